Background: an optimization exercise with open tools, aiming at small area, a short achievable clock period and few clock cycles per item. Do not read the settings as production practice. RTL that was checked went through simulation tests only; none was proved equivalent to the original. Runs are listed by start time; runs that overlapped did not see each other's results, and the first one shown may already differ from the original design. Not every run is shown, and edits may drop behaviour that the tests do not exercise. No functional check of the RTL was part of runs 1 and 2. Power and IR drop assume default switching activity.

==> design.v <==
module med5 (
    input  wire [15:0] h0,
    input  wire [15:0] h1,
    input  wire [15:0] h2,
    input  wire [15:0] h3,
    input  wire [15:0] h4,
    input  wire        lt12, lt13, lt14, lt23, lt24, lt34,
    output wire        lt01, lt02, lt03,
    output wire [15:0] med
);
    function lt16(input [15:0] a, input [15:0] b);
        reg [3:0] glt, geq;
        integer g, i;
        reg l, e;
        begin
            for (g = 0; g < 4; g = g + 1) begin
                l = 1'b0;
                e = 1'b1;
                for (i = 0; i < 4; i = i + 1) begin
                    l = (~a[4*g+i] & b[4*g+i]) | (~(a[4*g+i] ^ b[4*g+i]) & l);
                    e = e & ~(a[4*g+i] ^ b[4*g+i]);
                end
                glt[g] = l;
                geq[g] = e;
            end
            l = glt[0];
            for (g = 1; g < 4; g = g + 1)
                l = glt[g] | (geq[g] & l);
            lt16 = l;
        end
    endfunction
    assign lt01 = lt16(h0, h1);
    assign lt02 = lt16(h0, h2);
    assign lt03 = lt16(h0, h3);
    wire   lt04 = lt16(h0, h4);
    function two4(input b0, input b1, input b2, input b3);
        two4 = ((b0 ^ b1) & (b2 ^ b3)) | (b0 & b1 & ~b2 & ~b3) | (~b0 & ~b1 & b2 & b3);
    endfunction
    wire s0 = two4(~lt01, ~lt02, ~lt03, ~lt04);
    wire s1 = two4( lt01, ~lt12, ~lt13, ~lt14);
    wire s2 = two4( lt02,  lt12, ~lt23, ~lt24);
    wire s3 = two4( lt03,  lt13,  lt23, ~lt34);
    wire s4 = two4( lt04,  lt14,  lt24,  lt34);
    assign med = ({16{s0}} & h0) | ({16{s1}} & h1) | ({16{s2}} & h2)
               | ({16{s3}} & h3) | ({16{s4}} & h4);
endmodule
module ppm_median_filter (
    input  wire         clk,
    input  wire         rst,
    input  wire         in_valid,
    output wire         in_ready,
    input  wire         in_init,
    input  wire [255:0] in_data,
    output reg          out_valid,
    output reg  [255:0] out_data
);
    localparam NCH = 16;
    reg  [255:0] h0, h1, h2, h3, h4;
    reg  [3:0]   fill;           
    reg          ready;
    reg  [15:0]  dflt;           
    reg          got;            
    reg  [NCH-1:0] lt12, lt13, lt14, lt23, lt24, lt34;
    assign in_ready = ready;
    wire busy   = fill[0];
    wire sample = in_valid & ready & ~in_init & ~rst;
    wire init   = in_valid & ready &  in_init & ~rst;
    wire shift  = got | busy;
    always @(posedge clk) begin
        if (rst) begin
            fill  <= 4'b0000;
            ready <= 1'b1;
        end else if (init) begin
            fill  <= 4'b1111;
            ready <= 1'b0;
        end else begin
            fill  <= {1'b0, fill[3:1]};
            ready <= ~fill[2];
        end
    end
    always @(posedge clk)
        if (init)
            dflt <= in_data[15:0];
    always @(posedge clk) begin
        got       <= sample;
        out_valid <= got & ~rst;
    end
    always @(posedge clk)
        h0 <= in_data;
    always @(posedge clk)
        if (shift) begin
            h1 <= busy ? {NCH{dflt}} : h0;
            h2 <= h1;
            h3 <= h2;
            h4 <= h3;
        end
    wire [NCH-1:0] lt01, lt02, lt03;
    wire [255:0]   med;
    genvar gc;
    generate
        for (gc = 0; gc < NCH; gc = gc + 1) begin : ch
            med5 u_med5 (
                .h0(h0[gc*16 +: 16]), .h1(h1[gc*16 +: 16]), .h2(h2[gc*16 +: 16]),
                .h3(h3[gc*16 +: 16]), .h4(h4[gc*16 +: 16]),
                .lt12(lt12[gc]), .lt13(lt13[gc]), .lt14(lt14[gc]),
                .lt23(lt23[gc]), .lt24(lt24[gc]), .lt34(lt34[gc]),
                .lt01(lt01[gc]), .lt02(lt02[gc]), .lt03(lt03[gc]),
                .med(med[gc*16 +: 16])
            );
        end
    endgenerate
    always @(posedge clk)
        if (shift) begin
            lt12 <= busy ? {NCH{1'b0}} : lt01;
            lt13 <= busy ? {NCH{1'b0}} : lt02;
            lt14 <= busy ? {NCH{1'b0}} : lt03;
            lt23 <= busy ? {NCH{1'b0}} : lt12;
            lt24 <= busy ? {NCH{1'b0}} : lt13;
            lt34 <= busy ? {NCH{1'b0}} : lt23;
        end
    always @(posedge clk)
        out_data <= med;
endmodule
==> run.sh <==
#!/bin/bash
# synth_recipe.tcl (not shown) runs the flow's synth.tcl, then flattens the netlist and writes it again
# the make line also repeats each setting of config.mk as NAME=value (left out here)
make -C /OpenROAD-flow-scripts/flow DESIGN_CONFIG=/design/flow/config.mk WORK_HOME=/design/flow/orfs CLKGATE_MAP_FILE= SYNTH_SCRIPT=/design/flow/synth_recipe.tcl finish
==> config.mk <==
export PLATFORM = sky130hd
export DESIGN_NAME = ppm_median_filter
export DESIGN_NICKNAME = ppm_median_filter
export VERILOG_FILES = /design/flow/design.v
export SDC_FILE = /design/flow/constraint.sdc
export NUM_CORES = 4
export LEC_CHECK = 0
export CAP_MARGIN = 20
export CORE_MARGIN = 2
export CORE_UTILIZATION = 40
export SLEW_MARGIN = 20
==> constraint.sdc <==
create_clock -name core_clock -period 13.5 [get_ports {clk}]
set_input_delay 2.7000 -clock core_clock [delete_from_list [all_inputs] [get_ports {clk}]]
set_output_delay 2.7000 -clock core_clock [all_outputs]
set_load 0.01 [all_outputs]
==> reports/results.tsv, run 1 <==
stage	metric	value	unit
sta	Worst Tran Pin Value	1.144	ns
setup_path	CP startpoint kind	register	
clocking	CTS tree	built	
power_and_ir_drop	Max IR drop VDD	0.1353	mV
die	# rows	163	
sta	Final setup violation count	0	
logic_synthesis	synth top area cells	edfxtp_1 (43%), ha_1 (18%), dfxtp_1 (13%)	
place	Port Buf Inserts	517	
logic_synthesis	post-synthesis compound-gate area fraction	16.54	%
clocking	Hold Buf Count CTS	0	
global_routing	overflow left after global routing	0	
setup_path	critical-path cell list	clkdlybuf4s50_1	
setup_path	CP arrival	2.11	ns
setup_path	critical path class	reg -> out	
power_and_ir_drop	switching share of power	29.41	%
setup_path	Buf+Inv Stages, Crit Path	1	
global_routing	antenna violations before repair	26	
clocking	post-CTS sizing	0	
drt	Avg WL per Cell	22.94	um
logic_synthesis	Yosys warning count	2	
sta	final hold vios	0	
drt	ANT nets after route	0	
sta	Achievable Freq	208.0	MHz
logic_synthesis	Synth Flop Type	edfxtp_1	
clocking	clk root buf	clkbuf_16	
place	placed cell areas	88050	um2
setup_path	CP delay by family, top	buffers and inverters	
logic_synthesis	cell taking the most area after synthesis	edfxtp_1	
drt	DR iter-0 viols	4400	
place	half-perimeter wire length after placement	152.5	mm
drt	final wirelength	224.9	mm
logic_synthesis	sequential share of the synthesized area	56.05	%
die	Die W	449.5	um
power_and_ir_drop	leakage power total	40.14	nW
die	die area	202100	um2
drt	via count	53910	
final_layout	Multi-input gate area	33040	um2
run_status	status	complete, no violations	
drt	drt pass-1 iters	5	
sta	Setup TNS Final	0	ns
setup_path	Worst EP required	10.80	ns
drt	DRC	0	
logic_synthesis	main combinational cell family by area after synthesis	adder cells	
sta	post-route clock period utilization	35.62	%
power_and_ir_drop	Net Sw Power	4.347	mW
final_layout	area grow syn2layout	19.06	%
power_and_ir_drop	Clk pwr share	35.4	%
global_routing	GR Util All Layers	21.71	%
logic_synthesis	Cells after Synth	6350	
logic_synthesis	library cells used by synthesis	63	
power_and_ir_drop	Flop pwr share	43.9	%
drt	Vias/cell	5.499	
logic_synthesis	Avg Cell Area, Syn	12.50	um2
power_and_ir_drop	Comb power frac	20.7	%
logic_synthesis	mux contribution to synthesized area	0.4286	%
setup_path	Worst path slowest cell	clkdlybuf4s50_1	
clocking	number of CTS-inserted buffers	182	
die	Die Ht	449.5	um
sta	RSZ-0062 raised after global routing	false	
sta	Tmin final	4.809	ns
power_and_ir_drop	Internal Pwr Total	10.43	mW
place	routability congestion estimate	0.8581	
final_layout	Final nets	8351	
logic_synthesis	top cell type's share of synthesized area	42.96	%
setup_path	crit-path max cell delay	0.66	ns
sta	Rel. slew slack	23.46	%
logic_synthesis	Post-Synthesis Cell Area	79400	um2
final_layout	register area	44510	um2
clocking	clock slew at reported path FFs	0.06	ns
logic_synthesis	Syn Nets	7730	
global_routing	pin count of the biggest net entering global routing	199	
logic_synthesis	Post-synth EDFFs	1136	
final_layout	Final Instance Area	94530	um2
logic_synthesis	simple-gate share of the synthesized area	6.256	%
logic_synthesis	FF+latch count, synth	1655	
setup_path	crit path max fanout	1	
final_layout	layout cell share with drive strength beyond 1	7.348	%
setup_path	CP Capture Type	output port	
clocking	number of setup buffers added after CTS	0	
clocking	H-tree Lvls	4	
clocking	Clk Latency, worst-skew pair	0.84	ns
power_and_ir_drop	Power Density	156.4	nW/um2
final_layout	number of fill cells in the layout	17640	
global_routing	global-route wire length before repair	338.0	mm
sta	Slew Viols, Final	0	
die	Initial Util	40.26	%
logic_synthesis	FFs w/ async S/R, synth	0	%
flow_run	max-cap violation count	0	
sta	Fin Clk Skew	0.05577	ns
global_routing	vias in the first global route	54550	
hold_path	Worst Hold Class	reg -> reg	
logic_synthesis	adder-cell share of the synthesized area	17.65	%
die	Top Ports	518	
clocking	clk sinks	1655	
die	Core ar.	197200	um2
clocking	worst-case clock buffer depth	3	
logic_synthesis	XOR/XNOR Fraction of Synth Area	0.4081	%
cell usage in the layout, fill, tap and decap left out, types with 32 or more instances in the layout:
cell and instances:
mux2i_1 34, a22oi_1 512, nor3_1 63, xnor2_1 36
diode_2 32, dfxtp_1 518, buf_4 60, nor2_1 249
o21ai_0 411, nand4_1 126, nand2_1 360, clkbuf_16 192
edfxtp_1 1136, clkdlybuf4s50_1 517, ha_1 1120, a21o_1 468
nor2b_1 48, clkinv_2 32, inv_1 380, clkbuf_1 36
a21oi_1 251, a211oi_1 76
logic make-up (layout without fill, tap and decap cells):
family,count (synthesis),count (layout)
AO/OA/AOI/OAI,1935,1935
XOR/XNOR,37,37
adder cells (fa/ha/maj),1120,1120
buffers and inverters,540,1321
flip-flops,1655,1655
multiplexers,34,34
other,0,32
AND/OR/NAND/NOR,1029,1029
cell type report:
| type | instances | area share (%) |
|---|---|---|
| clock inverter | 87 | 1.084 |
| timing repair buffer | 584 | 6.098 |
| tap | 2640 | 3.494 |
| sequential | 1655 | 47.08 |
| inverter | 393 | 1.561 |
| clock buffer | 257 | 5.648 |
| antenna | 32 | 0.08471 |
| multi-input combinational | 4155 | 34.95 |
flip-flops by register name, summed over array words and instances (netlist names), 256 cells and up:
name      flops
h2          256
h3          256
h0          256
h4          256
h1          256
out_data    256
routing by layer:
metal	global-route usage, %	share of wire, %
met1	27.72	42
met4	9.023	3.6
met5	0	0
met2	37.02	49
met3	2.827	5.3
power groups by stage:
| stage | clock (mW) | combinational [mW] | sequential [mW] |
|---|---|---|---|
| after global routing | 5.53 | 3.36 | 6.55 |
| after CTS | 5.34 | 3.09 | 6.50 |
| final | 5.23 | 3.07 | 6.49 |
| after global placement | 0 | 3.03 | 6.59 |
| after floorplan | 0 | 1.63 | 6.62 |
| after detailed placement | 0 | 3.07 | 6.59 |
synthesized netlist by cell type (all sizes together), types with 3 or more instances:
library cell	instances
and2	12
a22oi	512
ha	1120
a211oi	83
and3b	27
and4	13
a21oi	289
nor3	77
o21a	30
o311a	12
a31oi	11
o31ai	4
and4b	12
a21o	468
nand4b	17
o22ai	9
xnor2	36
buf	20
edfxtp	1136
a221oi	13
a2111oi	21
nor2	257
nand2b	21
nor2b	48
nor3b	3
inv	393
or2	11
mux2i	34
a221o	13
nor4	3
dfxtp	519
nand4	126
and3	13
nand3	13
o211ai	19
o31a	15
o21ai	422
a31o	11
clkbuf	127
nand2	376
through the flow:
step                power [mW]  setup slack [ns]  instances  utilization [%]  hold WS, ns
floorplan                8.257             4.115       6350                -       0.4075
global placement         9.615             9.231       9426            44.64       0.4159
detailed placement       9.661             9.188       9426            44.65       0.4205
CTS                      14.92             8.522       9770            47.87       0.4191
global route             15.44             8.633       9789            47.91       0.4423
finish                   14.78             8.691       9803            47.93       0.4120
final timing paths:
path / depth (start not counted) / from / slack [ns] / endpoint
hold reg to reg: 1 / h0[248]$_DFF_P_ / 0.41 / out_data[248]$_DFF_P_
hold / removal: 1 / h0[248]$_DFF_P_ / 0.41 / out_data[248]$_DFF_P_
setup / recovery: 1 / out_data[239]$_DFF_P_ / 8.69 / out_data[239]
setup reg to reg: 4 / fill[0]$_SDFF_PP0_ / 9.06 / h4[94]$_DFFE_PP_
==> run 2: changes to the inputs <==
==> flow/run.sh (new file) <==
#!/bin/bash
# The standard layout, with timing repair asked to leave a setup slack of
# flow/setup_margin ns (the clock period less the achieved period), and
# port buffers of the cell named in flow/port_buffer.
set -euo pipefail
SETUP_MARGIN=$(cat flow/setup_margin)
PORT_BUF=$(cat flow/port_buffer)
bash standard.sh synth > synth.log 2>&1
bash standard.sh SETUP_SLACK_MARGIN=$SETUP_MARGIN \
    "BUFFER_PORTS_ARGS=-buffer_cell $PORT_BUF" finish > layout.log 2>&1
==> flow/port_buffer (new file) <==
sky130_fd_sc_hd__buf_2
==> flow/setup_margin (new file) <==
9.6
==> standard.sh (new file) <==
#!/bin/bash
# synth_recipe.tcl (not shown) runs the flow's synth.tcl, then flattens the netlist and writes it again
# the make line also repeats each setting of config.mk as NAME=value (left out here)
make -C /OpenROAD-flow-scripts/flow DESIGN_CONFIG=/design/flow/config.mk WORK_HOME=/design/flow/orfs CLKGATE_MAP_FILE= SYNTH_SCRIPT=/design/flow/synth_recipe.tcl "${@:-finish}"
removed: run.sh
==> run 2 against run 1 <==
Compared with the run above:
- die area is the same
- total power is 1.2% lower
- cell count up 0.31%
- critical path depth is the same
- clock skew down 0.0013 ns
- critical path type unchanged
- routed wire length shrank 2.0%
- area after synthesis is the same
- register-to-register slack improved by 0.70 ns
- largest power group unchanged
- worst hold slack gained 0.018 ns
- synthesized cell count did not move
==> reports/results.tsv, run 2 <==
stage	metric	value	unit	change
run_status	status	complete, no violations		
logic_synthesis	Cells after Synth	6350		unchanged
drt	DR iter-0 viols	4447		+1.1%
logic_synthesis	FF+latch count, synth	1655		unchanged
setup_path	worst reg2reg path depth	15		+11
clocking	CTS tree	built		
setup_path	reg-to-reg slack, setup	9.76	ns	+0.70 ns
logic_synthesis	Post-synth EDFFs	1136		unchanged
logic_synthesis	library cells used by synthesis	63		unchanged
logic_synthesis	Yosys warning count	2		unchanged
setup_path	crit path max fanout	1		unchanged
drt	final wirelength	220.5	mm	-2.0%
sta	Worst Tran Pin Value	1.100	ns	-0.04415 ns
global_routing	antenna violations before repair	37		+42%
setup_path	CP delay by family, top	flip-flops		
place	Post-Place Cells	9435		+0.095%
setup_path	CP Capture Type	output port		
logic_synthesis	most common cell in the netlist	edfxtp_1		
die	Core ar.	197200	um2	unchanged
final_layout	most frequent cells in the layout	edfxtp_1 (1136), ha_1 (1120), a22oi_1 (512)		
clocking	clk root buf	clkbuf_16		
sta	Final setup violation count	0		unchanged
place	routability congestion estimate	0.8658		+0.90%
final_layout	Multi-input gate area	33160	um2	+0.38%
drt	drt pass-1 iters	6		+1
logic_synthesis	Syn Nets	7730		unchanged
sta	RSZ-0062 raised after global routing	true		
global_routing	vias in the first global route	55040		+0.90%
setup_path	critical path class	reg -> out		
setup_path	critical-path cell list	buf_6		
place	Port Buf Inserts	517		unchanged
final_layout	register area	44840	um2	+0.75%
setup_path	worst reg2reg startpoint	h0[1]$_DFF_P_		
power_and_ir_drop	Max IR drop VDD	0.1278	mV	-5.6%
drt	DRC	0		unchanged
final_layout	number of fill cells in the layout	17640		+0.023%
global_routing	global-route wire length before repair	335.3	mm	-0.79%
global_routing	GR Util All Layers	21.39	%	-0.32 points
die	Die Ht	449.5	um	unchanged
clocking	clk sinks	1655		unchanged
drt	via count	54230		+0.60%
die	# rows	163		unchanged
final_layout	Final nets	8361		+0.12%
flow_run	max-cap violation count	0		unchanged
clocking	clock slew at reported path FFs	0.06	ns	about the same
setup_path	Worst path slowest cell	dfxtp_4		
die	die area	202100	um2	unchanged
sta	Achievable Freq	244.3	MHz	+17%
setup_path	worst setup path endpoint	out_data[227]		
setup_path	crit-path max cell delay	0.43	ns	-0.23 ns
setup_path	CP startpoint kind	register		
sta	final hold vios	0		unchanged
sta	Fin Clk Skew	0.05444	ns	-0.001327 ns
hold_path	Worst Hold Class	reg -> reg		
setup_path	CP Depth	1		unchanged
power_and_ir_drop	leakage power total	40.32	nW	+0.46%
logic_synthesis	Post-Synthesis Cell Area	79400	um2	unchanged
global_routing	pin count of the biggest net entering global routing	176		-12%
clocking	Clk Latency, worst-skew pair	0.87	ns	+0.03 ns
setup_path	Buf+Inv Stages, Crit Path	1		unchanged
sta	Setup TNS Final	0	ns	unchanged
setup_path	Critical Path Start	out_data[227]$_DFF_P_		
power_and_ir_drop	Power Density	156.3	nW/um2	about the same
final_layout	area grow syn2layout	17.68	%	
setup_path	capturing point of the worst reg2reg path	out_data[12]$_DFF_P_		
logic_synthesis	top cell type's share of synthesized area	42.96	%	unchanged
drt	ANT nets after route	0		unchanged
final_layout	Post-Layout Cell Count	9833		+0.31%
clocking	Hold Buf Count CTS	0		unchanged
setup_path	CP arrival	1.39	ns	-0.72 ns
drt	Avg WL per Cell	22.42	um	-2.3%
die	Die W	449.5	um	unchanged
sta	Rel. slew slack	26.65	%	+3.2 points
final_layout	commonest non-fill, non-tap cell in the layout	edfxtp_1		
clocking	H-tree Lvls	4		unchanged
die	Initial Util	40.26	%	unchanged
global_routing	overflow left after global routing	0		unchanged
setup_path	Worst EP required	10.80	ns	about the same
logic_synthesis	Avg Cell Area, Syn	12.50	um2	unchanged
drt	Vias/cell	5.515		+0.29%
logic_synthesis	Synth Flop Type	edfxtp_1		
logic_synthesis	cell taking the most area after synthesis	edfxtp_1		
logic_synthesis	synth cell count leaders	edfxtp_1 (1136), ha_1 (1120), dfxtp_1 (519), a22oi_1 (512), a21o_1 (468)		
clocking	number of CTS-inserted buffers	182		unchanged
sta	Tmin final	4.094	ns	-0.7146 ns
final_layout	layout cell share with drive strength beyond 1	16.98	%	+9.6 points
place	half-perimeter wire length after placement	148.4	mm	-2.7%
clocking	number of setup buffers added after CTS	0		unchanged
sta	post-route clock period utilization	30.33	%	-5.3 points
logic_synthesis	synth top area cells	edfxtp_1 (43%), ha_1 (18%), dfxtp_1 (13%)		
die	Top Ports	518		unchanged
clocking	worst-case clock buffer depth	3		unchanged
logic_synthesis	FFs w/ async S/R, synth	0	%	unchanged
sta	Slew Viols, Final	0		unchanged
logic_synthesis	sequential share of the synthesized area	56.05	%	unchanged
-- run 2: cell counts after synthesis --
Identical to the previous run, type by type.
-- run 2: timing repair --
item	in CTS	in global routing
pin swaps	1	0
resized for setup	327	134
gates cloned	1	1
endpoints found under the setup margin	666	738
hold endpoints to repair	0	0
-- run 2: worst register-to-register path: cells and delay by family, from the launching register on --
kind                       cells  cell delay (ns)
AOI/OAI and AO/OA              8             2.05
adders and majority gates      2             0.62
buffers and inverters          1             0.11
DFF                            1             0.33
muxes                          1             0.09
and+or+nand+nor                3             0.49
-- run 2: worst min path at each step --
stage / endpoint / startpoint / depth (start not counted) / slack (ns)
floorplan: ready$_SDFF_PP1_ / fill[2]$_SDFF_PP0_ / 1 / 0.41
global placement: fill[0]$_SDFF_PP0_ / fill[1]$_SDFF_PP0_ / 1 / 0.42
detailed placement: fill[0]$_SDFF_PP0_ / fill[1]$_SDFF_PP0_ / 1 / 0.42
CTS: fill[0]$_SDFF_PP0_ / fill[1]$_SDFF_PP0_ / 1 / 0.43
global route: out_data[51]$_DFF_P_ / h0[51]$_DFF_P_ / 1 / 0.46
finish: fill[0]$_SDFF_PP0_ / fill[1]$_SDFF_PP0_ / 1 / 0.43
-- run 2: layout make-up --
cell class / instances / share of cell area [%]
diodes: 51 / 0.1366
clock buffers: 272 / 5.779
clock inverters: 73 / 0.8155
inverters: 393 / 1.579
multi-input cells: 4156 / 35.49
flip-flops and latches: 1655 / 47.99
well taps: 2640 / 3.535
repair buffers: 593 / 4.676
-- run 2: power by group --
part	switching (mW)	total (mW)	leakage, nW	internal, mW
sequential	0.430	6.57	15.1	6.14
clock	2.19	5.07	3.00	2.88
combinational	1.74	2.97	22.3	1.23
-- run 2: logic make-up after synthesis --
logic type,after synthesis,share of synthesized area (%)
simple gates,1029,6.256
flops,1655,56.05
xor+xnor,37,0.4081
buf+inv,540,2.673
compound gates,1935,16.54
fa+ha+maj,1120,17.65
mux,34,0.4286
-- run 2: metrics by stage --
stage	power [mW]	utilization (%)	cell area, um2	setup slack [ns]	hold WS (ns)
after floorplan	8.258	-	79430	4.354	0.4075
after global placement	9.299	43.32	85440	8.914	0.4175
after detailed placement	9.355	43.34	85470	8.780	0.4194
after CTS	14.65	47.03	92740	9.303	0.4329
after global routing	15.30	47.34	93360	9.341	0.4610
final	14.61	47.38	93440	9.406	0.4298
-- run 2: routing by layer --
| layer | part of all wire [%] | vias to the layer above | track usage, % |
|---|---|---|---|
| li1 | - | 25590 | - |
| met1 | 42 | 26520 | 27.73 |
| met2 | 49 | 1785 | 35.54 |
| met3 | 6.0 | 339 | 2.948 |
| met4 | 3.6 | 2 | 9.612 |
| met5 | 0.0059 | - | 0 |
==> run 3: changes to the inputs <==
--- a/design.v
+++ b/design.v
@@ -9,23 +9,12 @@
     output wire [15:0] med
 );
     function lt16(input [15:0] a, input [15:0] b);
-        reg [3:0] glt, geq;
-        integer g, i;
-        reg l, e;
+        integer i;
+        reg l;
         begin
-            for (g = 0; g < 4; g = g + 1) begin
-                l = 1'b0;
-                e = 1'b1;
-                for (i = 0; i < 4; i = i + 1) begin
-                    l = (~a[4*g+i] & b[4*g+i]) | (~(a[4*g+i] ^ b[4*g+i]) & l);
-                    e = e & ~(a[4*g+i] ^ b[4*g+i]);
-                end
-                glt[g] = l;
-                geq[g] = e;
-            end
-            l = glt[0];
-            for (g = 1; g < 4; g = g + 1)
-                l = glt[g] | (geq[g] & l);
+            l = 1'b0;
+            for (i = 0; i < 16; i = i + 1)
+                l = (~a[i] & b[i]) | (~a[i] & l) | (b[i] & l);
             lt16 = l;
         end
     endfunction
@@ -33,16 +22,20 @@
     assign lt02 = lt16(h0, h2);
     assign lt03 = lt16(h0, h3);
     wire   lt04 = lt16(h0, h4);
-    function two4(input b0, input b1, input b2, input b3);
-        two4 = ((b0 ^ b1) & (b2 ^ b3)) | (b0 & b1 & ~b2 & ~b3) | (~b0 & ~b1 & b2 & b3);
+    function [1:0] cnt3(input b0, input b1, input b2);
+        cnt3 = {1'b0, b0} + {1'b0, b1} + {1'b0, b2};
     endfunction
-    wire s0 = two4(~lt01, ~lt02, ~lt03, ~lt04);
-    wire s1 = two4( lt01, ~lt12, ~lt13, ~lt14);
-    wire s2 = two4( lt02,  lt12, ~lt23, ~lt24);
-    wire s3 = two4( lt03,  lt13,  lt23, ~lt34);
-    wire s4 = two4( lt04,  lt14,  lt24,  lt34);
-    assign med = ({16{s0}} & h0) | ({16{s1}} & h1) | ({16{s2}} & h2)
-               | ({16{s3}} & h3) | ({16{s4}} & h4);
+    wire [1:0] o1 = cnt3(~lt12, ~lt13, ~lt14);
+    wire [1:0] o2 = cnt3( lt12, ~lt23, ~lt24);
+    wire [1:0] o3 = cnt3( lt13,  lt23, ~lt34);
+    wire [1:0] o4 = cnt3( lt14,  lt24,  lt34);
+    wire [4:1] r1 = {o4 == 2'd1, o3 == 2'd1, o2 == 2'd1, o1 == 2'd1};
+    wire [4:1] r2 = {o4 == 2'd2, o3 == 2'd2, o2 == 2'd2, o1 == 2'd2};
+    wire [4:1] b0 = {lt04, lt03, lt02, lt01};
+    wire [4:1] sk = (b0 & r1) | (~b0 & r2);
+    wire       s0 = ~|(b0 & r1) & |(b0 & r2);
+    assign med = ({16{s0}} & h0) | ({16{sk[1]}} & h1) | ({16{sk[2]}} & h2)
+               | ({16{sk[3]}} & h3) | ({16{sk[4]}} & h4);
 endmodule
 module ppm_median_filter (
     input  wire         clk,
==> flow/setup_margin (replaced) <==
9.7
--- a/config.mk
+++ b/config.mk
@@ -7,5 +7,7 @@
 export LEC_CHECK = 0
 export CAP_MARGIN = 20
 export CORE_MARGIN = 2
-export CORE_UTILIZATION = 40
+export CORE_UTILIZATION = 60
+export CTS_CLUSTER_DIAMETER = 100
+export CTS_CLUSTER_SIZE = 20
 export SLEW_MARGIN = 20
==> run 3 against run 2 <==
Compared with the run above:
- still clean
- core utilization up 21 points
- first-iteration DRC count increased by 66%
- fmax rose by 3.8%
- global-route usage increased by 10 points
- sequential share of layout area increased by 5.9 points
- critical path depth stayed put
- synthesized cell count fell by 4.1%
- sequential cell count unchanged
- combinational power rose by 15%
- clock power fell by 41%
- count of clock-buffer cells in the layout is 108 lower
- critical path type unchanged
==> reports/results.tsv, run 3 <==
stage	metric	value	unit	change
clocking	clk root buf	clkbuf_16		
global_routing	GR Util met1	44.73	%	+17 points
drt	Vias/cell	6.494		+18%
logic_synthesis	library cells used by synthesis	93		+48%
sta	Setup TNS Final	0	ns	unchanged
global_routing	GR Util All Layers	31.49	%	+10 points
clocking	number of CTS-inserted buffers	92		-49%
clocking	worst-case clock buffer depth	3		unchanged
setup_path	CP delay by family, top	flip-flops		
power_and_ir_drop	Power Density	159.2	nW/um2	+1.9%
die	Die W	354.9	um	-21%
sta	Slew Viols, Final	0		unchanged
global_routing	vias in the first global route	51790		-5.9%
power_and_ir_drop	leakage power total	31.30	nW	-22%
setup_path	crit-path max cell delay	0.40	ns	-0.03 ns
final_layout	most frequent cells in the layout	edfxtp_1 (1136), inv_1 (602), o21ai_0 (463)		
sta	worst setup margin	9.556	ns	+0.1502 ns
sta	Final setup violation count	0		unchanged
setup_path	crit path max fanout	1		unchanged
sta	Tmin final	3.944	ns	-0.1502 ns
setup_path	CP Depth	1		unchanged
logic_synthesis	Post-Synthesis Cell Area	73880	um2	-7.0%
final_layout	number of fill cells in the layout	9208		-48%
global_routing	global routing usage on met3	6.503	%	+3.6 points
power_and_ir_drop	Max IR drop VDD	0.1480	mV	+16%
sta	final hold vios	0		unchanged
die	Core ar.	122000	um2	-38%
place	Place WS	8.905	ns	+0.1248 ns
sta	Worst Tran Pin Value	1.191	ns	+0.09109 ns
sta	post-route clock period utilization	29.21	%	-1.1 points
logic_synthesis	most common cell in the netlist	edfxtp_1		
setup_path	Worst EP required	10.80	ns	about the same
drt	drt pass-1 iters	8		+2
global_routing	met2 usage	48.50	%	+13 points
die	Top Ports	518		unchanged
sta	Fin Clk Skew	0.04112	ns	-0.01333 ns
logic_synthesis	Cells after Synth	6090		-4.1%
logic_synthesis	cell taking the most area after synthesis	edfxtp_1		
clocking	H-tree Lvls	3		-1
die	Initial Util	60.54	%	+20 points
setup_path	critical path class	reg -> out		
flow_run	max-cap violation count	0		unchanged
drt	ANT nets after route	0		unchanged
logic_synthesis	synth top area cells	edfxtp_1 (46%), dfxtp_1 (14%), a221o_1 (3.8%)		
logic_synthesis	top cell type's share of synthesized area	46.18	%	+3.2 points
drt	Avg WL per Cell	24.53	um	+9.4%
die	Die Ht	354.9	um	-21%
place	routability congestion estimate	0.9332		+7.8%
die	# rows	128		-21%
place	Post-Place Cells	8134		-14%
clocking	Clk Latency, worst-skew pair	0.74	ns	-0.13 ns
setup_path	CP Capture Type	output port		
hold_path	Hold Path Depth	1		unchanged
logic_synthesis	FFs w/ async S/R, synth	0	%	unchanged
sta	Rel. slew slack	20.29	%	-6.4 points
logic_synthesis	synth cell count leaders	edfxtp_1 (1136), inv_1 (605), dfxtp_1 (519), o21ai_0 (464), nor2b_1 (307)		
setup_path	Buf+Inv Stages, Crit Path	1		unchanged
final_layout	commonest non-fill, non-tap cell in the layout	edfxtp_1		
logic_synthesis	Yosys warning count	2		unchanged
logic_synthesis	sequential share of the synthesized area	60.24	%	+4.2 points
clocking	Hold Buf Count CTS	0		unchanged
clocking	clk sinks	1655		unchanged
setup_path	CP arrival	1.24	ns	-0.15 ns
sta	RSZ-0062 raised after global routing	true		
final_layout	layout cell share with drive strength beyond 1	15.12	%	-1.9 points
drt	final wirelength	204.4	mm	-7.3%
global_routing	Most Crowded Layer GR	met2		
logic_synthesis	Post-synth EDFFs	1136		unchanged
clocking	clock slew at reported path FFs	0.09	ns	+0.03 ns
final_layout	Final nets	6942		-17%
hold_path	Worst Hold Class	reg -> reg		
setup_path	Worst path slowest cell	dfxtp_4		
setup_path	CP startpoint kind	register		
logic_synthesis	Avg Cell Area, Syn	12.13	um2	-3.0%
clocking	CTS tree	built		
place	Port Buf Inserts	517		unchanged
global_routing	global-route wire length before repair	307.8	mm	-8.2%
die	die area	126000	um2	-38%
global_routing	pin count of the biggest net entering global routing	184		+4.5%
drt	DRC	0		unchanged
logic_synthesis	Synth Flop Type	edfxtp_1		
sta	Achievable Freq	253.6	MHz	+3.8%
drt	via count	54110		-0.22%
logic_synthesis	FF+latch count, synth	1655		unchanged
place	half-perimeter wire length after placement	134.9	mm	-9.1%
global_routing	overflow left after global routing	0		unchanged
setup_path	worst reg2reg path depth	12		-3
setup_path	critical-path cell list	buf_6		
final_layout	Post-Layout Cell Count	8332		-15%
drt	DR iter-0 viols	7398		+66%
final_layout	area grow syn2layout	12.45	%	
global_routing	antenna violations before repair	40		+8.1%
run_status	status	complete, no violations		
logic_synthesis	Syn Nets	6414		-17%
-- run 3: cell count changes after synthesis, sizes merged, moves of 259 or more --
| cell | previous run | this run |
|---|---|---|
| nor2b | 48 | 307 |
| ha | 1120 | 0 |
| a221o | 13 | 282 |
| maj3 | 0 | 303 |
| a21o | 468 | 88 |
| a22oi | 512 | 85 |
-- run 3: cell type report --
type / count / area [um2] / area share (%)
flip-flops and latches: 1655 / 44780 / 53.91
diodes: 13 / 32.53 / 0.03916
clock inverters: 6 / 57.56 / 0.06928
repair buffers: 577 / 4259 / 5.127
well taps: 1625 / 2033 / 2.448
multi-input cells: 3654 / 26890 / 32.37
clock buffers: 164 / 2615 / 3.148
inverters: 638 / 2402 / 2.892
-- run 3: power by group --
part / internal, mW / switching [mW] / leakage, nW / total, mW
Sequential: 6.29 / 0.554 / 15.1 / 6.84
Combinational: 1.54 / 1.87 / 14.9 / 3.41
Clock: 1.32 / 1.66 / 1.27 / 2.98
Total: 9.15 / 4.08 / 31.3 / 13.2
-- run 3: cells by family (layout without fill, tap and decap cells) --
group / Yosys count / in the layout / synth area share [%]
compound gates: 1975 / 1975 / 20.21
flops: 1655 / 1655 / 60.24
simple gates: 1266 / 1267 / 9.017
buf+inv: 783 / 1385 / 4.038
fa+ha+maj: 367 / 367 / 5.892
mux: 44 / 45 / 0.6046
other cells: 0 / 13 / 0
-- run 3: final timing paths --
| kind | start | endpoint | slack [ns] |
|---|---|---|---|
| worst min register to register | fill[2]$_SDFF_PP0_ | ready$_SDFF_PP1_ | 0.44 |
| worst max-delay path | out_data[6]$_DFF_P_ | out_data[6] | 9.56 |
| worst max register to register | h0[248]$_DFF_P_ | out_data[252]$_DFF_P_ | 9.81 |
| worst min-delay path | fill[2]$_SDFF_PP0_ | ready$_SDFF_PP1_ | 0.44 |
-- run 3: per-layer routing --
layer / share of wire [%] / up-vias / routed length, um
met5: 0.10 / - / 205
met4: 3.5 / 34 / 7216
li1: - / 24520 / -
met1: 41 / 26500 / 84360
met3: 9.7 / 384 / 19840
met2: 45 / 2675 / 92750
-- run 3: per-stage QoR --
step | utilization [%] | hold slack (ns) | power, mW | cell area (um2)
4_1_cts | 67.56 | 0.4363 | 13.10 | 82450
2_1_floorplan | - | 0.4075 | 8.628 | 73910
6_report | 68.07 | 0.4382 | 13.23 | 83070
3_5_place_dp | 64.34 | 0.4236 | 9.825 | 78510
3_3_place_gp | 64.30 | 0.4152 | 9.781 | 78470
5_1_grt | 68.04 | 0.4572 | 13.74 | 83040
-- run 3: timing repair --
item / in CTS / in global routing
pin swaps: 6 / 6
cloned: 2 / 2
gates resized for setup: 339 / 110
setup buffers: 3 / 7
endpoints found under the setup margin: 692 / 686
Testbench counts for the RTL of run 3, summed over its fixed seeds: cycles 4,136, items 4,096.
==> run 4: changes to the inputs <==
--- a/config.mk
+++ b/config.mk
@@ -7,7 +7,5 @@
 export LEC_CHECK = 0
 export CAP_MARGIN = 20
 export CORE_MARGIN = 2
-export CORE_UTILIZATION = 60
-export CTS_CLUSTER_DIAMETER = 100
-export CTS_CLUSTER_SIZE = 20
+export CORE_UTILIZATION = 40
 export SLEW_MARGIN = 20
==> run 4 against run 3 <==
Compared with the run above:
- still clean on timing, DRC and antenna
- synthesized cell count unchanged
- setup slack worse by 0.13 ns
- combinational power grew 2%
- sequential power increased by 2%
- via count is 1.5% higher
- core utilization down 20 points
- critical endpoint is now out_data[158]
==> reports/results.tsv, run 4 <==
stage	metric	value	unit	change
run_status	status	complete, no violations		
global_routing	antenna violations before repair	28		-30%
sta	worst setup margin	9.425	ns	-0.1308 ns
place	routability congestion estimate	0.9183		-1.6%
hold_path	hold path endpoint	ready$_SDFF_PP1_		
sta	Rel. slew slack	23.43	%	+3.1 points
sta	final hold vios	0		unchanged
power_and_ir_drop	Tot Pwr	15.50	mW	+17%
power_and_ir_drop	leakage power total	33.07	nW	+5.6%
setup_path	reg-to-reg slack, setup	9.82	ns	about the same
global_routing	GR Util All Layers	23.38	%	-8.1 points
drt	DR iter-0 viols	6277		-15%
hold_path	Worst Hold Class	reg -> reg		
power_and_ir_drop	Clk pwr share	32.3	%	+9.8 points
sta	Final setup violation count	0		unchanged
clocking	Clk Latency, worst-skew pair	0.85	ns	+0.11 ns
power_and_ir_drop	Internal Pwr Total	10.81	mW	+18%
clocking	worst-case clock buffer depth	3		unchanged
drt	DRC	0		unchanged
drt	drt pass-1 iters	10		+2
sta	post-route clock period utilization	30.18	%	+0.97 points
logic_synthesis	synth cell count leaders	edfxtp_1 (1136), inv_1 (605), dfxtp_1 (519), o21ai_0 (464), nor2b_1 (307)		
setup_path	critical path class	reg -> out		
logic_synthesis	Post-synth EDFFs	1136		unchanged
die	# rows	157		+23%
sta	Achievable Freq	245.4	MHz	-3.2%
logic_synthesis	Avg Cell Area, Syn	12.13	um2	unchanged
setup_path	CP startpoint kind	register		
die	Top Ports	518		unchanged
place	Place WS	9.328	ns	+0.4236 ns
final_layout	area grow syn2layout	19.14	%	
clocking	number of CTS-inserted buffers	178		+93%
setup_path	crit-path max cell delay	0.42	ns	+0.02 ns
logic_synthesis	synth top area cells	edfxtp_1 (46%), dfxtp_1 (14%), a221o_1 (3.8%)		
sta	RSZ-0062 raised after global routing	true		
die	die area	188100	um2	+49%
final_layout	layout cell share with drive strength beyond 1	18.16	%	+3.0 points
logic_synthesis	Yosys warning count	2		unchanged
final_layout	Final Instance Area	88010	um2	+5.9%
sta	Worst Tran Pin Value	1.144	ns	-0.04687 ns
global_routing	global-route wire length before repair	336.9	mm	+9.5%
die	Die W	433.8	um	+22%
die	Die Ht	433.8	um	+22%
sta	Fin Clk Skew	0.05242	ns	+0.01130 ns
final_layout	most frequent cells in the layout	edfxtp_1 (1136), inv_1 (603), o21ai_0 (462)		
setup_path	Buf+Inv Stages, Crit Path	1		unchanged
setup_path	crit path max fanout	1		unchanged
logic_synthesis	top cell type's share of synthesized area	46.18	%	unchanged
final_layout	Final nets	7030		+1.3%
flow_run	max-cap violation count	0		unchanged
power_and_ir_drop	switching share of power	30.23	%	-0.59 points
drt	ANT nets after route	0		unchanged
global_routing	overflow left after global routing	0		unchanged
logic_synthesis	Cells after Synth	6090		unchanged
hold_path	Hold Startpoint	fill[2]$_SDFF_PP0_		
sta	Slew Viols, Final	0		unchanged
hold_path	Hold Path Depth	1		unchanged
setup_path	critical-path cell list	buf_6		
drt	Vias/cell	5.869		-9.6%
setup_path	CP delay by family, top	flip-flops		
place	Post-Place Cells	8979		+10%
setup_path	worst reg2reg path depth	11		-1
power_and_ir_drop	Power Density	176.1	nW/um2	+11%
final_layout	Post-Layout Cell Count	9361		+12%
power_and_ir_drop	Comb power frac	22.5	%	-3.3 points
logic_synthesis	cell taking the most area after synthesis	edfxtp_1		
power_and_ir_drop	Net Sw Power	4.686	mW	+15%
setup_path	Worst path slowest cell	dfxtp_4		
setup_path	Worst EP required	10.80	ns	about the same
setup_path	capturing point of the worst reg2reg path	out_data[219]$_DFF_P_		
logic_synthesis	FF+latch count, synth	1655		unchanged
setup_path	CP Capture Type	output port		
logic_synthesis	Syn Nets	6414		unchanged
sta	Tmin final	4.075	ns	+0.1308 ns
logic_synthesis	most common cell in the netlist	edfxtp_1		
global_routing	pin count of the biggest net entering global routing	172		-6.5%
die	Initial Util	40.31	%	-20 points
clocking	clock slew at reported path FFs	0.07	ns	-0.02 ns
drt	Avg WL per Cell	24.22	um	-1.2%
place	Port Buf Inserts	517		unchanged
setup_path	worst reg2reg startpoint	h1[216]$_DFFE_PP_		
logic_synthesis	Synth Flop Type	edfxtp_1		
place	placed cell areas	79670	um2	+1.5%
clocking	clk root buf	clkbuf_16		
drt	via count	54940		+1.5%
setup_path	CP arrival	1.37	ns	+0.13 ns
logic_synthesis	library cells used by synthesis	93		unchanged
place	half-perimeter wire length after placement	150.9	mm	+12%
logic_synthesis	sequential share of the synthesized area	60.24	%	unchanged
power_and_ir_drop	Flop pwr share	45.1	%	-6.6 points
clocking	H-tree Lvls	4		+1
logic_synthesis	Post-Synthesis Cell Area	73880	um2	unchanged
die	Core ar.	183300	um2	+50%
final_layout	commonest non-fill, non-tap cell in the layout	edfxtp_1		
sta	Setup TNS Final	0	ns	unchanged
clocking	clk sinks	1655		unchanged
global_routing	vias in the first global route	54170		+4.6%
clocking	CTS tree	built		
logic_synthesis	FFs w/ async S/R, synth	0	%	unchanged
drt	final wirelength	226.7	mm	+11%
power_and_ir_drop	Max IR drop VDD	0.1266	mV	-14%
==> run 4: power groups by stage <==
| stage | Sequential [mW] | Clock, mW | Combinational (mW) |
|---|---|---|---|
| 3_3_place_gp | 6.94 | 0 | 3.00 |
| 4_1_cts | 6.98 | 5.11 | 3.37 |
| 2_1_floorplan | 6.91 | 0 | 1.72 |
| 5_1_grt | 7.05 | 5.31 | 3.75 |
| 6_report | 7.00 | 5.01 | 3.49 |
| 3_5_place_dp | 6.93 | 0 | 3.04 |
==> run 4: area by class of cell <==
cell class                      instances  area, um2
Fill cell                           16430      95260
Sequential cell                      1655      44920
Multi-Input combinational cell       3652      26970
Clock buffer                          258       5179
Timing Repair Buffer                  581       4552
Tap cell                             2464       3083
Inverter                              638       2395
Clock inverter                         79      827.0
Antenna cell                           34      85.08
==> run 4: worst max path at each step <==
stage / cells after the start / startpoint / end / slack, ns
after global routing: 1 / out_data[158]$_DFF_P_ / out_data[158] / 9.35
after CTS: 1 / out_data[158]$_DFF_P_ / out_data[158] / 9.32
after global placement: 3 / in_valid / dflt[13]$_DFFE_PP_ / 9.38
final: 1 / out_data[158]$_DFF_P_ / out_data[158] / 9.43
after floorplan: 3 / fill[0]$_SDFF_PP0_ / h1[0]$_DFFE_PP_ / 4.34
after detailed placement: 3 / in_valid / dflt[9]$_DFFE_PP_ / 9.33
==> run 4: cells by family after synthesis <==
group | after synthesis | share of synthesized area, %
AO/OA/AOI/OAI | 1975 | 20.21
flip-flops | 1655 | 60.24
AND/OR/NAND/NOR | 1266 | 9.017
buffers and inverters | 783 | 4.038
adder cells (fa/ha/maj) | 367 | 5.892
multiplexers | 44 | 0.6046
==> run 4: what timing repair did <==
item | 4_1_cts | 5_1_grt
gates resized for setup | 450 | 112
hold buffers | 0 | 0
pin swaps | 5 | 4
gates cloned | 0 | 1
setup endpoints to repair | 625 | 575
setup buffers | 5 | 5
==> run 4: stage by stage <==
step / utilization, % / hold slack, ns
2_1_floorplan: - / 0.4075
3_3_place_gp: 43.43 / 0.4109
3_5_place_dp: 43.47 / 0.4204
4_1_cts: 47.66 / 0.4274
5_1_grt: 47.98 / 0.4363
6_report: 48.02 / 0.4268
==> run 4: metal layers <==
layer	global-route usage [%]	up-vias	wire, um
li1	-	24800	-
met1	31.16	27190	93910
met2	36.75	2437	105200
met3	3.894	500	16290
met4	11.92	8	11260
met5	0	-	55
==> run 5: changes to the inputs <==
==> flow/port_buffer (replaced) <==
sky130_fd_sc_hd__buf_1
--- a/config.mk
+++ b/config.mk
@@ -7,5 +7,7 @@
 export LEC_CHECK = 0
 export CAP_MARGIN = 20
 export CORE_MARGIN = 2
-export CORE_UTILIZATION = 40
+export CORE_UTILIZATION = 70
+export CTS_CLUSTER_DIAMETER = 100
+export CTS_CLUSTER_SIZE = 20
 export SLEW_MARGIN = 20
==> run 5 against run 4 <==
Compared with the run above:
- die area is 43% lower
- critical path type unchanged
- sequential cell count did not move
- setup slack improved by 0.15 ns
- clock skew shrank 0.032 ns
- cell count is 14% lower
- clock power decreased by 41%
- fmax increased by 3.8%
- first-iteration DRC count is 38% higher
==> reports/results.tsv, run 5 <==
stage	metric	value	unit	change
setup_path	Buf+Inv Stages, Crit Path	1		unchanged
setup_path	CP Capture Type	output port		
clocking	clk root buf	clkbuf_16		
hold_path	Hold Path Depth	1		unchanged
drt	drt pass-1 iters	10		unchanged
final_layout	layout cell share with drive strength beyond 1	11.27	%	-6.9 points
clocking	Clk Latency, worst-skew pair	0.72	ns	-0.13 ns
power_and_ir_drop	Internal Pwr Total	9.175	mW	-15%
logic_synthesis	Avg Cell Area, Syn	12.13	um2	unchanged
final_layout	commonest non-fill, non-tap cell in the layout	edfxtp_1		
setup_path	capturing point of the worst reg2reg path	out_data[65]$_DFF_P_		
logic_synthesis	synth cell count leaders	edfxtp_1 (1136), inv_1 (605), dfxtp_1 (519), o21ai_0 (464), nor2b_1 (307)		
logic_synthesis	most common cell in the netlist	edfxtp_1		
setup_path	crit-path max cell delay	0.40	ns	-0.02 ns
sta	final hold vios	0		unchanged
power_and_ir_drop	Comb power frac	26.0	%	+3.5 points
place	placed cell areas	77510	um2	-2.7%
clocking	worst-case clock buffer depth	3		unchanged
power_and_ir_drop	leakage power total	30.53	nW	-7.7%
logic_synthesis	Cells after Synth	6090		unchanged
setup_path	critical path class	reg -> out		
drt	ANT nets after route	0		unchanged
logic_synthesis	cell taking the most area after synthesis	edfxtp_1		
die	die area	108200	um2	-43%
logic_synthesis	Yosys warning count	2		unchanged
clocking	CTS tree	built		
setup_path	CP startpoint kind	register		
setup_path	worst reg2reg startpoint	h0[74]$_DFF_P_		
logic_synthesis	FF+latch count, synth	1655		unchanged
hold_path	Hold Startpoint	fill[3]$_SDFF_PP0_		
run_status	status	complete, no violations		
die	Initial Util	70.38	%	+30 points
global_routing	overflow left after global routing	0		unchanged
logic_synthesis	library cells used by synthesis	93		unchanged
power_and_ir_drop	Flop pwr share	51.6	%	+6.5 points
place	half-perimeter wire length after placement	133.7	mm	-11%
logic_synthesis	Post-Synthesis Cell Area	73880	um2	unchanged
sta	Worst Tran Pin Value	1.273	ns	+0.1288 ns
place	Port Buf Inserts	517		unchanged
global_routing	GR Util All Layers	36.89	%	+14 points
setup_path	crit path max fanout	1		unchanged
power_and_ir_drop	Max IR drop VDD	0.1733	mV	+37%
logic_synthesis	top cell type's share of synthesized area	46.18	%	unchanged
clocking	Hold Buf Count CTS	0		unchanged
sta	Setup TNS Final	0	ns	unchanged
setup_path	CP delay by family, top	flip-flops		
drt	via count	55680		+1.3%
final_layout	Final Util	78.60	%	+31 points
logic_synthesis	Syn Nets	6414		unchanged
clocking	clk sinks	1655		unchanged
die	Die Ht	328.9	um	-24%
final_layout	area grow syn2layout	11.68	%	
setup_path	reg-to-reg slack, setup	9.76	ns	-0.06 ns
logic_synthesis	Synth Flop Type	edfxtp_1		
logic_synthesis	FFs w/ async S/R, synth	0	%	unchanged
clocking	number of CTS-inserted buffers	92		-48%
setup_path	Worst path slowest cell	dfxtp_4		
power_and_ir_drop	Clk pwr share	22.5	%	-9.8 points
setup_path	worst reg2reg path depth	12		+1
final_layout	Final Instance Area	82500	um2	-6.3%
global_routing	vias in the first global route	53100		-2.0%
sta	Final setup violation count	0		unchanged
drt	Avg WL per Cell	25.44	um	+5.0%
power_and_ir_drop	switching share of power	30.93	%	+0.69 points
hold_path	Worst Hold Class	reg -> reg		
setup_path	CP arrival	1.22	ns	-0.15 ns
sta	Rel. slew slack	15.11	%	-8.3 points
setup_path	critical-path cell list	buf_6		
logic_synthesis	Post-synth EDFFs	1136		unchanged
global_routing	global-route wire length before repair	308.5	mm	-8.4%
sta	Tmin final	3.924	ns	-0.1504 ns
hold_path	hold path endpoint	fill[2]$_SDFF_PP0_		
clocking	clock slew at reported path FFs	0.09	ns	+0.02 ns
drt	Vias/cell	6.877		+17%
global_routing	pin count of the biggest net entering global routing	204		+19%
sta	Fin Clk Skew	0.02079	ns	-0.03163 ns
die	Top Ports	518		unchanged
sta	Achievable Freq	254.8	MHz	+3.8%
setup_path	CP Depth	1		unchanged
clocking	H-tree Lvls	3		-1
sta	post-route clock period utilization	29.07	%	-1.1 points
drt	DR iter-0 viols	8634		+38%
drt	final wirelength	205.9	mm	-9.2%
logic_synthesis	synth top area cells	edfxtp_1 (46%), dfxtp_1 (14%), a221o_1 (3.8%)		
setup_path	Worst EP required	10.80	ns	about the same
drt	DRC	0		unchanged
die	Die W	328.9	um	-24%
power_and_ir_drop	Net Sw Power	4.108	mW	-12%
sta	Slew Viols, Final	0		unchanged
logic_synthesis	sequential share of the synthesized area	60.24	%	unchanged
place	routability congestion estimate	0.9554		+4.0%
global_routing	antenna violations before repair	21		-25%
final_layout	most frequent cells in the layout	edfxtp_1 (1136), inv_1 (604), o21ai_0 (462)		
power_and_ir_drop	Power Density	161.0	nW/um2	-8.6%
flow_run	max-cap violation count	0		unchanged
die	Core ar.	105000	um2	-43%
sta	RSZ-0062 raised after global routing	true		
die	# rows	119		-24%
final_layout	Final nets	6933		-1.4%
==> run 5: cell count changes in the layout (fill, tap and decap cells not counted), sizes merged, moves of 2 or more <==
| cell | previous run | this run |
|---|---|---|
| clkbuf | 259 | 167 |
| clkinv | 79 | 30 |
| inv | 623 | 608 |
| buf | 580 | 567 |
| diode | 34 | 22 |
| bufinv | 9 | 0 |
| clkinvlp | 6 | 1 |
| or2 | 10 | 12 |
==> run 5: worst max path at each step <==
stage / start / end / slack (ns)
3_5_place_dp: fill[0]$_SDFF_PP0_ / h1[234]$_DFFE_PP_ / 8.51
4_1_cts: out_data[0]$_DFF_P_ / out_data[0] / 9.55
3_3_place_gp: fill[0]$_SDFF_PP0_ / h4[255]$_DFFE_PP_ / 8.62
6_report: out_data[148]$_DFF_P_ / out_data[148] / 9.58
5_1_grt: out_data[0]$_DFF_P_ / out_data[0] / 9.53
2_1_floorplan: fill[0]$_SDFF_PP0_ / h1[0]$_DFFE_PP_ / 4.34
==> run 5: worst reg2reg max path, delay by kind of cell (launching register included) <==
family / cells / cell delay, ns
compound gates: 6 / 1.52
fa+ha+maj: 3 / 1.23
buf+inv: 3 / 0.48
flops: 1 / 0.40
==> run 5: power groups by stage <==
stage          clock, mW  sequential [mW]  combinational (mW)
2_1_floorplan          0             6.91                1.72
3_3_place_gp           0             6.81                2.84
3_5_place_dp           0             6.83                2.90
6_report            2.98             6.85                3.45
5_1_grt             3.16             6.91                3.67
4_1_cts             2.99             6.81                3.27
==> run 5: layer usage <==
metal,part of all wire [%],global-route usage [%],up-vias,wire [um]
li1,-,-,24490,-
met1,38,51.52,27100,78960
met2,45,55.71,3502,93360
met3,11,7.496,576,23090
met4,5.1,17.93,12,10440
met5,0.034,0,-,71
==> run 5: through the flow <==
stage | total power [mW] | hold slack, ns | setup slack [ns] | std cells
finish | 13.28 | 0.4341 | 9.576 | 8096
global route | 13.74 | 0.4520 | 9.528 | 8083
CTS | 13.06 | 0.4439 | 9.549 | 8067
detailed placement | 9.724 | 0.4217 | 8.509 | 7891
global placement | 9.652 | 0.4129 | 8.616 | 7890
floorplan | 8.628 | 0.4075 | 4.335 | 6090
==> run 5: cell type report <==
type	instances	area [um2]
clock inverter	1	7.507
sequential	1655	44790
fill	6596	22470
timing repair buffer	567	3830
inverter	638	2396
clock buffer	167	2690
antenna	22	55.05
multi-input combinational	3655	27000
tap	1391	1740
==> run 5: cell families after synthesis <==
kind of cell	share of synthesized area [%]
adder cells (fa/ha/maj)	5.892
AO/OA/AOI/OAI	20.21
flip-flops	60.24
AND/OR/NAND/NOR	9.017
multiplexers	0.6046
buffers and inverters	4.038
==> run 5: timing repair <==
action                     in CTS  in global routing
resized for setup             612                126
setup endpoints to repair    1107                627
gates cloned                    1                  2
pin swaps                       5                  6
setup buffers                   7                  5
==> run 6: changes to the inputs <==
==> flow/setup_margin (replaced) <==
9.8
--- a/config.mk
+++ b/config.mk
@@ -7,7 +7,7 @@
 export LEC_CHECK = 0
 export CAP_MARGIN = 20
 export CORE_MARGIN = 2
-export CORE_UTILIZATION = 70
+export CORE_UTILIZATION = 60
 export CTS_CLUSTER_DIAMETER = 100
 export CTS_CLUSTER_SIZE = 20
 export SLEW_MARGIN = 20
==> run 6 against run 5 <==
Compared with the run above:
- still clean on timing, DRC and antenna
- non-clock buffer count is 24 higher
- routed wire length is 0.77% higher
- count of clock-buffer cells in the layout is the same
- clock skew grew 0.0073 ns
- critical endpoint is now out_data[5]
- largest power group unchanged
==> reports/results.tsv, run 6 <==
stage	metric	value	unit	change
logic_synthesis	Post-synth EDFFs	1136		unchanged
setup_path	CP delay by family, top	flip-flops		
logic_synthesis	sequential share of the synthesized area	60.24	%	unchanged
setup_path	worst reg2reg startpoint	h4[133]$_DFFE_PP_		
place	routability congestion estimate	0.9269		-3.0%
setup_path	Buf+Inv Stages, Crit Path	1		unchanged
place	Post-Place Cells	8136		+3.1%
power_and_ir_drop	Max IR drop VDD	0.1558	mV	-10%
die	Die W	354.9	um	+7.9%
logic_synthesis	synth top area cells	edfxtp_1 (46%), dfxtp_1 (14%), a221o_1 (3.8%)		
setup_path	critical path class	reg -> out		
global_routing	antenna violations before repair	35		+67%
clocking	CTS tree	built		
logic_synthesis	cell taking the most area after synthesis	edfxtp_1		
hold_path	Worst Hold Class	reg -> reg		
setup_path	crit path max fanout	1		unchanged
logic_synthesis	FFs w/ async S/R, synth	0	%	unchanged
clocking	Clk Latency, worst-skew pair	0.72	ns	about the same
setup_path	CP Depth	1		unchanged
sta	final hold vios	0		unchanged
global_routing	global-route wire length before repair	309.7	mm	+0.39%
setup_path	reg-to-reg slack, setup	9.90	ns	+0.14 ns
power_and_ir_drop	leakage power total	30.68	nW	+0.47%
global_routing	vias in the first global route	51900		-2.3%
flow_run	max-cap violation count	0		unchanged
setup_path	Worst EP required	10.80	ns	about the same
logic_synthesis	most common cell in the netlist	edfxtp_1		
setup_path	worst reg2reg path depth	12		unchanged
drt	DRC	0		unchanged
hold_path	hold path endpoint	ready$_SDFF_PP1_		
die	die area	126000	um2	+16%
sta	Rel. slew slack	21.87	%	+6.8 points
place	Port Buf Inserts	517		unchanged
clocking	number of CTS-inserted buffers	92		unchanged
logic_synthesis	library cells used by synthesis	93		unchanged
global_routing	overflow left after global routing	0		unchanged
logic_synthesis	Cells after Synth	6090		unchanged
sta	Worst Tran Pin Value	1.168	ns	-0.1054 ns
final_layout	area grow syn2layout	12.51	%	
final_layout	Final nets	6957		+0.35%
drt	DR iter-0 viols	7247		-16%
sta	Achievable Freq	254.6	MHz	about the same
sta	Setup TNS Final	0	ns	unchanged
final_layout	Post-Layout Cell Count	8350		+3.1%
power_and_ir_drop	Power Density	159.9	nW/um2	-0.70%
drt	ANT nets after route	0		unchanged
logic_synthesis	Syn Nets	6414		unchanged
sta	post-route clock period utilization	29.10	%	about the same
setup_path	Critical Path Start	out_data[5]$_DFF_P_		
sta	Final setup violation count	0		unchanged
drt	final wirelength	207.5	mm	+0.77%
sta	RSZ-0062 raised after global routing	true		
final_layout	most frequent cells in the layout	edfxtp_1 (1136), inv_1 (602), o21ai_0 (463)		
logic_synthesis	Yosys warning count	2		unchanged
setup_path	capturing point of the worst reg2reg path	out_data[141]$_DFF_P_		
setup_path	CP arrival	1.23	ns	about the same
logic_synthesis	top cell type's share of synthesized area	46.18	%	unchanged
drt	Vias/cell	6.522		-5.2%
die	Top Ports	518		unchanged
setup_path	CP Capture Type	output port		
die	Die Ht	354.9	um	+7.9%
run_status	status	complete, no violations		
sta	Tmin final	3.928	ns	+0.003650 ns
place	half-perimeter wire length after placement	136.7	mm	+2.3%
clocking	clock slew at reported path FFs	0.09	ns	about the same
logic_synthesis	Synth Flop Type	edfxtp_1		
global_routing	pin count of the biggest net entering global routing	185		-9.3%
logic_synthesis	Avg Cell Area, Syn	12.13	um2	unchanged
setup_path	crit-path max cell delay	0.40	ns	about the same
setup_path	CP startpoint kind	register		
die	Core ar.	122000	um2	+16%
sta	Slew Viols, Final	0		unchanged
setup_path	Worst path slowest cell	dfxtp_4		
clocking	worst-case clock buffer depth	3		unchanged
global_routing	GR Util All Layers	31.73	%	-5.2 points
drt	drt pass-1 iters	10		unchanged
clocking	clk sinks	1655		unchanged
clocking	clk root buf	clkbuf_16		
hold_path	Hold Path Depth	1		unchanged
logic_synthesis	synth cell count leaders	edfxtp_1 (1136), inv_1 (605), dfxtp_1 (519), o21ai_0 (464), nor2b_1 (307)		
final_layout	layout cell share with drive strength beyond 1	11.94	%	+0.67 points
sta	Fin Clk Skew	0.02808	ns	+0.007290 ns
sta	Min Hold Slack	0.4260	ns	-0.008161 ns
logic_synthesis	FF+latch count, synth	1655		unchanged
die	Initial Util	60.54	%	-9.8 points
hold_path	Hold Startpoint	fill[2]$_SDFF_PP0_		
drt	via count	54460		-2.2%
final_layout	commonest non-fill, non-tap cell in the layout	edfxtp_1		
setup_path	critical-path cell list	buf_6		
drt	Avg WL per Cell	24.85	um	-2.3%
clocking	H-tree Lvls	3		unchanged
die	# rows	128		+7.6%
logic_synthesis	Post-Synthesis Cell Area	73880	um2	unchanged
## run 6: cell counts after synthesis
Identical to the previous run, type by type.
## run 6: cell families after synthesis
group / after synthesis / share of synthesized area (%)
muxes: 44 / 0.6046
and+or+nand+nor: 1266 / 9.017
AOI/OAI and AO/OA: 1975 / 20.21
adders and majority gates: 367 / 5.892
DFF: 1655 / 60.24
buffers and inverters: 783 / 4.038
## run 6: how the worst max path moves through the flow
stage and endpoint:
3_5_place_dp h2[205]$_DFFE_PP_, 5_1_grt out_data[145], 3_3_place_gp lt14[12]$_SDFFCE_PP0P_, 2_1_floorplan h1[0]$_DFFE_PP_
6_report out_data[5], 4_1_cts out_data[15]
## run 6: final cells by class
type / count / area (um2)
Inverter: 638 / 2402
Multi-Input combinational cell: 3655 / 27030
Clock inverter: 3 / 25.02
Timing Repair Buffer: 591 / 4148
Antenna cell: 16 / 40.04
Clock buffer: 167 / 2605
Fill cell: 9233 / 38920
Tap cell: 1625 / 2033
Sequential cell: 1655 / 44830
## run 6: timing repair
action,in CTS,in global routing
resized for setup,628,139
setup endpoints to repair,646,680
endpoints found under the hold margin,0,0
hold buffers,0,0
cloned,1,3
pin swaps,4,8
setup buffers,5,17
## run 6: layer usage
metal  GRT usage, %  vias to the layer above  share of wire (%)
met3          6.072                      412                9.9
met4          12.27                       28                3.7
met1          45.14                    26820                 41
met2          48.55                     2662                 45
met5              0                        -              0.083
li1               -                    24540                  -
## run 6: worst reg2reg max path, stage by stage (launching register included)
cell and delay, ns:
edfxtp_1 0.43, nand2b_1 0.17, maj3_1 0.37, maj3_1 0.39
a31oi_1 0.19, a21oi_1 0.11, maj3_1 0.36, o21ai_1 0.34
or2_2 0.20, o2111a_1 0.21, nor3_2 0.05, buf_4 0.21
a221o_1 0.44
## run 6: metrics by stage
step	total power, mW	cell area, um2	setup slack [ns]	util, %
3_5_place_dp	9.742	77870	9.313	63.81
2_1_floorplan	8.628	73920	4.335	-
6_report	13.29	83120	9.572	68.11
4_1_cts	13.11	82250	9.512	67.39
3_3_place_gp	9.702	77860	9.405	63.80
5_1_grt	13.81	83100	9.513	68.09
## run 6: where the power goes
| group | internal (mW) | switching (mW) | leakage (nW) | total, mW |
|---|---|---|---|---|
| Combinational | 1.58 | 1.87 | 14.3 | 3.44 |
| Sequential | 6.30 | 0.590 | 15.1 | 6.89 |
| Clock | 1.31 | 1.64 | 1.24 | 2.96 |
==> run 7: changes to the inputs <==
==> flow/setup_margin (replaced) <==
9.7
--- a/config.mk
+++ b/config.mk
@@ -7,7 +7,7 @@
 export LEC_CHECK = 0
 export CAP_MARGIN = 20
 export CORE_MARGIN = 2
-export CORE_UTILIZATION = 60
+export CORE_UTILIZATION = 75
 export CTS_CLUSTER_DIAMETER = 100
 export CTS_CLUSTER_SIZE = 20
 export SLEW_MARGIN = 20
==> run 7 against run 6 <==
Compared with the run above:
- worst hold slack improved by 0.0015 ns
- via count rose by 5.1%
- count of clock-buffer cells in the layout rose by 2
- highest routed layer unchanged
- register-to-register slack got worse by 0.17 ns
- still clean on timing, DRC and antenna
- first-iteration DRC count rose by 31%
- die area fell by 20%
- final area fell by 0.80%
==> reports/results.tsv, run 7 <==
stage	metric	value	unit	change
die	Die Ht	317.9	um	-10%
final_layout	layout cell share with drive strength beyond 1	11.54	%	-0.40 points
power_and_ir_drop	switching share of power	31.30	%	+0.44 points
global_routing	antenna violations before repair	23		-34%
sta	Fin Clk Skew	0.02456	ns	-0.003523 ns
logic_synthesis	cell taking the most area after synthesis	edfxtp_1		
setup_path	CP Capture Type	output port		
drt	final wirelength	210.8	mm	+1.6%
setup_path	Buf+Inv Stages, Crit Path	1		unchanged
logic_synthesis	FF+latch count, synth	1655		unchanged
sta	Worst Tran Pin Value	1.217	ns	+0.04909 ns
drt	DR iter-0 viols	9514		+31%
logic_synthesis	Yosys warning count	2		unchanged
power_and_ir_drop	Internal Pwr Total	9.183	mW	about the same
logic_synthesis	Syn Nets	6414		unchanged
sta	final hold vios	0		unchanged
final_layout	Multi-input gate area	26930	um2	-0.37%
logic_synthesis	post-synthesis compound-gate area fraction	20.21	%	unchanged
drt	ANT nets after route	0		unchanged
power_and_ir_drop	Power Density	162.1	nW/um2	+1.4%
final_layout	number of fill cells in the layout	5229		-43%
drt	Vias/cell	7.152		+9.7%
sta	Setup TNS Final	0	ns	unchanged
power_and_ir_drop	leakage power total	30.61	nW	-0.22%
clocking	Clk Latency, worst-skew pair	0.72	ns	about the same
drt	drt pass-1 iters	13		+3
die	Die W	317.9	um	-10%
global_routing	GR Util All Layers	40.24	%	+8.5 points
final_layout	register area	44800	um2	about the same
sta	Final setup violation count	0		unchanged
clocking	worst-case clock buffer depth	3		unchanged
final_layout	area grow syn2layout	11.61	%	
global_routing	pin count of the biggest net entering global routing	195		+5.4%
logic_synthesis	XOR/XNOR Fraction of Synth Area	0	%	unchanged
sta	Achievable Freq	254.1	MHz	-0.18%
logic_synthesis	Post-Synthesis Cell Area	73880	um2	unchanged
drt	via count	57260		+5.1%
logic_synthesis	library cells used by synthesis	93		unchanged
clocking	clk sinks	1655		unchanged
setup_path	CP startpoint kind	register		
power_and_ir_drop	Comb power frac	26.2	%	+0.3 points
clocking	Hold Buf Count CTS	0		unchanged
sta	Rel. slew slack	18.58	%	-3.3 points
logic_synthesis	most common cell in the netlist	edfxtp_1		
logic_synthesis	sequential share of the synthesized area	60.24	%	unchanged
setup_path	crit path max fanout	1		unchanged
logic_synthesis	mux contribution to synthesized area	0.6046	%	unchanged
clocking	H-tree Lvls	3		unchanged
logic_synthesis	adder-cell share of the synthesized area	5.892	%	unchanged
logic_synthesis	synth top area cells	edfxtp_1 (46%), dfxtp_1 (14%), a221o_1 (3.8%)		
place	routability congestion estimate	0.9451		+2.0%
power_and_ir_drop	Max IR drop VDD	0.1510	mV	-3.0%
power_and_ir_drop	Tot Pwr	13.37	mW	+0.59%
clocking	CTS tree	built		
final_layout	most frequent cells in the layout	edfxtp_1 (1136), inv_1 (603), o21ai_0 (461)		
sta	post-route clock period utilization	29.15	%	+0.052 points
place	Port Buf Inserts	517		unchanged
setup_path	Worst EP required	10.80	ns	about the same
sta	Tmin final	3.935	ns	+0.007070 ns
clocking	clock slew at reported path FFs	0.09	ns	about the same
logic_synthesis	simple-gate share of the synthesized area	9.017	%	unchanged
setup_path	Worst path slowest cell	dfxtp_4		
drt	Avg WL per Cell	26.32	um	+5.9%
final_layout	commonest non-fill, non-tap cell in the layout	edfxtp_1		
logic_synthesis	FFs w/ async S/R, synth	0	%	unchanged
logic_synthesis	main combinational cell family by area after synthesis	compound AO/OA/AOI/OAI gates		
clocking	clk root buf	clkbuf_16		
clocking	number of CTS-inserted buffers	92		unchanged
final_layout	Final nets	6948		-0.13%
global_routing	vias in the first global route	55060		+6.1%
logic_synthesis	top cell type's share of synthesized area	46.18	%	unchanged
logic_synthesis	Avg Cell Area, Syn	12.13	um2	unchanged
power_and_ir_drop	Net Sw Power	4.183	mW	+2.0%
hold_path	Worst Hold Class	reg -> reg		
flow_run	max-cap violation count	0		unchanged
sta	RSZ-0062 raised after global routing	true		
die	die area	101000	um2	-20%
drt	DRC	0		unchanged
setup_path	CP arrival	1.23	ns	about the same
power_and_ir_drop	Clk pwr share	22.4	%	+0.2 points
sta	Slew Viols, Final	0		unchanged
logic_synthesis	synth cell count leaders	edfxtp_1 (1136), inv_1 (605), dfxtp_1 (519), o21ai_0 (464), nor2b_1 (307)		
die	Core ar.	97990	um2	-20%
setup_path	crit-path max cell delay	0.41	ns	about the same
logic_synthesis	Synth Flop Type	edfxtp_1		
run_status	status	complete, no violations		
logic_synthesis	Post-synth EDFFs	1136		unchanged
die	Top Ports	518		unchanged
setup_path	critical-path cell list	buf_6		
place	half-perimeter wire length after placement	134.7	mm	-1.5%
global_routing	overflow left after global routing	0		unchanged
die	Initial Util	75.39	%	+15 points
die	# rows	115		-10%
setup_path	CP delay by family, top	flip-flops		
power_and_ir_drop	Flop pwr share	51.4	%	-0.4 points
global_routing	global-route wire length before repair	317.3	mm	+2.4%
setup_path	critical path class	reg -> out		
logic_synthesis	Cells after Synth	6090		unchanged
## run 7: cell counts after synthesis
No cell type changed its count.
## run 7: final cells by class
type | instances | area share (%)
flip-flops and latches | 1655 | 54.33
diodes | 18 | 0.05463
clock buffers | 169 | 3.220
well taps | 1287 | 1.953
repair buffers | 581 | 4.850
multi-input cells | 3656 | 32.66
inverters | 638 | 2.909
clock inverters | 2 | 0.01973
## run 7: kinds of logic after synthesis
family | count (synthesis)
AOI/OAI and AO/OA | 1975
adders and majority gates | 367
buffers and inverters | 783
DFF | 1655
muxes | 44
and+or+nand+nor | 1266
## run 7: layer usage
metal,global-route usage (%),share of wire [%],vias up
met2,62.39,47,4349
met3,7.808,12,714
li1,-,-,24520
met1,54.64,36,27670
met5,0,0.020,-
met4,21.01,5.2,6
## run 7: worst paths after layout
path	slack [ns]	endpoint	depth (start not counted)	startpoint
worst max-delay path	9.57	out_data[2]	1	out_data[2]$_DFF_P_
worst min-delay path	0.43	ready$_SDFF_PP1_	1	fill[2]$_SDFF_PP0_
worst max register to register	9.73	out_data[255]$_DFF_P_	12	h0[246]$_DFF_P_
worst min register to register	0.43	ready$_SDFF_PP1_	1	fill[2]$_SDFF_PP0_
## run 7: power by group through the flow
| stage | clock [mW] | combinational [mW] | sequential [mW] |
|---|---|---|---|
| after floorplan | 0 | 1.72 | 6.91 |
| after global placement | 0 | 2.81 | 6.80 |
| after detailed placement | 0 | 2.89 | 6.82 |
| after CTS | 2.96 | 3.26 | 6.80 |
| after global routing | 3.14 | 3.69 | 6.93 |
| final | 2.99 | 3.50 | 6.88 |
## run 7: metrics by stage
| stage | std cells | utilization, % | hold slack [ns] | setup WS, ns | instance area, um2 |
|---|---|---|---|---|---|
| global placement | 7791 | 78.95 | 0.4254 | 8.772 | 77360 |
| global route | 7993 | 84.11 | 0.4421 | 9.538 | 82420 |
| CTS | 7969 | 83.28 | 0.4271 | 9.545 | 81600 |
| detailed placement | 7791 | 78.95 | 0.4377 | 8.612 | 77360 |
| finish | 8006 | 84.15 | 0.4274 | 9.565 | 82450 |
| floorplan | 6090 | - | 0.4075 | 4.335 | 73910 |
## run 7: timing repair
item	4_1_cts	5_1_grt
endpoints found under the setup margin	916	703
gates resized for setup	605	145
endpoints found under the hold margin	0	0
pin swaps	5	6
gates cloned	1	3
setup buffers	6	12
==> run 8: changes to the inputs <==
==> flow/setup_margin (replaced) <==
9.65
--- a/config.mk
+++ b/config.mk
@@ -7,7 +7,7 @@
 export LEC_CHECK = 0
 export CAP_MARGIN = 20
 export CORE_MARGIN = 2
-export CORE_UTILIZATION = 75
+export CORE_UTILIZATION = 70
 export CTS_CLUSTER_DIAMETER = 100
 export CTS_CLUSTER_SIZE = 20
 export SLEW_MARGIN = 20
==> run 8 against run 7 <==
Compared with the run above:
- clock skew down 0.0045 ns
- register-to-register slack worse by 0.04 ns
- clock power about the same
- still clean on timing, DRC and antenna
- critical path depth unchanged
- area after synthesis unchanged
- largest power group unchanged
- combinational power down 1%
- via count down 2.8%
- critical path type unchanged
- global-route usage down 3.4 points
==> reports/results.tsv, run 8 <==
stage	metric	value	unit	change
run_status	status	complete, no violations		
sta	Slew Viols, Final	0		unchanged
clocking	Hold Buf Count CTS	0		unchanged
clocking	worst-case clock buffer depth	3		unchanged
clocking	number of CTS-inserted buffers	92		unchanged
clocking	clk root buf	clkbuf_16		
logic_synthesis	FF+latch count, synth	1655		unchanged
place	Port Buf Inserts	517		unchanged
die	Die W	328.9	um	+3.5%
setup_path	Worst path slowest cell	dfxtp_4		
die	Core ar.	105000	um2	+7.1%
setup_path	Worst EP required	10.80	ns	about the same
drt	drt pass-1 iters	10		-3
global_routing	overflow left after global routing	0		unchanged
logic_synthesis	most common cell in the netlist	edfxtp_1		
sta	Tmin final	3.925	ns	-0.009940 ns
die	Die Ht	328.9	um	+3.5%
setup_path	critical path class	reg -> out		
die	die area	108200	um2	+7.1%
logic_synthesis	Avg Cell Area, Syn	12.13	um2	unchanged
power_and_ir_drop	Max IR drop VDD	0.1737	mV	+15%
sta	RSZ-0062 raised after global routing	true		
logic_synthesis	Post-Synthesis Cell Area	73880	um2	unchanged
logic_synthesis	sequential share of the synthesized area	60.24	%	unchanged
setup_path	CP delay by family, top	flip-flops		
power_and_ir_drop	leakage power total	30.54	nW	-0.23%
final_layout	Final nets	6935		-0.19%
clocking	H-tree Lvls	3		unchanged
drt	via count	55650		-2.8%
sta	Fin Clk Skew	0.02009	ns	-0.004469 ns
flow_run	max-cap violation count	0		unchanged
die	Top Ports	518		unchanged
logic_synthesis	Yosys warning count	2		unchanged
setup_path	critical-path cell list	buf_6		
power_and_ir_drop	Power Density	161.0	nW/um2	-0.71%
logic_synthesis	Post-synth EDFFs	1136		unchanged
logic_synthesis	library cells used by synthesis	93		unchanged
setup_path	CP Capture Type	output port		
drt	ANT nets after route	0		unchanged
sta	Rel. slew slack	18.93	%	+0.35 points
logic_synthesis	cell taking the most area after synthesis	edfxtp_1		
sta	Worst Tran Pin Value	1.212	ns	-0.005266 ns
clocking	clock slew at reported path FFs	0.09	ns	about the same
final_layout	commonest non-fill, non-tap cell in the layout	edfxtp_1		
logic_synthesis	synth top area cells	edfxtp_1 (46%), dfxtp_1 (14%), a221o_1 (3.8%)		
clocking	Clk Latency, worst-skew pair	0.72	ns	about the same
hold_path	Worst Hold Class	reg -> reg		
global_routing	GR Util All Layers	36.87	%	-3.4 points
logic_synthesis	Cells after Synth	6090		unchanged
setup_path	crit path max fanout	1		unchanged
sta	final hold vios	0		unchanged
final_layout	layout cell share with drive strength beyond 1	11.19	%	-0.35 points
clocking	CTS tree	built		
sta	post-route clock period utilization	29.07	%	-0.074 points
setup_path	Buf+Inv Stages, Crit Path	1		unchanged
drt	DRC	0		unchanged
sta	Achievable Freq	254.8	MHz	+0.25%
drt	Avg WL per Cell	25.44	um	-3.4%
final_layout	most frequent cells in the layout	edfxtp_1 (1136), inv_1 (605), o21ai_0 (462)		
final_layout	area grow syn2layout	11.65	%	about the same
sta	Final setup violation count	0		unchanged
setup_path	crit-path max cell delay	0.40	ns	about the same
logic_synthesis	Synth Flop Type	edfxtp_1		
sta	Setup TNS Final	0	ns	unchanged
die	# rows	119		+3.5%
global_routing	global-route wire length before repair	308.4	mm	-2.8%
logic_synthesis	top cell type's share of synthesized area	46.18	%	unchanged
global_routing	vias in the first global route	53100		-3.6%
setup_path	CP arrival	1.22	ns	about the same
drt	final wirelength	205.8	mm	-2.3%
drt	Vias/cell	6.877		-3.9%
place	half-perimeter wire length after placement	133.7	mm	-0.71%
power_and_ir_drop	Tot Pwr	13.28	mW	-0.68%
global_routing	antenna violations before repair	21		-8.7%
logic_synthesis	synth cell count leaders	edfxtp_1 (1136), inv_1 (605), dfxtp_1 (519), o21ai_0 (464), nor2b_1 (307)		
logic_synthesis	FFs w/ async S/R, synth	0	%	unchanged
place	routability congestion estimate	0.9554		+1.1%
die	Initial Util	70.38	%	-5.0 points
clocking	clk sinks	1655		unchanged
drt	DR iter-0 viols	8517		-10%
logic_synthesis	Syn Nets	6414		unchanged
setup_path	CP startpoint kind	register		
global_routing	pin count of the biggest net entering global routing	204		+4.6%
final_layout	number of fill cells in the layout	6611		+26%
[run 8: through the flow]
| stage | instances | area, um2 | hold slack, ns | util [%] | setup slack [ns] |
|---|---|---|---|---|---|
| after floorplan | 6090 | 73910 | 0.4075 | - | 4.335 |
| after global placement | 7890 | 77490 | 0.4129 | 73.82 | 8.616 |
| after detailed placement | 7891 | 77510 | 0.4217 | 73.84 | 8.509 |
| after CTS | 8065 | 81770 | 0.4439 | 77.90 | 9.549 |
| after global routing | 8085 | 82460 | 0.4537 | 78.56 | 9.528 |
| final | 8093 | 82480 | 0.4386 | 78.57 | 9.575 |
[run 8: cell type report]
| class | instances | area [um2] | share of cell area, % |
|---|---|---|---|
| clock inverters | 1 | 7.507 | 0.009102 |
| well taps | 1391 | 1740 | 2.110 |
| diodes | 17 | 42.54 | 0.05158 |
| clock buffers | 167 | 2690 | 3.262 |
| repair buffers | 569 | 3857 | 4.677 |
| inverters | 638 | 2399 | 2.908 |
| flip-flops and latches | 1655 | 44790 | 54.31 |
| multi-input cells | 3655 | 26950 | 32.68 |
[run 8: final timing paths]
check / start / endpoint / slack (ns) / depth (start not counted)
setup reg to reg: h0[43]$_DFF_P_ / out_data[44]$_DFF_P_ / 9.69 / 11
hold / removal: fill[3]$_SDFF_PP0_ / fill[2]$_SDFF_PP0_ / 0.44 / 1
hold reg to reg: fill[3]$_SDFF_PP0_ / fill[2]$_SDFF_PP0_ / 0.44 / 1
setup / recovery: out_data[148]$_DFF_P_ / out_data[148] / 9.58 / 1
[run 8: per-layer routing]
layer / vias up / part of all wire, % / global-route usage [%]
li1: 24490 / - / -
met1: 27070 / 38 / 51.46
met2: 3515 / 45 / 55.67
met3: 568 / 11 / 7.538
met4: 12 / 5.0 / 17.95
met5: - / 0.037 / 0
[run 8: what timing repair did]
item / in CTS / in global routing
pin swaps: 3 / 6
cloned: 1 / 2
endpoints found under the setup margin: 1050 / 778
setup buffers: 5 / 9
resized for setup: 605 / 124
[run 8: kinds of logic (layout without fill, tap and decap cells)]
kind of cell	after synthesis	count (layout)	share of synthesized area (%)
buffers and inverters	783	1375	4.038
AND/OR/NAND/NOR	1266	1268	9.017
adder cells (fa/ha/maj)	367	367	5.892
AO/OA/AOI/OAI	1975	1976	20.21
flip-flops	1655	1655	60.24
other	0	17	0
multiplexers	44	44	0.6046
[run 8: report_power, final]
part           switching (mW)  leakage [nW]  internal [mW]
Sequential              0.560          15.1           6.29
Clock                    1.63          1.28           1.35
Combinational            1.91          14.2           1.53
Total                    4.10          30.5           9.18

## re-timing with driven ports
In the flow no input, the clock included, has a driving cell. The finished layouts below were timed again as built, in two steps. Step 1 assumes that a clkbuf_16 drives the clock port and a buf_2 every other input. Step 2 also shifts input and output timing later by t, the mid clock arrival at the registers, as if the neighbouring blocks saw the same clock. Slacks: no drivers / after step 1 / after step 2; pairs: no drivers / after step 1.
run | t (ns) | slack for setup (ns) | worst hold slack (ns) | slew at the worst register clock pin (ns) | worst data-port slew with drivers (ns)
run 1 | 0.892 | 8.691 / 8.611 / 9.065 | 0.412 / 0.412 / 0.412 | 0.07 / 0.07 | 0.24
run 2 | 0.922 | 9.406 / 9.322 / 9.391 | 0.430 / 0.430 / 0.430 | 0.07 / 0.07 | 0.23
run 3 | 0.803 | 9.556 / 9.472 / 9.653 | 0.438 / 0.438 / 0.438 | 0.09 / 0.09 | 0.18
run 4 | 0.899 | 9.425 / 9.348 / 9.352 | 0.427 / 0.427 / 0.427 | 0.07 / 0.07 | 0.19
run 5 | 0.789 | 9.576 / 9.499 / 9.643 | 0.434 / 0.434 / 0.434 | 0.10 / 0.10 | 0.15
run 6 | 0.775 | 9.572 / 9.499 / 9.692 | 0.426 / 0.426 / 0.426 | 0.09 / 0.09 | 0.19
run 7 | 0.783 | 9.565 / 9.489 / 9.418 | 0.427 / 0.427 / 0.427 | 0.10 / 0.10 | 0.13
run 8 | 0.786 | 9.575 / 9.498 / 9.640 | 0.439 / 0.439 / 0.439 | 0.10 / 0.10 | 0.15
After both steps setup and hold are still met in every run listed. For run 7, which loses most, drivers alone change the setup slack by -0.076 ns; drivers and shift together by -0.147 ns.
